Background: an optimization exercise with open tools, aiming at small area, a short achievable clock period and few clock cycles per item. Do not read the settings as production practice.
At most, simulation tests tie the RTL to the original design; equivalence was not proved.
Runs are listed by start time; runs that overlapped did not see each other's results, and the first one shown may already differ from the original design.
Not every run is shown, and edits may drop behaviour that the tests do not exercise.
Only the layout flow was run in run 2; the RTL was not checked for function there.
Power figures rest on the tool's default switching activity, not on a simulated workload.

## config.mk

```make
export PLATFORM = sky130hd
export DESIGN_NAME = fpe_codec
export DESIGN_NICKNAME = fpe_codec
export VERILOG_FILES = /design/flow/design.v
export SDC_FILE = /design/flow/constraint.sdc
export NUM_CORES = 4
export LEC_CHECK = 0
export CAP_MARGIN = 20
export CORE_MARGIN = 2
export CORE_UTILIZATION = 40
export SLEW_MARGIN = 20
```

## constraint.sdc

```tcl
create_clock -name core_clock -period 12.5 [get_ports {clk}]
set_input_delay 2.5000 -clock core_clock [delete_from_list [all_inputs] [get_ports {clk}]]
set_output_delay 2.5000 -clock core_clock [all_outputs]
set_load 0.01 [all_outputs]
```

## design.v

```verilog
module fpe_codec (
    input  wire        clk,
    input  wire        rst,         
    input  wire        start,
    input  wire        op,          
    input  wire [3:0]  width,       
    input  wire        order,       
    input  wire [1:0]  ovf,         
    input  wire [7:0]  offset,      
    input  wire [31:0] scale,
    input  wire [63:0] value,       
    input  wire [63:0] field_in,    
    output reg         done,
    output reg  [7:0]  fault,
    output reg  [63:0] raw,
    output reg  [63:0] dval,
    output reg  [63:0] field_out
);
    localparam [7:0] F_NONE      = 8'h00;
    localparam [7:0] F_CFG_WIDTH = 8'h02;
    localparam [7:0] F_CFG_SCALE = 8'h03;
    localparam [7:0] F_CFG_OVF   = 8'h04;
    localparam [7:0] F_RANGE     = 8'h06;
    localparam [7:0] F_NOT_FIN   = 8'h07;
    localparam [7:0] F_OVERFLOW  = 8'h08;
    localparam [2:0] S_IDLE    = 3'd0;
    localparam [2:0] S_MUL     = 3'd1;
    localparam [2:0] S_ENC_RND = 3'd2;
    localparam [2:0] S_ENC_CNV = 3'd3;
    localparam [2:0] S_DEC_NRM = 3'd4;
    localparam [2:0] S_DIV     = 3'd5;
    localparam [2:0] S_DEC_RND = 3'd6;
    reg [2:0]  state;
    reg [5:0]  cnt;
    reg [3:0]  width_r;
    reg        order_r;
    reg [1:0]  ovf_r;
    reg [31:0] scale_r;
    reg               sign_r;
    reg signed [12:0] ex_r;      
    reg [84:0] mcand;            
    reg [84:0] acc;              
    reg [52:0] mant_r;           
    reg        zero_r;
    reg [63:0] n_r;
    reg [64:0] rem;
    reg [64:0] dvs;
    reg [54:0] q;
    reg signed [7:0] dexp_r;
    wire [8:0] end_ofs = {1'b0, offset} + {5'b0, width};
    reg  [7:0] chk_fault;
    always @(*) begin
        if (width == 4'd0 || width > 4'd8)         chk_fault = F_CFG_WIDTH;
        else if (scale == 32'd0)                   chk_fault = F_CFG_SCALE;
        else if (!op && ovf == 2'd3)               chk_fault = F_CFG_OVF;
        else if (end_ofs > 9'd256)                 chk_fault = F_RANGE;
        else if (!op && value[62:52] == 11'h7FF)   chk_fault = F_NOT_FIN;
        else                                       chk_fault = F_NONE;
    end
    reg [63:0] n_in;
    integer i;
    always @(*) begin
        n_in = 64'd0;
        for (i = 0; i < 8; i = i + 1) begin
            if (i < {28'd0, width}) begin
                if (!order) n_in[8*i +: 8] = field_in[8*i +: 8];
                else        n_in[8*i +: 8] = field_in[8*({28'd0, width}-1-i) +: 8];
            end
        end
    end
    reg [6:0]  p_lead;       
    reg [6:0]  p_sh;         
    reg [84:0] p_shifted;
    reg [84:0] p_lost;
    reg [84:0] p_half;
    reg        p_up;
    reg [53:0] p_mant;
    integer j;
    always @(*) begin
        p_lead = 7'd0;
        for (j = 0; j < 85; j = j + 1)
            if (acc[j]) p_lead = j[6:0];
        p_sh      = (p_lead > 7'd52) ? (p_lead - 7'd52) : 7'd0;
        p_shifted = acc >> p_sh;
        p_lost    = acc & ((85'd1 << p_sh) - 85'd1);
        p_half    = (p_sh == 7'd0) ? 85'd0 : (85'd1 << (p_sh - 7'd1));
        p_up      = (p_sh != 7'd0) &&
                    ((p_lost > p_half) || (p_lost == p_half && p_shifted[0]));
        p_mant    = {1'b0, p_shifted[52:0]} + {53'd0, p_up};
    end
    reg [116:0] c_full;
    reg [63:0]  c_tlo;       
    reg         c_tbig;      
    reg         c_inf;
    reg [63:0]  c_mask;      
    reg         c_nz;
    reg         c_inrange;
    reg [63:0]  c_n;
    reg [7:0]   c_fault;
    reg [63:0]  c_field;
    integer k;
    always @(*) begin
        c_full = 117'd0;
        c_tlo  = 64'd0;
        c_tbig = 1'b0;
        c_inf  = (ex_r >= 13'sd972);
        if (zero_r) begin
            c_tlo  = 64'd0;
            c_tbig = 1'b0;
        end else if (ex_r >= 13'sd64) begin
            c_tlo  = 64'd0;
            c_tbig = 1'b1;
        end else if (ex_r >= 13'sd0) begin
            c_full = {64'd0, mant_r} << ex_r[5:0];
            c_tlo  = c_full[63:0];
            c_tbig = |c_full[116:64];
        end else if (ex_r > -13'sd53) begin
            c_tlo  = {11'd0, mant_r >> (-ex_r)};
            c_tbig = 1'b0;
        end
        c_mask    = (width_r == 4'd8) ? {64{1'b1}} : ((64'd1 << {width_r, 3'b000}) - 64'd1);
        c_nz      = c_tbig || (c_tlo != 64'd0);
        c_inrange = !c_tbig && ((c_tlo & ~c_mask) == 64'd0);
        c_fault   = F_NONE;
        c_n       = 64'd0;
        if (c_inf) begin
            if (ovf_r == 2'd2) c_n = sign_r ? 64'd0 : c_mask;
            else               c_fault = F_OVERFLOW;
        end else if (!sign_r || !c_nz) begin
            if (c_inrange)          c_n = c_tlo;
            else if (ovf_r == 2'd0) c_fault = F_OVERFLOW;
            else if (ovf_r == 2'd1) c_n = c_tlo & c_mask;
            else                    c_n = c_mask;
        end else begin
            if (ovf_r == 2'd0)      c_fault = F_OVERFLOW;
            else if (ovf_r == 2'd1) c_n = (~c_tlo + 64'd1) & c_mask;
            else                    c_n = 64'd0;
        end
        c_field = 64'd0;
        for (k = 0; k < 8; k = k + 1) begin
            if (k < {28'd0, width_r}) begin
                if (!order_r) c_field[8*k +: 8] = c_n[8*k +: 8];
                else          c_field[8*({28'd0, width_r}-1-k) +: 8] = c_n[8*k +: 8];
            end
        end
    end
    reg [5:0] d_ln;
    reg [4:0] d_ls;
    integer m;
    always @(*) begin
        d_ln = 6'd0;
        for (m = 0; m < 64; m = m + 1)
            if (n_r[m]) d_ln = m[5:0];
        d_ls = 5'd0;
        for (m = 0; m < 32; m = m + 1)
            if (scale_r[m]) d_ls = m[4:0];
    end
    reg [52:0] r_mant;
    reg        r_g, r_st, r_up;
    reg [53:0] r_sum;
    reg signed [11:0] r_exp;
    reg [51:0] r_frac;
    always @(*) begin
        if (q[54]) begin
            r_mant = q[54:2];
            r_g    = q[1];
            r_st   = q[0] | (rem != 65'd0);
            r_exp  = {{4{dexp_r[7]}}, dexp_r};
        end else begin
            r_mant = q[53:1];
            r_g    = q[0];
            r_st   = (rem != 65'd0);
            r_exp  = {{4{dexp_r[7]}}, dexp_r} - 12'sd1;
        end
        r_up  = r_g && (r_st || r_mant[0]);
        r_sum = {1'b0, r_mant} + {53'd0, r_up};
        if (r_sum[53]) r_exp = r_exp + 12'sd1;
        r_frac = r_sum[53] ? 52'd0 : r_sum[51:0];
        r_exp = r_exp + 12'sd1023;
    end
    always @(posedge clk) begin
        if (rst) begin
            state     <= S_IDLE;
            done      <= 1'b0;
            fault     <= F_NONE;
            raw       <= 64'd0;
            dval      <= 64'd0;
            field_out <= 64'd0;
            cnt       <= 6'd0;
        end else begin
            done <= 1'b0;
            case (state)
            S_IDLE: if (start) begin
                width_r <= width;
                order_r <= order;
                ovf_r   <= ovf;
                scale_r <= scale;
                if (chk_fault != F_NONE) begin
                    done  <= 1'b1;
                    fault <= chk_fault;
                end else if (!op) begin
                    sign_r <= value[63];
                    if (value[62:52] == 11'd0) begin
                        mcand  <= {32'd0, 1'b0, value[51:0]};
                        ex_r   <= -13'sd1074;
                    end else begin
                        mcand  <= {32'd0, 1'b1, value[51:0]};
                        ex_r   <= $signed({2'b00, value[62:52]}) - 13'sd1075;
                    end
                    acc   <= 85'd0;
                    cnt   <= 6'd0;
                    state <= S_MUL;
                end else begin
                    n_r   <= n_in;
                    state <= S_DEC_NRM;
                end
            end
            S_MUL: begin
                if (scale_r[cnt[4:0]]) acc <= acc + mcand;
                mcand <= mcand << 1;
                cnt   <= cnt + 6'd1;
                if (cnt == 6'd31) state <= S_ENC_RND;
            end
            S_ENC_RND: begin
                zero_r <= (acc == 85'd0);
                if (p_mant[53]) begin
                    mant_r <= p_mant[53:1];
                    ex_r   <= ex_r + $signed({6'd0, p_sh}) + 13'sd1;
                end else begin
                    mant_r <= p_mant[52:0];
                    ex_r   <= ex_r + $signed({6'd0, p_sh});
                end
                state <= S_ENC_CNV;
            end
            S_ENC_CNV: begin
                done  <= 1'b1;
                fault <= c_fault;
                if (c_fault == F_NONE) begin
                    raw       <= c_n;
                    field_out <= c_field;
                end
                state <= S_IDLE;
            end
            S_DEC_NRM: begin
                if (n_r == 64'd0) begin
                    done  <= 1'b1;
                    fault <= F_NONE;
                    raw   <= 64'd0;
                    dval  <= 64'd0;
                    state <= S_IDLE;
                end else begin
                    rem    <= {1'b0, n_r << (6'd63 - d_ln)};
                    dvs    <= {1'b0, scale_r << (5'd31 - d_ls), 32'd0};
                    dexp_r <= $signed({2'b00, d_ln}) - $signed({3'b000, d_ls});
                    q      <= 55'd0;
                    cnt    <= 6'd0;
                    state  <= S_DIV;
                end
            end
            S_DIV: begin
                if (rem >= dvs) begin
                    rem <= (rem - dvs) << 1;
                    q   <= {q[53:0], 1'b1};
                end else begin
                    rem <= rem << 1;
                    q   <= {q[53:0], 1'b0};
                end
                cnt <= cnt + 6'd1;
                if (cnt == 6'd54) state <= S_DEC_RND;
            end
            S_DEC_RND: begin
                done  <= 1'b1;
                fault <= F_NONE;
                raw   <= n_r;
                dval  <= {1'b0, r_exp[10:0], r_frac};
                state <= S_IDLE;
            end
            default: state <= S_IDLE;
            endcase
        end
    end
endmodule
```

## run.sh

```bash
#!/bin/bash
# synth_recipe.tcl (not shown) runs the flow's synth.tcl, then flattens the netlist and writes it again
# the make line also repeats each setting of config.mk as NAME=value (left out here)
make -C /OpenROAD-flow-scripts/flow DESIGN_CONFIG=/design/flow/config.mk WORK_HOME=/design/flow/orfs CLKGATE_MAP_FILE= SYNTH_SCRIPT=/design/flow/synth_recipe.tcl finish
```

==> reports/qor.yml, run 1 <==
tightest_slew_ns: 1.33
dieWidth_um: 452
viasPerCell: 6.81
crit_family: "simple AND/OR/NAND/NOR gates"
p_leak_nw: 34.1
top_layer: "met5"
yosys.area.top_type_share_pct: 18.7
cpMostUsedCell: "ha_1"
drv_slew: 0
powerDensity_nw_per_um2: 137
switchingPower_mw: 5.94
cts_max_level: 3
synth_top_area_cell: "edfxtp_1"
finalSetupViolCount: 0
synth-main-ff-cell: "edfxtp_1"
cts_buffer_depth: 3
cap_violations: 0
grt_pass1_vias: 83246
clock_latency_ns: 0.78
ys_warn_count: 2
path_clk_slew_ns: 0.06
cp.depth: 43
fin_cells: 13143
postSynthAreaPerCell_um2: 7.81
num_vias: 89497
drt-total-wl_um: 428000
max_stage_delay_ns: 0.65
p_seq_share_pct: 24.4
vdd_drop_max_mv: 0.113
ys_seq_area_share_pct: 23.8
ys_ff_latch: 705
worst-path-buf-inv: 3
clock_skew_ns: 0.0881
max_slew_margin_pct: 11.7
cts-root-buf: "clkbuf_16"
postRouteAntennaNets: 0
synthArstFlopShare_pct: 0
drtIter0Drc: 12627
fin_tns_setup_ns: 0
hp-class: "reg2reg"
finalHoldViolations: 0
drcViolationCount: 0
critPathLaunchType: "register"
port_buffers: 374
dr.pass1.iters: 10
antenna_found_initial: 31
cts_tree: "built"
wl_met1_um: 175000
die_h_um: 452
rsz0062_at_grt: "false"
met2WireLength_um: 184000
sw_frac_of_total_pct: 48.1
hold-path-cell-count: 2
cts_hold_buf: 0
core-area_um2: 200000
overflow: 0
r2r_cells: 43
syn_area_um2: 80400
nets: 10881
cp_slowest_cell: "or4_1"
drive_gt1_share_pct: 9.78
fillers: 20056
place_hpwl_um: 327000
p_clk_share_pct: 21.6
cts_made_buffers: 87
combinationalPowerShare_pct: 54.0
end_kind: "register"
dieArea_um2: 205000
syn_inst: 10293
timing.final.crit_period_ns: 11.92
crit_type: "reg2reg"
wire_per_inst_um: 32.6
crit_arrival_ns: 12.36
fmax_ghz: 0.0839
crit_required_ns: 12.95
period_share_pct: 95.3
grt_pass1_wl_um: 609000
synthToLayoutAreaGrowth_pct: 12.5
cts_sinks: 705
outcome: "complete, no violations"
synth_area_leaders: "edfxtp_1, mux2i_1, nand2_1, nor2_1, dfxtp_1"
synth_edf_count: 500
place_congestion: 1.07
crit_fanout: 15
pin_count: 380
grt_max_degree: 116
rows: 164
synth_cell_types: 133
intPower_mw: 6.41
wl_met3_um: 41400
start_util_pct: 40.3
place_inst: 12955
track_usage_pct: 40.1
[per-stage QoR]
step | power [mW] | hold WS [ns] | setup WS [ns] | util [%] | area [um2]
final | 12.4 | 0.441 | 0.583 | 45.3 | 90400
after global routing | 12.8 | 0.465 | 0.0521 | 45.3 | 90400
after CTS | 12.1 | 0.442 | 0.568 | 45.2 | 90200
after detailed placement | 9.42 | 0.434 | 0.662 | 43.7 | 87300
after global placement | 9.43 | 0.432 | 0.908 | 43.7 | 87300
after floorplan | 7.03 | 0.463 | 2.38 | - | 80600
[per-layer routing]
| layer | track usage [%] | vias to the layer above |
|---|---|---|
| met5 | 0 | - |
| met4 | 21.8 | 10 |
| met3 | 8.01 | 1134 |
| met2 | 60.3 | 5492 |
| met1 | 53.9 | 43821 |
| li1 | - | 39040 |
[path summary, 6_finish.rpt]
kind,end,from,slack (ns)
worst max-delay path,mant_r[49]$_DFFE_PP_,acc[59]$_SDFFCE_PN0P_,0.58
worst min-delay path,field_out[34]$_SDFFE_PP0P_,field_out[34]$_SDFFE_PP0P_,0.44
worst max register to register,mant_r[49]$_DFFE_PP_,acc[59]$_SDFFCE_PN0P_,0.58
worst min register to register,field_out[34]$_SDFFE_PP0P_,field_out[34]$_SDFFE_PP0P_,0.44
[Yosys cell counts (95+ instances only)]
master and count:
edfxtp_1 500, a221oi_1 95, mux2_2 126, mux4_2 163, and2_1 100, nor4_1 137, ha_1 305, inv_1 217
a21o_1 136, xor2_1 150, o21ai_0 600, a21oi_1 695, nor3_1 337, nor2_1 1187, nand3_1 317, nand4_1 140
and3_1 187, dfxtp_1 205, nand2_1 1279, a22oi_1 147, buf_2 132, mux2i_1 506, clkbuf_1 471, a211oi_1 141
xnor2_1 187, o211ai_1 114
[sequential cells by signal (all words and copies together) (netlist names), 2 cells and up]
signal     cells
width_r        4
field_out     64
dval          63
dvs           32
q             55
mcand         85
raw           64
ovf_r          2
cnt            6
fault          4
scale_r       32
n_r           64
ex_r          13
state          3
rem           65
mant_r        53
acc           85
dexp_r         7
[area by class of cell]
class | instances | area, um2 | area share (%)
Clock buffer | 119 | 2430 | 2.69
Timing Repair Buffer | 677 | 6110 | 6.76
Clock inverter | 41 | 533 | 0.590
Tap cell | 2656 | 3320 | 3.68
Antenna cell | 24 | 60.1 | 0.0664
Multi-Input combinational cell | 8680 | 57900 | 64.1
Sequential cell | 705 | 19100 | 21.1
Inverter | 241 | 907 | 1.00
[cell families (layout without fill, tap and decap cells)]
kind of cell / Yosys count / in the layout / share of synthesized area (%)
DFF: 705 / 705 / 23.8
xor gates and xnor gates: 339 / 339 / 3.71
other: 2 / 87 / 0.00934
and+or+nand+nor: 4168 / 4168 / 24.4
adders and majority gates: 310 / 310 / 4.87
AOI/OAI and AO/OA: 3004 / 3004 / 25.3
buffers and inverters: 969 / 1078 / 5.18
muxes: 796 / 796 / 12.6
[placed cells by master, fill, tap and decap left out, types with 214 or more instances in the layout]
cell,n
edfxtp_1,500
ha_1,303
mux2i_1,506
a21oi_1,687
inv_1,214
nor3_1,329
nand2_1,1278
clkdlybuf4s50_1,371
buf_4,295
nand3_1,317
o21ai_0,594
nor2_1,1174
[worst reg2reg max path: cells and delay by family, from the launching register on]
kind	cells	cell delay [ns]
AO/OA/AOI/OAI	13	3.24
XOR/XNOR	1	0.27
adder cells (fa/ha/maj)	5	1.13
buffers and inverters	3	0.62
flip-flops	1	0.53
AND/OR/NAND/NOR	21	5.81
[timing repair]
item	in CTS	in global routing
setup endpoints to repair	0	43
endpoints found under the hold margin	0	0
setup buffers	0	0
resized for setup	0	4
[power groups by stage]
stage / Clock (mW) / Sequential, mW / Combinational [mW]
5_1_grt: 2.79 / 3.03 / 6.98
3_3_place_gp: 0 / 3.04 / 6.39
3_5_place_dp: 0 / 3.05 / 6.37
6_report: 2.67 / 3.01 / 6.68
2_1_floorplan: 0 / 2.93 / 4.10
4_1_cts: 2.71 / 3.00 / 6.40
Testbench counts, summed over its fixed seeds: cycles 111,232, ops 2,400.
==> run 2, diff against run 1 <==
==> design.v (replaced) <==
module fpe_codec (
    input  wire        clk,
    input  wire        rst,         
    input  wire        start,
    input  wire        op,          
    input  wire [3:0]  width,       
    input  wire        order,       
    input  wire [1:0]  ovf,         
    input  wire [7:0]  offset,      
    input  wire [31:0] scale,
    input  wire [63:0] value,       
    input  wire [63:0] field_in,    
    output reg         done,
    output wire [7:0]  fault,
    output wire [63:0] raw,
    output wire [63:0] dval,
    output wire [63:0] field_out
);
    localparam integer DK = 2;       
    localparam integer MK = 2;       
    localparam [3:0] F_NONE      = 4'h0;
    localparam [3:0] F_CFG_WIDTH = 4'h2;
    localparam [3:0] F_CFG_SCALE = 4'h3;
    localparam [3:0] F_CFG_OVF   = 4'h4;
    localparam [3:0] F_RANGE     = 4'h6;
    localparam [3:0] F_NOT_FIN   = 4'h7;
    localparam [3:0] F_OVERFLOW  = 4'h8;
    localparam [2:0] S_IDLE = 3'd0;
    localparam [2:0] S_GATH = 3'd1;    
    localparam [2:0] S_ALGN = 3'd2;    
    localparam [2:0] S_DIV  = 3'd3;    
    localparam [2:0] S_MUL  = 3'd4;    
    localparam [2:0] S_RND  = 3'd5;    
    localparam [2:0] S_SHF  = 3'd6;    
    reg [2:0]  state;
    reg [3:0]  F;
    reg        op_r;
    reg [3:0]  W;
    reg        ord_r;
    reg [1:0]  ovf_r;
    reg        sgn_r;
    reg        bigf;               
    reg [63:0] R;
    reg [54:0] QX;
    reg [32:0] A;
    reg [31:0] S;
    reg signed [12:0] EX;
    reg [5:0]  cnt;
    assign fault = {4'd0, F};
    assign raw   = R;
    assign dval  = {1'b0, EX[10:0], A[7:0], QX[54:11]};
    function [63:0] gfun;
        input [63:0] x;
        input [3:0]  w;
        input        big;
        reg   [63:0] rv;
        integer b;
        begin
            for (b = 0; b < 8; b = b + 1) rv[8*b +: 8] = x[8*(7-b) +: 8];
            if (big) gfun = rv >> {(4'd8 - w), 3'b000};
            else begin
                gfun = 64'd0;
                for (b = 0; b < 8; b = b + 1)
                    if (b < w) gfun[8*b +: 8] = x[8*b +: 8];
            end
        end
    endfunction
    reg [3:0] nb;
    integer ib;
    always @(*) begin
        nb = 4'd0;
        for (ib = 0; ib < 8; ib = ib + 1)
            if (R[8*ib +: 8] != 8'd0) nb = ib[3:0] + 4'd1;
    end
    wire       in_algn = (state == S_ALGN);
    wire [3:0] gw      = in_algn ? nb : W;
    wire       gbig    = in_algn ? 1'b1 : ord_r;
    wire [63:0] gout   = gfun(R, gw, gbig);
    assign field_out   = gout;
    wire [8:0] end_ofs = {1'b0, offset} + {5'b0, width};
    reg  [3:0] chk_fault;
    always @(*) begin
        if (width == 4'd0 || width > 4'd8)         chk_fault = F_CFG_WIDTH;
        else if (scale == 32'd0)                   chk_fault = F_CFG_SCALE;
        else if (!op && ovf == 2'd3)               chk_fault = F_CFG_OVF;
        else if (end_ofs > 9'd256)                 chk_fault = F_RANGE;
        else if (!op && value[62:52] == 11'h7FF)   chk_fault = F_NOT_FIN;
        else                                       chk_fault = F_NONE;
    end
    function [5:0] lzc32;
        input [31:0] x;
        integer b;
        begin
            lzc32 = 6'd32;
            for (b = 0; b < 32; b = b + 1)
                if (x[b]) lzc32 = 6'd31 - b[5:0];
        end
    endfunction
    wire [5:0] in_lz  = lzc32(scale);
    wire [5:0] in_k   = 6'd32 - in_lz;                     
    localparam [1:0] MK2 = MK;
    localparam [1:0] MKM = MK - 1;
    wire [1:0] in_d   = (MK == 1) ? 2'd0 : (MK2 - in_k[1:0]) & MKM;
    wire [5:0] in_kk  = in_k + {4'd0, in_d};               
    wire [12:0] in_ex = $signed({2'b00, value[62:52]}) - 13'sd1075 + $signed({7'd0, in_k});
    wire [52:0] M = {1'b1, R[51:0]};
    reg  [54:0] mq;
    reg  [31:0] ms;
    reg  [53:0] msum;
    integer im;
    always @(*) begin
        mq = QX;
        ms = S;
        for (im = 0; im < MK; im = im + 1) begin
            msum = {1'b0, mq[54:2]} + (ms[0] ? {1'b0, M} : 54'd0);
            ms   = {mq[0], ms[31:1]};
            mq   = {msum, mq[1]};
        end
    end
    wire       shmode = !op_r;
    reg [32:0] da;
    reg [54:0] dq;
    reg [33:0] ddiff;
    reg        dqb;
    integer id;
    always @(*) begin
        da = A;
        dq = QX;
        for (id = 0; id < DK; id = id + 1) begin
            ddiff = {1'b0, da} - {2'b00, S};
            dqb   = !ddiff[33] && !shmode;
            if (dqb) da = ddiff[32:0];
            da = {da[31:0], dq[54]};
            dq = {dq[53:0], dqb};
        end
    end
    wire        rtop   = QX[54];
    wire [52:0] rmant  = rtop ? QX[54:2] : QX[53:1];
    wire        rguard = rtop ? QX[1] : QX[0];
    wire        rxs    = op_r ? (A != 33'd0) : (S != 32'd0);
    wire        rstk   = (rtop & QX[0]) | rxs;
    wire        rup    = rguard & (rstk | rmant[0]);
    wire [53:0] rsum   = {1'b0, rmant} + {53'd0, rup};
    wire [52:0] rm     = rsum[53] ? rsum[53:1] : rsum[52:0];
    wire signed [12:0] rex = EX - {12'd0, !rtop} + {12'd0, rsum[53]};
    wire [63:0] ntop;
    genvar gb;
    generate
        for (gb = 0; gb < 8; gb = gb + 1) begin : g_rev
            assign ntop[8*gb +: 8] = gout[8*(7-gb) +: 8];
        end
    endgenerate
    reg [2:0] nlz;
    integer il;
    always @(*) begin
        nlz = 3'd0;
        for (il = 0; il < 8; il = il + 1)
            if (ntop[56 + il]) nlz = 3'd7 - il[2:0];
    end
    wire [6:0] a_steps0 = 7'd55 + {4'd0, nlz};
    localparam [6:0] DK7 = DK;
    localparam [6:0] DKM = DK - 1;
    wire [6:0] a_o      = (DK == 1) ? 7'd0 : ((DK7 - (a_steps0 % DK7)) % DK7);
    wire [6:0] a_cyc    = (a_steps0 + a_o) / DK7;
    wire [87:0] a_v     = {1'b0, ntop, 23'd0} >> a_o;
    wire signed [12:0] a_ex = $signed({5'd0, nb, 3'b000}) - $signed({10'd0, nlz})
                            + EX + 13'sd991;
    localparam integer YW = 64 + DK - 1;
    wire [YW-1:0] y    = {A[8+DK-1:0], QX};
    wire signed [12:0] shs = 13'sd11 - EX;                  
    wire        sh_neg = shs[12];
    wire        sh_big = !sh_neg && (shs > 13'sd63);
    wire [YW-1:0] ysh  = y >> shs[5:0];
    wire [63:0] t      = (sh_neg || sh_big) ? 64'd0 : ysh[63:0];
    wire        tbig   = bigf || sh_neg;
    wire        tinf   = !bigf && (EX >= 13'sd972);
    wire [63:0] mask   = (W == 4'd8) ? {64{1'b1}} : ((64'd1 << {W, 3'b000}) - 64'd1);
    wire        tnz    = tbig || (t != 64'd0);
    wire        tinr   = !tbig && ((t & ~mask) == 64'd0);
    wire [63:0] tneg   = ~t + 64'd1;
    reg  [3:0]  lf;
    reg  [63:0] ln;
    always @(*) begin
        lf = F_NONE;
        ln = 64'd0;
        if (tinf) begin
            if (ovf_r == 2'd2) ln = sgn_r ? 64'd0 : mask;
            else               lf = F_OVERFLOW;
        end else if (!sgn_r || !tnz) begin
            if (tinr)               ln = t;
            else if (ovf_r == 2'd0) lf = F_OVERFLOW;
            else if (ovf_r == 2'd1) ln = t & mask;
            else                    ln = mask;
        end else begin
            if (ovf_r == 2'd0)      lf = F_OVERFLOW;
            else if (ovf_r == 2'd1) ln = tneg & mask;
            else                    ln = 64'd0;
        end
    end
    wire        need_lsh = (ovf_r == 2'd1) && sh_neg && !bigf && !tinf && (EX < 13'sd64);
    wire [12:0] l_u      = EX - 13'sd11;                     
    wire [6:0]  l_cyc    = (l_u[6:0] + DKM) / DK7;
    wire [6:0]  l_o      = l_cyc * DK7 - l_u[6:0];
    always @(posedge clk) begin
        if (rst) begin
            state <= S_IDLE;
            done  <= 1'b0;
        end else begin
            done <= 1'b0;
            case (state)
            S_IDLE: if (start) begin
                W     <= width;
                ord_r <= order;
                ovf_r <= ovf;
                op_r  <= op;
                bigf  <= 1'b0;
                sgn_r <= value[63];
                R     <= op ? field_in : value;
                if (chk_fault != F_NONE) begin
                    done <= 1'b1;
                    F    <= chk_fault;
                end else if (!op) begin
                    S     <= scale << in_d;
                    QX    <= 55'd0;
                    EX    <= in_ex;
                    cnt   <= in_kk / MK;
                    state <= S_MUL;
                end else begin
                    S     <= scale;
                    state <= S_GATH;
                end
            end
            S_MUL: begin
                QX  <= mq;
                S   <= ms;
                cnt <= cnt - 6'd1;
                if (cnt == 6'd1) state <= S_RND;
            end
            S_GATH: begin
                R     <= gout;
                S     <= S << lzc32(S);
                EX    <= {7'd0, lzc32(S)};
                state <= S_ALGN;
            end
            S_ALGN: begin
                {A, QX} <= a_v;
                if (nb == 4'd0) begin
                    EX    <= 13'sd0;
                    done  <= 1'b1;
                    F     <= F_NONE;
                    state <= S_IDLE;
                end else begin
                    EX    <= a_ex;
                    cnt   <= a_cyc[5:0];
                    state <= S_DIV;
                end
            end
            S_DIV: begin
                A   <= da;
                QX  <= dq;
                cnt <= cnt - 6'd1;
                if (cnt == 6'd1) state <= op_r ? S_RND : S_SHF;
            end
            S_RND: begin
                A   <= {24'd0, rm[52:44]};
                QX  <= {rm[43:0], 11'd0};
                EX  <= rex;
                if (op_r) begin
                    done  <= 1'b1;
                    F     <= F_NONE;
                    state <= S_IDLE;
                end else begin
                    state <= S_SHF;
                end
            end
            S_SHF: begin
                if (need_lsh) begin
                    bigf  <= 1'b1;
                    EX    <= 13'sd11 - $signed({6'd0, l_o});
                    cnt   <= l_cyc[5:0];
                    state <= S_DIV;
                end else begin
                    R     <= ln;
                    F     <= lf;
                    done  <= 1'b1;
                    state <= S_IDLE;
                end
            end
            default: state <= S_IDLE;
            endcase
        end
    end
endmodule
==> reports/qor.yml, run 2 <==
largestRegisters: "R: 64 flops, QX: 55 flops, A: 33 flops"
ys_seq_area_share_pct: 16.1  # -7.7 points
ys_warn_count: 1  # -1
hold-path-cell-count: 2  # unchanged
largest_register: "R"
largest_register_ff_count: 64
rsz0062_at_grt: "false"
postRouteAntennaNets: 0  # unchanged
antenna_found_initial: 11  # -65%
fin_tns_setup_ns: 0  # unchanged
cts_sinks: 221  # -69%
post-synth-top-count-cell: "nand2_1"
yosys.area.top_type_share_pct: 15.9  # -2.8 points
num_vias: 46391  # -48%
max_slew_margin_pct: 19.6  # +8.0 points
cts_max_level: 2  # -1
synth_edf_count: 217  # -57%
synth_area_leaders: "edfxtp_1, mux2i_1, ha_1, mux4_2, a21oi_1"
dr.pass1.iters: 6  # -4
drtIter0Drc: 6970  # -45%
die_h_um: 324  # -28%
drcViolationCount: 0  # unchanged
grt_pass1_wl_um: 317000  # -48%
path_clk_slew_ns: 0.06  # about the same
clock_skew_ns: 0.0395  # -0.0486 ns
port_buffers: 374  # unchanged
final_common_cell: "nand2_1"
cp_slowest_cell: "dfxtp_1"
r2r-end: "EX[12]$_DFFE_PP_"
postSynthAreaPerCell_um2: 7.89  # +1.0%
cap_violations: 0  # unchanged
core-area_um2: 102000  # -49%
syn_area_um2: 41100  # -49%
clock_latency_ns: 0.62  # -0.16 ns
crit_path_start: "state[0]$_SDFFE_PP0P_"
r2r_slack_ns: 2.78  # +2.20 ns
synthArstFlopShare_pct: 0  # unchanged
powerDensity_nw_per_um2: 286  # +110%
r2r_cells: 31  # -28%
nets: 5822  # -46%
overflow: 0  # unchanged
synth_common_cells: "nand2_1, nor2_1, a21oi_1"
place_congestion: 1.06  # -1.1%
synth_top_area_cell: "edfxtp_1"
reg2reg_from: "state[0]$_SDFFE_PP0P_"
timing.final.crit_period_ns: 9.72  # -2.20 ns
p_total_mw: 13.5  # +9.2%
fmax_ghz: 0.103  # +23%
finalSetupViolCount: 0  # unchanged
cts-root-buf: "clkbuf_16"
wire_per_inst_um: 33.5  # +3.0%
synthToLayoutAreaGrowth_pct: 14.9
crit_path_end: "EX[12]$_DFFE_PP_"
end_kind: "register"
crit_arrival_ns: 10.03  # -2.33 ns
crit_family: "compound AO/OA/AOI/OAI gates"
finalHoldViolations: 0  # unchanged
pin_count: 380  # unchanged
drv_slew: 0  # unchanged
crit_fanout: 53  # +38
cts_made_buffers: 35  # -60%
start_util_pct: 40.4  # +0.11 points
p_leak_nw: 18.7  # -45%
track_usage_pct: 41.0  # +0.93 points
synth_cell_types: 109  # -18%
period_share_pct: 77.7  # -18 points
tightest_slew_ns: 1.20  # -0.121 ns
fillers: 10221  # -49%
crit_required_ns: 12.81  # -0.14 ns
viasPerCell: 6.84  # +0.47%
dieWidth_um: 324  # -28%
drt-total-wl_um: 227000  # -47%
syn_inst: 5207  # -49%
cpMostUsedCell: "a21oi_1"
dieArea_um2: 105000  # -49%
mostFrequentLayoutCells: "nand2_1, nor2_1, clkdlybuf4s50_1, a21oi_1, mux2i_1"
synth-main-ff-cell: "edfxtp_1"
drive_gt1_share_pct: 9.05  # -0.73 points
rows: 117  # -29%
postCtsSetupBuffers: 0  # unchanged
crit_type: "reg2reg"
cts_hold_buf: 0  # unchanged
worst-path-buf-inv: 6  # +3
max_stage_delay_ns: 0.93  # +0.28 ns
outcome: "complete, no violations"
cts_buffer_depth: 3  # unchanged
final_util_pct: 46.4  # +1.1 points
hp-class: "reg2reg"
min_from: "S[6]$_DFFE_PP_"
grt_max_degree: 75  # -35%
ctsResizeCount: 0  # unchanged
ys_ff_latch: 221  # -69%
cp.depth: 31  # -28%
place_hpwl_um: 178000  # -45%
vdd_drop_max_mv: 0.165  # +47%
critPathLaunchType: "register"
cts_tree: "built"
grt_pass1_vias: 42440  # -49%
-- run 2: cell types whose count changed after synthesis, moves of 105 or more --
cell / before / now
nand3_1: 317 / 128
and3_1: 187 / 40
nand2_1: 1279 / 458
o21ai_0: 600 / 316
nor2_1: 1187 / 402
a21oi_1: 695 / 372
clkbuf_1: 471 / 220
edfxtp_1: 500 / 217
a22oi_1: 147 / 42
dfxtp_1: 205 / 4
mux2i_1: 506 / 334
nor3_1: 337 / 124
-- run 2: power by group --
part | switching, mW | leakage, nW | internal, mW | total, mW
sequential | 0.457 | 2.07 | 1.16 | 1.61
combinational | 6.87 | 16.0 | 3.92 | 10.8
clock | 0.460 | 0.569 | 0.626 | 1.09
total | 7.79 | 18.7 | 5.70 | 13.5
-- run 2: metrics by stage --
stage | hold slack, ns | setup slack, ns | instance area [um2] | instances
3_5_place_dp | 0.667 | 3.14 | 46000 | 6712
4_1_cts | 0.679 | 3.08 | 47100 | 6774
2_1_floorplan | 0.598 | 3.87 | 41100 | 5215
5_1_grt | 0.721 | 2.31 | 47200 | 6775
6_report | 0.710 | 2.78 | 47200 | 6781
3_3_place_gp | 0.659 | 3.31 | 46000 | 6712
-- run 2: worst register-to-register path: cells and delay by family (launching register included) --
family	cells	cell delay, ns
AOI/OAI and AO/OA	15	3.05
buffers and inverters	6	2.10
adders and majority gates	3	1.32
and+or+nand+nor	3	0.96
DFF	1	0.93
muxes	2	0.84
xor gates and xnor gates	2	0.24
-- run 2: per-layer routing --
| layer | track usage (%) | share of wire [%] | routed length, um |
|---|---|---|---|
| met2 | 60.2 | 42 | 94600 |
| met5 | 0 | 0.026 | 60 |
| met1 | 54.5 | 40 | 89800 |
| met4 | 22.0 | 6.3 | 14400 |
| met3 | 11.2 | 13 | 28500 |
-- run 2: area by class of cell --
class	instances	area (um2)	area share (%)
flip-flops and latches	221	6600	14.0
repair buffers	522	4850	10.3
clock inverters	20	225	0.477
diodes	7	17.5	0.0371
inverters	194	728	1.54
well taps	1368	1710	3.63
clock buffers	42	945	2.00
multi-input cells	4407	32100	68.0
-- run 2: worst min path at each step --
stage / end / slack [ns]
4_1_cts: S[4]$_DFFE_PP_ / 0.68
3_5_place_dp: S[4]$_DFFE_PP_ / 0.67
6_report: S[4]$_DFFE_PP_ / 0.71
2_1_floorplan: S[4]$_DFFE_PP_ / 0.60
5_1_grt: S[4]$_DFFE_PP_ / 0.72
3_3_place_gp: S[4]$_DFFE_PP_ / 0.66
-- run 2: logic make-up (layout without fill, tap and decap cells) --
kind of cell / count (synthesis) / after routing / share of synthesized area (%)
compound gates: 1585 / 1585 / 25.6
fa+ha+maj: 263 / 263 / 8.15
buf+inv: 587 / 778 / 6.38
flops: 221 / 221 / 16.1
other cells: 2 / 17 / 0.0183
simple gates: 1688 / 1688 / 20.2
mux: 540 / 540 / 16.8
xor+xnor: 321 / 321 / 6.86
==> run 3, diff against run 2 <==
==> design.v (replaced) <==
module fpe_codec (
    input  wire        clk,
    input  wire        rst,         
    input  wire        start,
    input  wire        op,          
    input  wire [3:0]  width,       
    input  wire        order,       
    input  wire [1:0]  ovf,         
    input  wire [7:0]  offset,      
    input  wire [31:0] scale,
    input  wire [63:0] value,       
    input  wire [63:0] field_in,    
    output reg         done,
    output wire [7:0]  fault,
    output wire [63:0] raw,
    output wire [63:0] dval,
    output wire [63:0] field_out
);
    localparam integer DK = 4;       
    localparam [3:0] F_NONE      = 4'h0;
    localparam [3:0] F_CFG_WIDTH = 4'h2;
    localparam [3:0] F_CFG_SCALE = 4'h3;
    localparam [3:0] F_CFG_OVF   = 4'h4;
    localparam [3:0] F_RANGE     = 4'h6;
    localparam [3:0] F_NOT_FIN   = 4'h7;
    localparam [3:0] F_OVERFLOW  = 4'h8;
    localparam [2:0] S_IDLE = 3'd0;
    localparam [2:0] S_GATH = 3'd1;    
    localparam [2:0] S_ALGN = 3'd2;    
    localparam [2:0] S_DIV  = 3'd3;    
    localparam [2:0] S_MUL  = 3'd4;    
    localparam [2:0] S_RND  = 3'd5;    
    localparam [2:0] S_SHF  = 3'd6;    
    reg [2:0]  state;
    reg [3:0]  F;
    reg        op_r;
    reg [3:0]  gW;                 
    reg        gB;                 
    reg [1:0]  ovf_r;
    reg        sgn_r;
    reg [1:0]  d_r;                
    reg        stk;                
    reg        bigf;               
    reg [63:0] R;
    reg [54:0] QX;
    reg [32:0] A;
    reg [31:0] S;
    reg [33:0] T3;                 
    reg signed [12:0] EX;
    reg [5:0]  cnt;
    assign fault = {4'd0, F};
    assign raw   = R;
    assign dval  = {1'b0, EX[10:0], A[7:0], QX[54:11]};
    function [63:0] gfun;
        input [63:0] x;
        input [3:0]  w;
        input        big;
        reg   [63:0] rv;
        integer b;
        begin
            for (b = 0; b < 8; b = b + 1) rv[8*b +: 8] = x[8*(7-b) +: 8];
            if (big) gfun = rv >> {(4'd8 - w), 3'b000};
            else begin
                gfun = 64'd0;
                for (b = 0; b < 8; b = b + 1)
                    if (b < w) gfun[8*b +: 8] = x[8*b +: 8];
            end
        end
    endfunction
    wire [63:0] gout = gfun(R, gW, gB);
    assign field_out = gout;
    reg [3:0] nb;
    integer ib;
    always @(*) begin
        nb = 4'd0;
        for (ib = 0; ib < 8; ib = ib + 1)
            if (gout[8*ib +: 8] != 8'd0) nb = ib[3:0] + 4'd1;
    end
    wire [8:0] end_ofs = {1'b0, offset} + {5'b0, width};
    reg  [3:0] chk_fault;
    always @(*) begin
        if (width == 4'd0 || width > 4'd8)         chk_fault = F_CFG_WIDTH;
        else if (scale == 32'd0)                   chk_fault = F_CFG_SCALE;
        else if (!op && ovf == 2'd3)               chk_fault = F_CFG_OVF;
        else if (end_ofs > 9'd256)                 chk_fault = F_RANGE;
        else if (!op && value[62:52] == 11'h7FF)   chk_fault = F_NOT_FIN;
        else                                       chk_fault = F_NONE;
    end
    function [5:0] lzc32;
        input [31:0] x;
        integer b;
        begin
            lzc32 = 6'd32;
            for (b = 0; b < 32; b = b + 1)
                if (x[b]) lzc32 = 6'd31 - b[5:0];
        end
    endfunction
    wire [1:0] in_d = lzc32(scale) & 6'd3;
    wire [52:0] M  = {1'b1, R[51:0]};
    wire [56:0] p0 = {4'd0, QX[54:2]};
    wire [56:0] p1 = S[0] ? {4'd0, M}       : 57'd0;
    wire [56:0] p2 = S[1] ? {3'd0, M, 1'b0} : 57'd0;
    wire [56:0] p3 = S[2] ? {2'd0, M, 2'd0} : 57'd0;
    wire [56:0] p4 = S[3] ? {1'd0, M, 3'd0} : 57'd0;
    wire [56:0] c1s = p0 ^ p1 ^ p2;
    wire [56:0] c1c = {((p0 & p1) | (p0 & p2) | (p1 & p2)), 1'b0};
    wire [56:0] c2s = p3 ^ p4 ^ c1s;
    wire [56:0] c2c = {((p3 & p4) | (p3 & c1s) | (p4 & c1s)), 1'b0};
    wire [56:0] c3s = c1c ^ c2s ^ c2c;
    wire [56:0] c3c = {((c1c & c2s) | (c1c & c2c) | (c2s & c2c)), 1'b0};
    wire [56:0] mx  = c3s + c3c;
    wire       shmode = !op_r;
    wire [33:0] D1 = {2'b00, S};
    wire [33:0] D2 = {1'b0, S, 1'b0};
    reg [32:0] da;
    reg [54:0] dq;
    reg [33:0] dy;
    reg [34:0] e1, e2, e3;
    reg [1:0]  dQ;
    reg [31:0] dr;
    integer id;
    always @(*) begin
        da = A;
        dq = QX;
        for (id = 0; id < 2; id = id + 1) begin
            dy = {da, dq[54]};
            e1 = {1'b0, dy} - {1'b0, D1};
            e2 = {1'b0, dy} - {1'b0, D2};
            e3 = {1'b0, dy} - {1'b0, T3};
            if (shmode)      begin dQ = 2'd0; dr = dy[31:0];  end
            else if (!e3[34]) begin dQ = 2'd3; dr = e3[31:0]; end
            else if (!e2[34]) begin dQ = 2'd2; dr = e2[31:0]; end
            else if (!e1[34]) begin dQ = 2'd1; dr = e1[31:0]; end
            else              begin dQ = 2'd0; dr = dy[31:0]; end
            da = {dr, dq[53]};
            dq = {dq[52:0], dQ};
        end
    end
    wire        rtop   = QX[54];
    wire [52:0] rmant  = rtop ? QX[54:2] : QX[53:1];
    wire        rguard = rtop ? QX[1] : QX[0];
    wire        rxs    = op_r ? (A != 33'd0) : stk;
    wire        rstk   = (rtop & QX[0]) | rxs;
    wire        rup    = rguard & (rstk | rmant[0]);
    wire [53:0] rsum   = {1'b0, rmant} + {53'd0, rup};
    wire        rcy    = rsum[53];
    wire [52:0] rinc   = rsum[52:0];
    wire [52:0] rm     = rcy ? {1'b1, 52'd0} : rinc;
    wire [3:0]  rdel   = op_r ? ({3'b000, rcy} - {3'b000, !rtop})
                              : ({2'b00, d_r} + {3'b000, !rtop} - {3'b000, rcy});
    wire signed [12:0] rex = EX + {{9{rdel[3]}}, rdel};
    wire [63:0] ntop;
    genvar gb;
    generate
        for (gb = 0; gb < 8; gb = gb + 1) begin : g_rev
            assign ntop[8*gb +: 8] = gout[8*(7-gb) +: 8];
        end
    endgenerate
    reg [2:0] nlz;
    integer il;
    always @(*) begin
        nlz = 3'd0;
        for (il = 0; il < 8; il = il + 1)
            if (ntop[56 + il]) nlz = 3'd7 - il[2:0];
    end
    wire [63:0] nn      = ntop << nlz;
    wire [87:0] a_v     = {2'b00, nn, 22'd0};
    wire signed [12:0] a_ex = $signed({6'd0, gW, 3'b000}) - $signed({10'd0, nlz})
                            + EX + 13'sd991;
    localparam [6:0] DK7 = DK;
    localparam [6:0] DKM = DK - 1;
    localparam integer YW = 64 + DK - 1;
    wire [YW-1:0] y    = {A[8+DK-1:0], QX};
    wire        sh_neg = EX[12];
    wire        sh_big = !sh_neg && (EX > 13'sd63);
    wire [YW-1:0] ysh  = y >> EX[5:0];
    wire [63:0] t      = (sh_neg || sh_big) ? 64'd0 : ysh[63:0];
    wire        tbig   = bigf || sh_neg;
    wire        tinf   = !bigf && (EX <= -13'sd961);
    wire [63:0] mask   = (gW == 4'd8) ? {64{1'b1}} : ((64'd1 << {gW, 3'b000}) - 64'd1);
    wire        tnz    = tbig || (t != 64'd0);
    wire        tinr   = !tbig && ((t & ~mask) == 64'd0);
    wire [63:0] tneg   = 64'd0 - t;
    reg  [3:0]  lf;
    reg  [63:0] ln;
    always @(*) begin
        lf = F_NONE;
        ln = 64'd0;
        if (tinf) begin
            if (ovf_r == 2'd2) ln = sgn_r ? 64'd0 : mask;
            else               lf = F_OVERFLOW;
        end else if (!sgn_r || !tnz) begin
            if (tinr)               ln = t;
            else if (ovf_r == 2'd0) lf = F_OVERFLOW;
            else if (ovf_r == 2'd1) ln = t & mask;
            else                    ln = mask;
        end else begin
            if (ovf_r == 2'd0)      lf = F_OVERFLOW;
            else if (ovf_r == 2'd1) ln = tneg & mask;
            else                    ln = 64'd0;
        end
    end
    wire        need_lsh = (ovf_r == 2'd1) && sh_neg && !bigf && !tinf && (EX > -13'sd53);
    wire [6:0]  l_u      = 7'd0 - EX[6:0];                   
    wire [6:0]  l_cyc    = (l_u + DKM) / DK7;
    wire [6:0]  l_o      = l_cyc * DK7 - l_u;
    always @(posedge clk) begin
        if (rst) begin
            state <= S_IDLE;
            done  <= 1'b0;
        end else begin
            done <= 1'b0;
            case (state)
            S_IDLE: if (start) begin
                gW    <= width;
                gB    <= order;
                ovf_r <= ovf;
                op_r  <= op;
                bigf  <= 1'b0;
                stk   <= 1'b0;
                sgn_r <= value[63];
                d_r   <= in_d;
                R     <= op ? field_in : value;
                S     <= op ? scale : (scale << in_d);
                QX    <= 55'd0;
                EX    <= 13'sd1086 - $signed({2'b00, value[62:52]});
                cnt   <= 6'd0;
                if (chk_fault != F_NONE) begin
                    done <= 1'b1;
                    F    <= chk_fault;
                end else begin
                    state <= op ? S_GATH : S_MUL;
                end
            end
            S_MUL: begin
                QX  <= mx[56:2];
                stk <= stk | QX[1] | QX[0] | mx[1] | mx[0];
                S   <= {4'd0, S[31:4]};
                EX  <= EX - 13'sd4;
                if (S[31:4] == 28'd0) state <= S_RND;
            end
            S_GATH: begin
                R     <= gout;
                gW    <= nb;
                gB    <= 1'b1;
                S     <= S << lzc32(S);
                EX    <= {7'd0, lzc32(S)};
                state <= S_ALGN;
            end
            S_ALGN: begin
                {A, QX} <= a_v;
                if (gW == 4'd0) begin
                    EX    <= 13'sd0;
                    done  <= 1'b1;
                    F     <= F_NONE;
                    state <= S_IDLE;
                end else begin
                    EX    <= a_ex;
                    cnt   <= 6'd14;
                    T3    <= D1 + D2;
                    state <= S_DIV;
                end
            end
            S_DIV: begin
                A   <= da;
                QX  <= dq;
                cnt <= cnt - 6'd1;
                if (cnt == 6'd1) state <= op_r ? S_RND : S_SHF;
            end
            S_RND: begin
                A   <= {24'd0, rm[52:44]};
                QX  <= {rm[43:0], 11'd0};
                EX  <= rex;
                if (op_r) begin
                    done  <= 1'b1;
                    F     <= F_NONE;
                    state <= S_IDLE;
                end else begin
                    state <= S_SHF;
                end
            end
            S_SHF: begin
                if (need_lsh) begin
                    bigf  <= 1'b1;
                    EX    <= {6'd0, l_o};
                    cnt   <= l_cyc[5:0];
                    state <= S_DIV;
                end else begin
                    R     <= ln;
                    F     <= lf;
                    done  <= 1'b1;
                    state <= S_IDLE;
                end
            end
            default: state <= S_IDLE;
            endcase
        end
    end
endmodule
--- a/config.mk
+++ b/config.mk
@@ -8,4 +8,5 @@
 export CAP_MARGIN = 20
 export CORE_MARGIN = 2
 export CORE_UTILIZATION = 40
+export SETUP_SLACK_MARGIN = 5
 export SLEW_MARGIN = 20
==> reports/qor.yml, run 3 <==
outcome: "complete, no violations"
place_inst: 8708  # +30%
top_layer: "met5"
clock_skew_ns: 0.0715  # +0.0320 ns
synth_cell_types: 112  # +2.8%
synth_top_area_cell: "edfxtp_1"
wire_per_inst_um: 33.2  # -0.95%
cts_sinks: 258  # +17%
cts_buffer_depth: 3  # unchanged
track_usage_pct: 41.1  # about the same
postSynthAreaPerCell_um2: 7.87  # -0.18%
syn_inst: 6877  # +32%
yosys.area.top_type_share_pct: 14.1  # -1.8 points
crit_fanout: 14  # -74%
crit_required_ns: 12.88  # +0.07 ns
largest_register: "R"
worst-path-buf-inv: 5  # -1
drtIter0Drc: 9337  # +34%
clock_latency_ns: 0.69  # +0.07 ns
ys_seq_area_share_pct: 14.2  # -1.8 points
die_h_um: 372  # +15%
synth_area_leaders: "edfxtp_1, ha_1, mux2i_1, fa_1, nand2_1"
tightest_slew_ns: 1.34  # +0.137 ns
post-synth-top-count-cell: "nand2_1"
grt_pass1_wl_um: 411000  # +30%
drv_slew: 0  # unchanged
pin_count: 380  # unchanged
end_kind: "register"
drive_gt1_share_pct: 12.8  # +3.7 points
antenna_found_initial: 26  # +15
rsz0062_at_grt: "true"
max_slew_margin_pct: 9.16  # -10 points
drcViolationCount: 0  # unchanged
crit_arrival_ns: 8.03  # -2.00 ns
overflow: 0  # unchanged
mostFrequentLayoutCells: "nand2_1, a21oi_1, nor2_1, inv_1, o21ai_0"
dieArea_um2: 138000  # +31%
cts_made_buffers: 39  # +11%
postRouteAntennaNets: 0  # unchanged
timing.final.crit_period_ns: 7.65  # -2.07 ns
cp_slowest_cell: "or4b_4"
rows: 134  # +15%
core-area_um2: 134000  # +32%
fin_tns_setup_ns: 0  # unchanged
synth_common_cells: "nand2_1, a21oi_1, nor2_1"
wl_met3_um: 43800  # +54%
syn_area_um2: 54100  # +32%
ys_ff_latch: 258  # +17%
period_share_pct: 61.2  # -17 points
synthArstFlopShare_pct: 0  # unchanged
hp-class: "reg2reg"
finalHoldViolations: 0  # unchanged
cts_max_level: 2  # unchanged
crit_type: "reg2reg"
cts_tree: "built"
dieWidth_um: 372  # +15%
synth-main-ff-cell: "edfxtp_1"
fillers: 13246  # +30%
synth_edf_count: 254  # +17%
largest_register_ff_count: 64  # unchanged
place_hpwl_um: 230000  # +29%
dr.pass1.iters: 9  # +3
start_util_pct: 40.4  # +0.052 points
viasPerCell: 6.77  # -1.0%
final_common_cell: "nand2_1"
fmax_ghz: 0.131  # +27%
wl_met1_um: 117000  # +30%
met2WireLength_um: 120000  # +27%
cap_violations: 0  # unchanged
path_clk_slew_ns: 0.07  # about the same
grt_pass1_vias: 55155  # +30%
fin_cells: 8966  # +32%
synthToLayoutAreaGrowth_pct: 17.3
largestRegisters: "R: 64 flops, QX: 55 flops, T3: 34 flops"
num_vias: 60715  # +31%
max_stage_delay_ns: 0.68  # -0.25 ns
ys_warn_count: 1  # unchanged
crit_family: "simple AND/OR/NAND/NOR gates"
nets: 7881  # +35%
place_congestion: 1.06  # -0.14%
grt_max_degree: 72  # -4.0%
finalSetupViolCount: 0  # unchanged
cts-root-buf: "clkbuf_16"
port_buffers: 374  # unchanged
critPathLaunchType: "register"
drt-total-wl_um: 298000  # +31%
run 3: cell types whose count changed after synthesis, moves of 109 or more:
cell     before  now
a21oi_1     372  523
fa_1          8  166
ha_1        254  377
inv_1       191  447
nand2_1     458  783
nor2_1      402  511
run 3: worst register-to-register path, delay by kind of cell, from the launching register on:
| family | cells | cell delay (ns) |
|---|---|---|
| compound gates | 14 | 2.03 |
| fa+ha+maj | 5 | 1.45 |
| buf+inv | 5 | 0.60 |
| simple gates | 11 | 2.69 |
| xor+xnor | 1 | 0.20 |
| flops | 1 | 0.44 |
run 3: worst paths after layout:
path                      end              from  slack, ns  depth (start not counted)
max          EX[12]$_DFFE_PP_   A[11]$_DFFE_PP_       4.85                         36
min reg2reg  cnt[5]$_DFFE_PP_  cnt[5]$_DFFE_PP_       0.64                          2
max reg2reg  EX[12]$_DFFE_PP_   A[11]$_DFFE_PP_       4.85                         36
min          cnt[5]$_DFFE_PP_  cnt[5]$_DFFE_PP_       0.64                          2
run 3: cells by family (layout without fill, tap and decap cells):
kind of cell / after synthesis / after routing / synth area share [%]
buf+inv: 946 / 1252 / 7.40
flops: 258 / 258 / 14.2
compound gates: 2078 / 2078 / 25.3
fa+ha+maj: 543 / 543 / 14.9
xor+xnor: 356 / 356 / 5.78
mux: 625 / 625 / 14.8
simple gates: 2070 / 2073 / 17.6
other cells: 1 / 13 / 0.00693
run 3: routing by layer:
layer,track usage [%],up-vias
met5,0,-
met4,18.6,18
met3,15.4,758
met2,57.8,4376
met1,55.3,29651
li1,-,25912
run 3: area by class of cell:
type                    instances  area, um2  share of cell area (%)
clock buffers                  42        987                    1.56
well taps                    1768       2210                    3.48
multi-input cells            5680      43700                    68.8
inverters                     457       1790                    2.81
repair buffers                723       6720                    10.6
diodes                          8       20.0                  0.0315
flip-flops and latches        258       7710                    12.1
clock inverters                30        352                   0.554
run 3: repair_timing:
action,CTS,global route
setup buffers,100,68
resized for setup,124,158
cloned,5,4
hold buffers,0,0
pin swaps,37,58
endpoints found under the setup margin,68,66
run 3: through the flow:
stage | hold WS [ns] | cell area [um2] | util, % | worst slack [ns]
floorplan | 0.566 | 54300 | - | 4.97
global placement | 0.609 | 59400 | 44.3 | 2.93
detailed placement | 0.626 | 59400 | 44.3 | 2.82
CTS | 0.643 | 62100 | 46.4 | 4.93
global route | 0.676 | 63500 | 47.4 | 4.62
finish | 0.644 | 63500 | 47.4 | 4.85
Testbench counts for the RTL of run 3, summed over its fixed seeds: cycles 29,162, ops 2,400.
Power of run 3 is not shown: default switching activity piles up to over one toggle a cycle in this logic, so the estimate is an artifact.
==> run 4, diff against run 3 <==
--- a/design.v
+++ b/design.v
@@ -96,6 +96,8 @@
         end
     endfunction
     wire [1:0] in_d = lzc32(scale) & 6'd3;
+    wire       in_p2 = ((scale & (scale - 32'd1)) == 32'd0);
+    wire [4:0] in_j  = 5'd31 - lzc32(scale);
     wire [52:0] M  = {1'b1, R[51:0]};
     wire [56:0] p0 = {4'd0, QX[54:2]};
     wire [56:0] p1 = S[0] ? {4'd0, M}       : 57'd0;
@@ -142,13 +144,14 @@
     wire        rxs    = op_r ? (A != 33'd0) : stk;
     wire        rstk   = (rtop & QX[0]) | rxs;
     wire        rup    = rguard & (rstk | rmant[0]);
-    wire [53:0] rsum   = {1'b0, rmant} + {53'd0, rup};
-    wire        rcy    = rsum[53];
-    wire [52:0] rinc   = rsum[52:0];
+    wire [52:0] rinc   = rmant + {52'd0, rup};
+    wire        rcy    = rup & (&rmant);                
     wire [52:0] rm     = rcy ? {1'b1, 52'd0} : rinc;
-    wire [3:0]  rdel   = op_r ? ({3'b000, rcy} - {3'b000, !rtop})
-                              : ({2'b00, d_r} + {3'b000, !rtop} - {3'b000, rcy});
-    wire signed [12:0] rex = EX + {{9{rdel[3]}}, rdel};
+    wire [3:0]  rdel   = op_r ? (4'd0 - {3'b000, !rtop})
+                              : ({2'b00, d_r} + {3'b000, !rtop});
+    wire signed [12:0] rex0 = EX + {{9{rdel[3]}}, rdel};
+    wire signed [12:0] rex1 = op_r ? rex0 + 13'sd1 : rex0 - 13'sd1;
+    wire signed [12:0] rex  = rcy ? rex1 : rex0;
     wire [63:0] ntop;
     genvar gb;
     generate
@@ -219,17 +222,18 @@
                 bigf  <= 1'b0;
                 stk   <= 1'b0;
                 sgn_r <= value[63];
-                d_r   <= in_d;
+                d_r   <= in_p2 ? 2'd0 : in_d;
                 R     <= op ? field_in : value;
                 S     <= op ? scale : (scale << in_d);
-                QX    <= 55'd0;
-                EX    <= 13'sd1086 - $signed({2'b00, value[62:52]});
+                QX    <= in_p2 ? {1'b1, value[51:0], 2'b00} : 55'd0;
+                EX    <= 13'sd1086 - $signed({2'b00, value[62:52]})
+                         - (in_p2 ? {8'd0, in_j} : 13'd0);
                 cnt   <= 6'd0;
                 if (chk_fault != F_NONE) begin
                     done <= 1'b1;
                     F    <= chk_fault;
                 end else begin
-                    state <= op ? S_GATH : S_MUL;
+                    state <= op ? S_GATH : (in_p2 ? S_RND : S_MUL);
                 end
             end
             S_MUL: begin
@@ -254,6 +258,11 @@
                     done  <= 1'b1;
                     F     <= F_NONE;
                     state <= S_IDLE;
+                end else if (S[30:0] == 31'd0) begin
+                    A     <= {24'd0, nn[8:0]};
+                    QX    <= nn[63:9];
+                    EX    <= a_ex;
+                    state <= S_RND;
                 end else begin
                     EX    <= a_ex;
                     cnt   <= 6'd14;
==> reports/qor.yml, run 4 <==
cts_tree: "built"
crit_fanout: 7  # -7
cts_buffer_depth: 3  # unchanged
die_h_um: 379  # +1.8%
crit_path_end: "A[6]$_DFFE_PP_"
synth_cell_types: 101  # -9.8%
synth_edf_count: 254  # unchanged
yosys.area.top_type_share_pct: 13.6  # -0.50 points
fmax_ghz: 0.131  # +0.28%
outcome: "complete, no violations"
synth_area_leaders: "edfxtp_1, ha_1, mux2i_1, fa_1, nand2_1"
largest_register: "R"
final_common_cell: "nand2_1"
finalSetupViolCount: 0  # unchanged
max_stage_delay_ns: 0.44  # -0.24 ns
grt_pass1_vias: 58643  # +6.3%
synthArstFlopShare_pct: 0  # unchanged
rows: 137  # +2.2%
wire_per_inst_um: 34.4  # +3.4%
mostFrequentLayoutCells: "nand2_1, nor2_1, a21oi_1, o21ai_0, inv_1"
dr.pass1.iters: 10  # +1
dieWidth_um: 379  # +1.8%
critPathLaunchType: "register"
ys_seq_area_share_pct: 13.7  # -0.51 points
clock_latency_ns: 0.64  # -0.05 ns
cp.depth: 30  # -17%
grt_pass1_wl_um: 447000  # +8.6%
synth_common_cells: "nand2_1, nor2_1, a21oi_1"
syn_inst: 7313  # +6.3%
rsz0062_at_grt: "true"
postRouteAntennaNets: 0  # unchanged
clock_skew_ns: 0.0219  # -0.0495 ns
crit_type: "reg2reg"
port_buffers: 374  # unchanged
cts_made_buffers: 39  # unchanged
drtIter0Drc: 9785  # +4.8%
cts_hold_buf: 0  # unchanged
fin_tns_setup_ns: 0  # unchanged
finalHoldViolations: 0  # unchanged
drcViolationCount: 0  # unchanged
period_share_pct: 61.0  # -0.17 points
viasPerCell: 6.80  # +0.49%
reg2reg_from: "QX[54]$_DFFE_PP_"
syn_area_um2: 56100  # +3.7%
start_util_pct: 40.3  # -0.14 points
drive_gt1_share_pct: 11.7  # -1.0 points
grt_max_degree: 86  # +19%
drv_slew: 0  # unchanged
hp-class: "reg2reg"
r2r_slack_ns: 4.88  # +0.02 ns
cts-root-buf: "clkbuf_16"
num_vias: 64525  # +6.3%
timing.final.crit_period_ns: 7.62  # -0.0213 ns
r2r-end: "A[6]$_DFFE_PP_"
ys_warn_count: 1  # unchanged
pin_count: 380  # unchanged
synthToLayoutAreaGrowth_pct: 17.0
end_kind: "register"
synth_top_area_cell: "edfxtp_1"
path_clk_slew_ns: 0.06  # about the same
cp_slowest_cell: "a2111o_1"
synth-main-ff-cell: "edfxtp_1"
tightest_slew_ns: 1.27  # -0.0676 ns
crit_required_ns: 13.00  # +0.12 ns
worst-path-buf-inv: 5  # unchanged
max_slew_margin_pct: 12.7  # +3.5 points
crit_family: "compound AO/OA/AOI/OAI gates"
crit_arrival_ns: 8.13  # +0.10 ns
drt-total-wl_um: 326000  # +9.4%
cts_sinks: 258  # unchanged
largest_register_ff_count: 64  # unchanged
crit_path_start: "QX[54]$_DFFE_PP_"
place_congestion: 1.08  # +1.5%
ys_ff_latch: 258  # unchanged
r2r_cells: 30  # -17%
cts_max_level: 2  # unchanged
core-area_um2: 139000  # +4.0%
postSynthAreaPerCell_um2: 7.68  # -2.5%
antenna_found_initial: 31  # +19%
nets: 8296  # +5.3%
dieArea_um2: 143000  # +3.6%
place_hpwl_um: 253000  # +10%
overflow: 0  # unchanged
cap_violations: 0  # unchanged
post-synth-top-count-cell: "nand2_1"
track_usage_pct: 43.5  # +2.4 points
largestRegisters: "R: 64 flops, QX: 55 flops, T3: 34 flops"
-- run 4: cell types whose count changed in the layout (fill, tap and decap cells not counted), moves of 20 or more --
cell	before	now
a21oi_1	497	582
mux2i_1	392	344
a222oi_1	30	52
nor2_1	495	611
o21ai_0	393	462
o31ai_1	46	24
o221ai_1	36	66
xnor2_1	235	273
a211oi_1	89	109
nand2_1	778	817
-- run 4: cell families (layout without fill, tap and decap cells) --
kind of cell               count (synthesis)  count (layout)  synth area share (%)
buffers and inverters                   1004            1271                  7.36
muxes                                    562             562                  12.9
and+or+nand+nor                         2221            2222                  18.0
DFF                                      258             258                  13.7
AOI/OAI and AO/OA                       2306            2308                  27.0
other                                      1              24               0.00668
xor gates and xnor gates                 396             396                  6.18
adders and majority gates                565             565                  14.8
-- run 4: worst min-delay path by stage --
stage / startpoint / slack (ns) / endpoint / depth (start not counted)
after floorplan: cnt[5]$_DFFE_PP_ / 0.58 / cnt[5]$_DFFE_PP_ / 2
after global placement: cnt[5]$_DFFE_PP_ / 0.60 / cnt[5]$_DFFE_PP_ / 2
after detailed placement: cnt[5]$_DFFE_PP_ / 0.62 / cnt[5]$_DFFE_PP_ / 2
after CTS: cnt[5]$_DFFE_PP_ / 0.63 / cnt[5]$_DFFE_PP_ / 2
after global routing: cnt[5]$_DFFE_PP_ / 0.68 / cnt[5]$_DFFE_PP_ / 2
final: cnt[5]$_DFFE_PP_ / 0.63 / cnt[5]$_DFFE_PP_ / 2
-- run 4: tightest hold or removal path, delay by kind of cell (launching register included) --
family,cells,cell delay (ns)
xor+xnor,1,0.08
flops,1,0.35
simple gates,1,0.08
-- run 4: timing repair --
action / 4_1_cts / 5_1_grt
setup buffers: 80 / 73
pin swaps: 38 / 67
cloned: 5 / 5
gates resized for setup: 97 / 146
setup endpoints to repair: 116 / 61
-- run 4: per-layer routing --
metal	GRT usage [%]	wire, um
met1	52.9	119000
met2	64.0	136000
met3	11.9	38200
met4	35.6	33100
met5	0	282
-- run 4: area by class of cell --
| type | count | area, um2 |
|---|---|---|
| diodes | 19 | 47.5 |
| clock buffers | 41 | 1030 |
| clock inverters | 30 | 317 |
| fillers | 14033 | 73700 |
| inverters | 460 | 1780 |
| multi-input cells | 6058 | 45500 |
| flip-flops and latches | 258 | 7710 |
| well taps | 1876 | 2350 |
| repair buffers | 740 | 6970 |
-- run 4: metrics by stage --
stage / instances / hold WS (ns) / worst slack (ns) / cell area, um2 / utilization, %
4_1_cts: 9380 / 0.633 / 4.98 / 64300 / 46.1
3_5_place_dp: 9224 / 0.618 / 2.70 / 61700 / 44.3
2_1_floorplan: 7317 / 0.580 / 5.01 / 56400 / -
3_3_place_gp: 9223 / 0.603 / 2.79 / 61700 / 44.3
5_1_grt: 9466 / 0.682 / 4.81 / 65600 / 47.1
6_report: 9482 / 0.629 / 4.88 / 65700 / 47.1
Testbench counts for the RTL of run 4, summed over its fixed seeds: cycles 24,580, ops 2,400.
Power of run 4 is not shown: the default activity estimate is doubtful for this run.
==> run 5, diff against run 4 <==
--- a/design.v
+++ b/design.v
@@ -26,7 +26,6 @@
     localparam [3:0] F_OVERFLOW  = 4'h8;
     localparam [2:0] S_IDLE = 3'd0;
     localparam [2:0] S_GATH = 3'd1;    
-    localparam [2:0] S_ALGN = 3'd2;    
     localparam [2:0] S_DIV  = 3'd3;    
     localparam [2:0] S_MUL  = 3'd4;    
     localparam [2:0] S_RND  = 3'd5;    
@@ -50,7 +49,6 @@
     reg [5:0]  cnt;
     assign fault = {4'd0, F};
     assign raw   = R;
-    assign dval  = {1'b0, EX[10:0], A[7:0], QX[54:11]};
     function [63:0] gfun;
         input [63:0] x;
         input [3:0]  w;
@@ -114,6 +112,7 @@
     wire       shmode = !op_r;
     wire [33:0] D1 = {2'b00, S};
     wire [33:0] D2 = {1'b0, S, 1'b0};
+    wire [33:0] T3n = {2'b00, s_n} + {1'b0, s_n, 1'b0};    
     reg [32:0] da;
     reg [54:0] dq;
     reg [33:0] dy;
@@ -144,21 +143,18 @@
     wire        rxs    = op_r ? (A != 33'd0) : stk;
     wire        rstk   = (rtop & QX[0]) | rxs;
     wire        rup    = rguard & (rstk | rmant[0]);
-    wire [52:0] rinc   = rmant + {52'd0, rup};
-    wire        rcy    = rup & (&rmant);                
-    wire [52:0] rm     = rcy ? {1'b1, 52'd0} : rinc;
-    wire [3:0]  rdel   = op_r ? (4'd0 - {3'b000, !rtop})
-                              : ({2'b00, d_r} + {3'b000, !rtop});
-    wire signed [12:0] rex0 = EX + {{9{rdel[3]}}, rdel};
-    wire signed [12:0] rex1 = op_r ? rex0 + 13'sd1 : rex0 - 13'sd1;
-    wire signed [12:0] rex  = rcy ? rex1 : rex0;
-    wire [63:0] ntop;
-    genvar gb;
-    generate
-        for (gb = 0; gb < 8; gb = gb + 1) begin : g_rev
-            assign ntop[8*gb +: 8] = gout[8*(7-gb) +: 8];
-        end
-    endgenerate
+    wire [52:0] rplus  = rmant + 53'd1;
+    wire        rall1  = &rmant;
+    wire        rcy    = rup & rall1;                   
+    wire [52:0] rm     = !rup ? rmant : (rall1 ? {1'b1, 52'd0} : rplus);
+    wire signed [12:0] rb   = op_r ? EX : EX + {11'd0, d_r};
+    wire signed [12:0] rbm1 = rb - 13'sd1;
+    wire signed [12:0] rbp1 = rb + 13'sd1;
+    wire [1:0]  rsel   = op_r ? ({1'b0, rcy} + {1'b0, rtop})           
+                              : ({1'b0, !rtop} - {1'b0, rcy} + 2'd1);  
+    wire signed [12:0] rex  = (rsel == 2'd0) ? rbm1 : (rsel == 2'd1) ? rb : rbp1;
+    assign dval  = {1'b0, rex[10:0], rm[51:0]};
+    wire [63:0] ntop = gout << {(4'd8 - nb), 3'b000};
     reg [2:0] nlz;
     integer il;
     always @(*) begin
@@ -166,10 +162,12 @@
         for (il = 0; il < 8; il = il + 1)
             if (ntop[56 + il]) nlz = 3'd7 - il[2:0];
     end
+    wire [5:0]  s_lz = lzc32(S);
+    wire [31:0] s_n  = S << s_lz;
     wire [63:0] nn      = ntop << nlz;
     wire [87:0] a_v     = {2'b00, nn, 22'd0};
-    wire signed [12:0] a_ex = $signed({6'd0, gW, 3'b000}) - $signed({10'd0, nlz})
-                            + EX + 13'sd991;
+    wire signed [12:0] a_ex = $signed({6'd0, nb, 3'b000}) - $signed({10'd0, nlz})
+                            + $signed({7'd0, s_lz}) + 13'sd991;
     localparam [6:0] DK7 = DK;
     localparam [6:0] DKM = DK - 1;
     localparam integer YW = 64 + DK - 1;
@@ -244,29 +242,25 @@
                 if (S[31:4] == 28'd0) state <= S_RND;
             end
             S_GATH: begin
-                R     <= gout;
-                gW    <= nb;
-                gB    <= 1'b1;
-                S     <= S << lzc32(S);
-                EX    <= {7'd0, lzc32(S)};
-                state <= S_ALGN;
-            end
-            S_ALGN: begin
+                R       <= gout;
+                S       <= s_n;
                 {A, QX} <= a_v;
-                if (gW == 4'd0) begin
-                    EX    <= 13'sd0;
+                if (nb == 4'd0) begin
+                    EX    <= 13'sd1;              
                     done  <= 1'b1;
                     F     <= F_NONE;
                     state <= S_IDLE;
-                end else if (S[30:0] == 31'd0) begin
+                end else if (s_n[30:0] == 31'd0) begin
                     A     <= {24'd0, nn[8:0]};
                     QX    <= nn[63:9];
                     EX    <= a_ex;
-                    state <= S_RND;
+                    done  <= 1'b1;
+                    F     <= F_NONE;
+                    state <= S_IDLE;
                 end else begin
                     EX    <= a_ex;
                     cnt   <= 6'd14;
-                    T3    <= D1 + D2;
+                    T3    <= T3n;
                     state <= S_DIV;
                 end
             end
@@ -274,19 +268,21 @@
                 A   <= da;
                 QX  <= dq;
                 cnt <= cnt - 6'd1;
-                if (cnt == 6'd1) state <= op_r ? S_RND : S_SHF;
+                if (cnt == 6'd1) begin
+                    if (op_r) begin
+                        done  <= 1'b1;
+                        F     <= F_NONE;
+                        state <= S_IDLE;
+                    end else begin
+                        state <= S_SHF;
+                    end
+                end
             end
             S_RND: begin
                 A   <= {24'd0, rm[52:44]};
                 QX  <= {rm[43:0], 11'd0};
                 EX  <= rex;
-                if (op_r) begin
-                    done  <= 1'b1;
-                    F     <= F_NONE;
-                    state <= S_IDLE;
-                end else begin
-                    state <= S_SHF;
-                end
+                state <= S_SHF;               
             end
             S_SHF: begin
                 if (need_lsh) begin
==> reports/qor.yml, run 5 <==
path_clk_slew_ns: 0.06  # about the same
cts_buffer_depth: 3  # unchanged
p_leak_nw: 28.9
ys_warn_count: 1  # unchanged
postSynthAreaPerCell_um2: 7.59  # -1.1%
max_slew_margin_pct: 12.6  # -0.045 points
ys_ff_latch: 258  # unchanged
core-area_um2: 139000  # unchanged
hp-class: "reg2reg"
pin_count: 380  # unchanged
place_congestion: 1.10  # +2.2%
cts_hold_buf: 0  # unchanged
start_util_pct: 40.3  # about the same
synth_common_cells: "nand2_1, nor2_1, a21oi_1"
synth_cell_types: 104  # +3.0%
crit_required_ns: 12.95  # -0.05 ns
cts_max_level: 2  # unchanged
fmax_ghz: 0.121  # -8.1%
post_dp_cell_area_um2: 62400  # +1.1%
min_from: "cnt[5]$_DFFE_PP_"
die_h_um: 379  # about the same
largest_register: "R"
place_hpwl_um: 284000  # +12%
clock_skew_ns: 0.0528  # +0.0308 ns
end_kind: "register"
synth-main-ff-cell: "edfxtp_1"
dieWidth_um: 379  # about the same
largest_register_ff_count: 64  # unchanged
timing.final.crit_period_ns: 8.29  # +0.668 ns
cap_violations: 0  # unchanged
mostFrequentLayoutCells: "nand2_1, nor2_1, buf_4, a21oi_1, inv_1"
syn_area_um2: 56100  # about the same
max_stage_delay_ns: 0.41  # -0.03 ns
cts_sinks: 258  # unchanged
wire_per_inst_um: 37.8  # +10%
synthToLayoutAreaGrowth_pct: 27.3
drt-total-wl_um: 376000  # +15%
dieArea_um2: 143000  # about the same
cts_tree: "built"
nets: 8697  # +4.8%
period_share_pct: 66.3  # +5.3 points
grt_pass1_wl_um: 505000  # +13%
grt_pass1_vias: 63427  # +8.2%
cts_made_buffers: 39  # unchanged
drive_gt1_share_pct: 19.5  # +7.8 points
finalSetupViolCount: 0  # unchanged
fin_tns_setup_ns: 0  # unchanged
synth_edf_count: 254  # unchanged
num_vias: 69907  # +8.3%
postRouteAntennaNets: 0  # unchanged
grt_max_degree: 74  # -14%
powerDensity_nw_per_um2: 202
critPathLaunchType: "register"
multi_input_area_um2: 47800  # +5.2%
worst-path-buf-inv: 42  # +37
synth_top_area_cell: "edfxtp_1"
drtIter0Drc: 11690  # +19%
dr.pass1.iters: 9  # -1
antenna_found_initial: 31  # unchanged
outcome: "complete, no violations"
tightest_slew_ns: 1.30  # +0.0293 ns
ff_latch_area_um2: 7710  # unchanged
track_usage_pct: 50.0  # +6.5 points
crit_arrival_ns: 8.74  # +0.61 ns
rows: 137  # unchanged
post-synth-top-count-cell: "nand2_1"
clock_latency_ns: 0.65  # about the same
ys_seq_area_share_pct: 13.7  # about the same
synth_area_leaders: "edfxtp_1, ha_1, fa_1, mux2i_1, nand2_1"
crit_fanout: 4  # -3
crit_family: "buffers and inverters"
final_common_cell: "nand2_1"
drcViolationCount: 0  # unchanged
port_buffers: 374  # unchanged
drv_slew: 0  # unchanged
vdd_drop_max_mv: 0.267
largestRegisters: "R: 64 flops, QX: 55 flops, T3: 34 flops"
viasPerCell: 7.03  # +3.4%
finalHoldViolations: 0  # unchanged
synthArstFlopShare_pct: 0  # unchanged
yosys.area.top_type_share_pct: 13.6  # about the same
crit_type: "reg2reg"
fillers: 13323  # -5.1%
cp_slowest_cell: "edfxtp_1"
crit_path_start: "S[3]$_DFFE_PP_"
syn_inst: 7390  # +1.1%
overflow: 0  # unchanged
postLayoutCellArea_um2: 71400  # +8.8%
rsz0062_at_grt: "true"
cpMostUsedCell: "buf_6"
reg2reg_from: "S[3]$_DFFE_PP_"
cts-root-buf: "clkbuf_16"
[run 5: what timing repair did]
| item | in CTS | in global routing |
|---|---|---|
| setup buffers | 367 | 115 |
| gates resized for setup | 549 | 268 |
| setup endpoints to repair | 230 | 168 |
| pin swaps | 140 | 105 |
| cloned | 18 | 1 |
[run 5: stage by stage]
step	power, mW	hold slack, ns	setup slack (ns)	utilization [%]	cells
floorplan	7.74	0.592	4.54	-	7394
global placement	11.3	0.658	1.56	44.8	9353
detailed placement	11.3	0.658	1.95	44.8	9354
CTS	13.4	0.691	4.47	49.8	9810
global route	14.9	0.766	4.16	51.2	9927
finish	14.4	0.696	4.21	51.3	9939
[run 5: routing by layer]
layer  GRT usage (%)  up-vias  part of all wire (%)
met3            13.6     1622                    12
li1                -    28671                     -
met1            59.9    33841                    36
met2            72.9     5753                    41
met5               0        -                 0.039
met4            45.3       20                    11
[run 5: power by group]
group	switching [mW]	internal [mW]	total [mW]
Combinational	7.40	4.36	11.8
Sequential	0.228	1.18	1.41
Clock	0.521	0.730	1.25
Total	8.15	6.27	14.4
[run 5: worst reg2reg max path: cells and delay by family, from the launching register on]
family                   cells  cell delay (ns)
flip-flops                   1             0.41
buffers and inverters       42             4.94
AND/OR/NAND/NOR              5             0.50
AO/OA/AOI/OAI               12             2.02
adder cells (fa/ha/maj)      1             0.27
[run 5: cell type report]
type                       instances  share of cell area, %
antenna                           12                 0.0420
clock inverter                    29                  0.483
sequential                       258                   10.8
tap                             1876                   3.29
multi-input combinational       6157                   67.0
inverter                         470                   2.59
timing repair buffer            1095                   14.4
clock buffer                      42                   1.41
[run 5: cell families after synthesis]
| family | share of synthesized area [%] |
|---|---|
| buffers and inverters | 6.80 |
| muxes | 12.6 |
| adders and majority gates | 13.3 |
| xor gates and xnor gates | 6.31 |
| AOI/OAI and AO/OA | 27.5 |
| DFF | 13.7 |
| other | 0.00668 |
| and+or+nand+nor | 19.7 |
[run 5: path summary, 6_finish.rpt]
path         cells past startpoint  slack (ns)               end
max reg2reg                     60        4.21    A[3]$_DFFE_PP_
min reg2reg                      3        0.70  cnt[5]$_DFFE_PP_
min                              3        0.70  cnt[5]$_DFFE_PP_
max                             60        4.21    A[3]$_DFFE_PP_
Testbench counts for the RTL of run 5, summed over its fixed seeds: cycles 22,212, ops 2,400.
==> run 6, diff against run 5 <==
--- a/config.mk
+++ b/config.mk
@@ -7,6 +7,6 @@
 export LEC_CHECK = 0
 export CAP_MARGIN = 20
 export CORE_MARGIN = 2
-export CORE_UTILIZATION = 40
+export CORE_UTILIZATION = 30
 export SETUP_SLACK_MARGIN = 5
 export SLEW_MARGIN = 20
==> reports/qor.yml, run 6 <==
outcome: "complete, no violations"
fin_cells: 10442  # +5.1%
place_inst: 9967  # +6.6%
track_usage_pct: 37.0  # -13 points
cap_violations: 0  # unchanged
cts-root-buf: "clkbuf_16"
rows: 158  # +15%
crit_fanout: 13  # +9
synthArstFlopShare_pct: 0  # unchanged
synth-main-ff-cell: "edfxtp_1"
crit_type: "reg2reg"
crit_required_ns: 13.00  # +0.05 ns
cts_sinks: 258  # unchanged
nets: 8595  # -1.2%
port_buffers: 374  # unchanged
rsz0062_at_grt: "true"
crit_path_start: "A[7]$_DFFE_PP_"
cpMostUsedCell: "a21o_1"
grt_pass1_vias: 62337  # -1.7%
hp-class: "reg2reg"
final_common_cell: "nand2_1"
powerDensity_nw_per_um2: 199  # -1.3%
end_kind: "register"
ys_seq_area_share_pct: 13.7  # unchanged
vdd_drop_max_mv: 0.164  # -39%
grt_max_degree: 79  # +6.8%
pin_count: 380  # unchanged
cts_tree: "built"
drive_gt1_share_pct: 17.8  # -1.7 points
drv_slew: 0  # unchanged
largest_register_ff_count: 64  # unchanged
die_h_um: 437  # +15%
syn_inst: 7390  # unchanged
syn_area_um2: 56100  # unchanged
cts_made_buffers: 41  # +5.1%
cts_buffer_depth: 3  # unchanged
largest_register: "R"
fin_tns_setup_ns: 0  # unchanged
finalHoldViolations: 0  # unchanged
fmax_ghz: 0.127  # +5.5%
viasPerCell: 6.47  # -8.0%
dr.pass1.iters: 13  # +4
path_clk_slew_ns: 0.06  # about the same
post-synth-top-count-cell: "nand2_1"
cp_slowest_cell: "or3b_4"
yosys.area.top_type_share_pct: 13.6  # unchanged
postSynthAreaPerCell_um2: 7.59  # unchanged
synth_area_leaders: "edfxtp_1, ha_1, fa_1, mux2i_1, nand2_1"
clock_skew_ns: 0.0471  # -0.00570 ns
min_from: "stk$_SDFFCE_PN0P_"
synthToLayoutAreaGrowth_pct: 26.8
critPathLaunchType: "register"
crit_arrival_ns: 8.36  # -0.38 ns
max_stage_delay_ns: 0.42  # about the same
p_leak_nw: 28.5  # -1.4%
dieArea_um2: 191000  # +33%
max_slew_margin_pct: 12.8  # +0.15 points
wire_per_inst_um: 35.8  # -5.3%
synth_edf_count: 254  # unchanged
antenna_found_initial: 26  # -16%
dieWidth_um: 437  # +15%
period_share_pct: 62.9  # -3.5 points
largestRegisters: "R: 64 flops, QX: 55 flops, T3: 34 flops"
timing.final.crit_period_ns: 7.86  # -0.436 ns
clock_latency_ns: 0.66  # about the same
overflow: 0  # unchanged
core-area_um2: 186000  # +33%
grt_pass1_wl_um: 504000  # -0.15%
num_vias: 67581  # -3.3%
tightest_slew_ns: 1.30  # +0.000812 ns
start_util_pct: 30.2  # -10 points
drcViolationCount: 0  # unchanged
drtIter0Drc: 9284  # -21%
place_hpwl_um: 290000  # +1.9%
place_congestion: 1.06  # -3.3%
postRouteAntennaNets: 0  # unchanged
cts_max_level: 2  # unchanged
drt-total-wl_um: 373000  # -0.55%
ys_ff_latch: 258  # unchanged
synth_common_cells: "nand2_1, nor2_1, a21oi_1"
synth_top_area_cell: "edfxtp_1"
finalSetupViolCount: 0  # unchanged
reg2reg_from: "A[7]$_DFFE_PP_"
mostFrequentLayoutCells: "nand2_1, nor2_1, buf_4, a21oi_1, inv_1"
synth_cell_types: 104  # unchanged
ys_warn_count: 1  # unchanged
-- run 6: what timing repair did --
action,CTS,global route
hold buffers,0,0
cloned,12,9
resized for setup,370,310
pin swaps,121,168
setup buffers,227,141
endpoints found under the setup margin,229,138
-- run 6: through the flow --
| step | worst slack [ns] | hold WS, ns | instance area [um2] | total power [mW] | utilization [%] |
|---|---|---|---|---|---|
| final | 4.64 | 0.668 | 71100 | 14.2 | 38.3 |
| after global routing | 4.46 | 0.739 | 71100 | 14.7 | 38.3 |
| after CTS | 4.67 | 0.680 | 68400 | 13.3 | 36.9 |
| after detailed placement | 2.32 | 0.667 | 63200 | 11.2 | 34.1 |
| after global placement | 2.35 | 0.648 | 63200 | 11.3 | 34.1 |
| after floorplan | 4.54 | 0.592 | 56800 | 7.74 | - |
-- run 6: path summary, 6_finish.rpt --
kind,endpoint,slack [ns],cells after the start
worst max-delay path,A[32]$_DFFE_PP_,4.64,33
worst min-delay path,stk$_SDFFCE_PN0P_,0.67,2
worst max register to register,A[32]$_DFFE_PP_,4.64,33
worst min register to register,stk$_SDFFCE_PN0P_,0.67,2
-- run 6: power breakdown --
group	switching (mW)	internal [mW]	total, mW
logic	7.13	4.35	11.5
registers	0.224	1.18	1.40
clock network	0.524	0.757	1.28
total	7.88	6.29	14.2
-- run 6: cells by family after synthesis --
group / synth area share, %
simple gates: 19.7
compound gates: 27.5
flops: 13.7
fa+ha+maj: 13.3
mux: 12.6
buf+inv: 6.80
other cells: 0.00668
xor+xnor: 6.31
-- run 6: layer usage --
layer / track usage, % / vias up / share of wire, %
met4: 31.6 / 12 / 11
met3: 5.68 / 1227 / 8.8
met2: 58.1 / 4589 / 44
met1: 44.3 / 33256 / 37
li1: - / 28497 / -
met5: 0 / - / 0.018
-- run 6: worst max-delay path, delay by kind of cell (launching register included) --
kind / cells / cell delay (ns)
flip-flops: 1 / 0.41
XOR/XNOR: 1 / 0.18
AO/OA/AOI/OAI: 23 / 4.90
buffers and inverters: 1 / 0.18
AND/OR/NAND/NOR: 6 / 1.41
adder cells (fa/ha/maj): 2 / 0.62
-- run 6: layout make-up --
cell class                 count  area [um2]
clock inverter                27         333
tap                         2480        3100
timing repair buffer         990        9400
sequential                   258        7710
multi-input combinational   6158       47600
fill                       19036      114000
clock buffer                  46        1070
antenna                       13        32.5
inverter                     470        1850
==> run 7, diff against run 6 <==
--- a/design.v
+++ b/design.v
@@ -26,6 +26,7 @@
     localparam [3:0] F_OVERFLOW  = 4'h8;
     localparam [2:0] S_IDLE = 3'd0;
     localparam [2:0] S_GATH = 3'd1;    
+    localparam [2:0] S_ALGN = 3'd2;    
     localparam [2:0] S_DIV  = 3'd3;    
     localparam [2:0] S_MUL  = 3'd4;    
     localparam [2:0] S_RND  = 3'd5;    
@@ -112,7 +113,6 @@
     wire       shmode = !op_r;
     wire [33:0] D1 = {2'b00, S};
     wire [33:0] D2 = {1'b0, S, 1'b0};
-    wire [33:0] T3n = {2'b00, s_n} + {1'b0, s_n, 1'b0};    
     reg [32:0] da;
     reg [54:0] dq;
     reg [33:0] dy;
@@ -154,7 +154,13 @@
                               : ({1'b0, !rtop} - {1'b0, rcy} + 2'd1);  
     wire signed [12:0] rex  = (rsel == 2'd0) ? rbm1 : (rsel == 2'd1) ? rb : rbp1;
     assign dval  = {1'b0, rex[10:0], rm[51:0]};
-    wire [63:0] ntop = gout << {(4'd8 - nb), 3'b000};
+    wire [63:0] ntop;
+    genvar gb;
+    generate
+        for (gb = 0; gb < 8; gb = gb + 1) begin : g_rev
+            assign ntop[8*gb +: 8] = gout[8*(7-gb) +: 8];
+        end
+    endgenerate
     reg [2:0] nlz;
     integer il;
     always @(*) begin
@@ -162,12 +168,10 @@
         for (il = 0; il < 8; il = il + 1)
             if (ntop[56 + il]) nlz = 3'd7 - il[2:0];
     end
-    wire [5:0]  s_lz = lzc32(S);
-    wire [31:0] s_n  = S << s_lz;
     wire [63:0] nn      = ntop << nlz;
     wire [87:0] a_v     = {2'b00, nn, 22'd0};
-    wire signed [12:0] a_ex = $signed({6'd0, nb, 3'b000}) - $signed({10'd0, nlz})
-                            + $signed({7'd0, s_lz}) + 13'sd991;
+    wire signed [12:0] a_ex = $signed({6'd0, gW, 3'b000}) - $signed({10'd0, nlz})
+                            + EX + 13'sd991;
     localparam [6:0] DK7 = DK;
     localparam [6:0] DKM = DK - 1;
     localparam integer YW = 64 + DK - 1;
@@ -242,15 +246,21 @@
                 if (S[31:4] == 28'd0) state <= S_RND;
             end
             S_GATH: begin
-                R       <= gout;
-                S       <= s_n;
+                R     <= gout;
+                gW    <= nb;
+                gB    <= 1'b1;
+                S     <= S << lzc32(S);
+                EX    <= {7'd0, lzc32(S)};
+                state <= S_ALGN;
+            end
+            S_ALGN: begin
                 {A, QX} <= a_v;
-                if (nb == 4'd0) begin
+                if (gW == 4'd0) begin
                     EX    <= 13'sd1;              
                     done  <= 1'b1;
                     F     <= F_NONE;
                     state <= S_IDLE;
-                end else if (s_n[30:0] == 31'd0) begin
+                end else if (S[30:0] == 31'd0) begin
                     A     <= {24'd0, nn[8:0]};
                     QX    <= nn[63:9];
                     EX    <= a_ex;
@@ -260,7 +270,7 @@
                 end else begin
                     EX    <= a_ex;
                     cnt   <= 6'd14;
-                    T3    <= T3n;
+                    T3    <= D1 + D2;
                     state <= S_DIV;
                 end
             end
--- a/config.mk
+++ b/config.mk
@@ -7,6 +7,6 @@
 export LEC_CHECK = 0
 export CAP_MARGIN = 20
 export CORE_MARGIN = 2
-export CORE_UTILIZATION = 30
+export CORE_UTILIZATION = 35
 export SETUP_SLACK_MARGIN = 5
 export SLEW_MARGIN = 20
==> reports/qor.yml, run 7 <==
largest_register: "R"
synth-xor-area-share_pct: 6.21  # -0.10 points
syn_inst: 7397  # +0.095%
track_usage_pct: 39.9  # +2.9 points
dieWidth_um: 405  # -7.1%
drcViolationCount: 0  # unchanged
worst-path-buf-inv: 3  # +2
ys_warn_count: 1  # unchanged
crit_type: "reg2out"
critPathLaunchType: "register"
synth_common_cells: "nand2_1, nor2_1, a21oi_1"
post-synth-top-count-cell: "nand2_1"
reg2reg_from: "A[2]$_DFFE_PP_"
max_stage_delay_ns: 0.80  # +0.38 ns
r2r-end: "A[22]$_DFFE_PP_"
cp.depth: 19  # -42%
yosys.area.top_type_share_pct: 13.5  # -0.068 points
cts_sinks: 258  # unchanged
num_vias: 66428  # -1.7%
drv_slew: 0  # unchanged
dr.pass1.iters: 8  # -5
mostFrequentLayoutCells: "nand2_1, nor2_1, a21oi_1, inv_1, o21ai_0"
die_h_um: 405  # -7.1%
outcome: "complete, no violations"
core-area_um2: 160000  # -14%
rows: 147  # -7.0%
syn_area_um2: 56400  # +0.50%
cts_hold_buf: 0  # unchanged
timing.final.crit_period_ns: 7.73  # -0.130 ns
place_hpwl_um: 270000  # -6.8%
cts_made_buffers: 41  # unchanged
grt_pass1_wl_um: 469000  # -7.0%
met2_usage_pct: 54.6  # -3.4 points
r2r_cells: 33  # unchanged
cts-root-buf: "clkbuf_16"
cap_violations: 0  # unchanged
global_route.usage.met3_pct: 16.7  # +11 points
wire_per_inst_um: 34.5  # -3.4%
nets: 8419  # -2.0%
antenna_found_initial: 54  # +110%
cp_slowest_cell: "edfxtp_1"
finalHoldViolations: 0  # unchanged
hp-class: "reg2reg"
synthArstFlopShare_pct: 0  # unchanged
synth_comb_area_leader: "compound AO/OA/AOI/OAI gates"
synth_fa_ha_area_share_pct: 14.2  # +0.84 points
pin_count: 380  # unchanged
muxShareOfSynthArea_pct: 12.6  # -0.027 points
crit_family: "simple AND/OR/NAND/NOR gates"
rsz0062_at_grt: "true"
final_util_pct: 41.7  # +3.4 points
cts_tree: "built"
top_usage_layer: "met2"
crit_path_start: "QX[42]$_DFFE_PP_"
synth_top_area_cell: "edfxtp_1"
crit_fanout: 10  # -3
synthToLayoutAreaGrowth_pct: 18.5
period_share_pct: 61.8  # -1.0 points
postRouteAntennaNets: 0  # unchanged
fmax_ghz: 0.129  # +1.7%
postSynthAreaPerCell_um2: 7.62  # +0.40%
drtIter0Drc: 10704  # +15%
cts_max_level: 2  # unchanged
synth_simple_gate_area_share_pct: 19.6  # -0.083 points
max_slew_margin_pct: 9.40  # -3.4 points
largestRegisters: "R: 64 flops, QX: 55 flops, T3: 34 flops"
cts_buffer_depth: 3  # unchanged
end_kind: "primary output"
dieArea_um2: 164000  # -14%
synth_cell_types: 106  # +1.9%
grt_max_degree: 94  # +19%
overflow: 0  # unchanged
final_common_cell: "nand2_1"
place_congestion: 1.09  # +1.9%
synth-main-ff-cell: "edfxtp_1"
path_clk_slew_ns: 0.06  # about the same
largest_register_ff_count: 64  # unchanged
crit_path_end: "dval[62]"
cpMostUsedCell: "nor2_4"
finalSetupViolCount: 0  # unchanged
met1_usage_pct: 52.7  # +8.4 points
post_dp_cell_area_um2: 62800  # -0.69%
r2r_slack_ns: 5.13  # +0.49 ns
clock_latency_ns: 0.67  # about the same
clock_skew_ns: 0.0495  # +0.00243 ns
fin_tns_setup_ns: 0  # unchanged
port_buffers: 374  # unchanged
synth_edf_count: 254  # unchanged
drive_gt1_share_pct: 12.7  # -5.1 points
viasPerCell: 6.70  # +3.5%
synth_compound_area_share_pct: 27.1  # -0.32 points
crit_arrival_ns: 5.23  # -3.13 ns
postLayoutCellArea_um2: 66800  # -6.0%
start_util_pct: 35.2  # +4.9 points
crit_required_ns: 10.00  # -3.00 ns
synth_area_leaders: "edfxtp_1, ha_1, fa_1, mux2i_1, nand2_1"
ys_ff_latch: 258  # unchanged
path_cells: "nand2_1, a211oi_2, nand4_1, a211o_1, or4_4, nor2_4, inv_2, ha_4, mux2_4, nor2_4, nand4_1, buf_4, nor2_4, nand2_2, nor2_4, a21oi_4, nor2_2, xnor2_2, buf_2"
tightest_slew_ns: 1.36  # +0.0552 ns
drt-total-wl_um: 342000  # -8.3%
grt_pass1_vias: 60802  # -2.5%
ys_seq_area_share_pct: 13.7  # -0.068 points
-- run 7: cell type report --
type	instances	area, um2
inverters	452	1730
clock buffers	46	1040
well taps	2160	2700
fillers	16522	93500
diodes	23	57.6
repair buffers	752	6910
clock inverters	27	275
multi-input cells	6197	46400
flip-flops and latches	258	7710
-- run 7: cells by family (layout without fill, tap and decap cells) --
logic type / count (synthesis) / in the layout
and+or+nand+nor: 2388 / 2388
AOI/OAI and AO/OA: 2310 / 2311
buffers and inverters: 947 / 1277
muxes: 555 / 555
adders and majority gates: 540 / 540
xor gates and xnor gates: 398 / 398
DFF: 258 / 258
other: 1 / 28
-- run 7: worst min-delay path by stage --
stage	start	cells past startpoint	endpoint	slack, ns
3_5_place_dp	cnt[5]$_DFFE_PP_	3	cnt[5]$_DFFE_PP_	0.67
2_1_floorplan	stk$_SDFFCE_PN0P_	2	stk$_SDFFCE_PN0P_	0.58
4_1_cts	cnt[5]$_DFFE_PP_	3	cnt[5]$_DFFE_PP_	0.68
5_1_grt	cnt[5]$_DFFE_PP_	3	cnt[5]$_DFFE_PP_	0.72
3_3_place_gp	cnt[5]$_DFFE_PP_	3	cnt[5]$_DFFE_PP_	0.66
6_report	cnt[5]$_DFFE_PP_	3	cnt[5]$_DFFE_PP_	0.68
-- run 7: worst min-delay path, delay by kind of cell, from the launching register on --
kind	cells	cell delay, ns
xor gates and xnor gates	1	0.13
buffers and inverters	1	0.05
DFF	1	0.31
and+or+nand+nor	1	0.08
-- run 7: timing repair --
action                                  in CTS  in global routing
resized for setup                          170                139
pin swaps                                   28                 37
cloned                                       6                  0
endpoints found under the setup margin     100                 92
setup buffers                               89                 72
hold endpoints to repair                     0                  0
-- run 7: per-stage QoR --
stage	hold slack, ns	setup WS [ns]	std cells
after floorplan	0.582	5.01	7401
after global placement	0.664	3.17	9650
after detailed placement	0.665	3.21	9651
after CTS	0.682	4.77	9819
after global routing	0.722	4.71	9895
final	0.682	4.77	9915
-- run 7: routing by layer --
layer,wire length [um],vias to the layer above
li1,-,28057
met5,451,-
met3,51600,979
met1,134000,32408
met4,22500,50
met2,134000,4934
Testbench counts for the RTL of run 7, summed over its fixed seeds: cycles 23,396, ops 2,400.
Power of run 7 is not shown: the default activity estimate is doubtful for this run.

## static timing again, ports no longer ideal
The results above use ideal ports. As a check the final layouts listed here were re-extracted and re-timed, cells and wires unchanged. Step 1 sets driving cells, clkbuf_16 on the clock port and buf_2 on the other inputs (assumed; they add their load-dependent delay and slew). Step 2, shift: input delay + t, output delay - t, t = (earliest + latest rising clock arrival at the registers) / 2. This alone moves slack from input paths to output paths. Three values: no drivers, after step 1, after step 2; two values: the first two.
run	shift t [ns]	setup WS [ns]	worst setup path after step 2	clock arrival spread, ns
run 1	0.842	0.583 / 0.583 / 0.583	register to register	0.088 / 0.088
run 2	0.678	2.783 / 2.783 / 2.783	register to register	0.040 / 0.040
run 3	0.728	4.854 / 4.854 / 4.854	register to register	0.072 / 0.072
run 4	0.708	4.875 / 4.875 / 4.627	input to register	0.022 / 0.023
run 5	0.704	4.207 / 4.207 / 4.207	register to register	0.055 / 0.056
run 6	0.721	4.643 / 4.643 / 4.519	input to register	0.047 / 0.048
run 7	0.730	4.773 / 4.685 / 4.648	input to register	0.049 / 0.050
After both steps every run listed still meets setup and hold. The setup slack of run 4, which loses most, moves by 0.000 ns with the drivers and by -0.248 ns with both steps.
